From an optimization exercise on the open Yosys and OpenROAD flow, aimed at small area, a short achievable clock period and few clock cycles; shortcuts taken in it are not production practice. RTL that was checked went through simulation tests only; none was proved equivalent to the original. The runs stand in the order in which they began. Some may have run side by side, so a run need not build on the results above it, and the first need not be the original design. The series may have gaps, and a smaller design here may also do less where the tests do not look. The RTL of runs 2 to 4 was laid out without a check of its function.

==> design.v <==
module ga_line (
    input  wire        clk,
    input  wire        rst,
    input  wire        start,
    input  wire [31:0] op_x0,
    input  wire [31:0] op_y0,
    input  wire [31:0] op_x1,
    input  wire [31:0] op_y1,
    output wire        out_valid,
    input  wire        out_ready,
    output wire [31:0] out_x,
    output wire [31:0] out_y,
    output wire        finish
);
    localparam S_IDLE = 2'd0;
    localparam S_NORM = 2'd1;
    localparam S_INIT = 2'd2;
    localparam S_RUN  = 2'd3;
    reg [1:0] state;
    reg signed [33:0] ax0, ay0, ax1, ay1;
    reg signed [33:0] wx0, wy0, wx1, wy1;
    reg               steep;
    reg signed [33:0] dx, dy, err, cx, cy;
    reg               yneg;
    wire signed [33:0] ddx   = ax1 - ax0;
    wire signed [33:0] ddy   = ay1 - ay0;
    wire signed [33:0] adx   = ddx[33] ? -ddx : ddx;
    wire signed [33:0] ady   = ddy[33] ? -ddy : ddy;
    wire               st    = ady > adx;
    wire signed [33:0] tx0   = st ? ay0 : ax0;
    wire signed [33:0] ty0   = st ? ax0 : ay0;
    wire signed [33:0] tx1   = st ? ay1 : ax1;
    wire signed [33:0] ty1   = st ? ax1 : ay1;
    wire               swp   = tx0 > tx1;
    wire signed [33:0] ndx   = wx1 - wx0;
    wire signed [33:0] ndyr  = wy1 - wy0;
    wire signed [33:0] ndy   = ndyr[33] ? -ndyr : ndyr;
    wire signed [33:0] e1    = err - dy;
    wire               last  = (cx == wx1);
    assign out_valid = (state == S_RUN);
    assign out_x     = steep ? cy[31:0] : cx[31:0];
    assign out_y     = steep ? cx[31:0] : cy[31:0];
    assign finish    = (state == S_RUN) && out_ready && last;
    always @(posedge clk) begin
        if (rst) begin
            state <= S_IDLE;
        end else begin
            case (state)
                S_IDLE: begin
                    if (start) begin
                        ax0   <= {{2{op_x0[31]}}, op_x0};
                        ay0   <= {{2{op_y0[31]}}, op_y0};
                        ax1   <= {{2{op_x1[31]}}, op_x1};
                        ay1   <= {{2{op_y1[31]}}, op_y1};
                        state <= S_NORM;
                    end
                end
                S_NORM: begin
                    steep <= st;
                    if (swp) begin
                        wx0 <= tx1; wy0 <= ty1; wx1 <= tx0; wy1 <= ty0;
                    end else begin
                        wx0 <= tx0; wy0 <= ty0; wx1 <= tx1; wy1 <= ty1;
                    end
                    state <= S_INIT;
                end
                S_INIT: begin
                    dx    <= ndx;
                    dy    <= ndy;
                    err   <= ndx >>> 1;
                    yneg  <= wy1 < wy0;
                    cx    <= wx0;
                    cy    <= wy0;
                    state <= S_RUN;
                end
                S_RUN: begin
                    if (out_ready) begin
                        if (last) begin
                            state <= S_IDLE;
                        end else begin
                            cx <= cx + 34'sd1;
                            if (e1 < 0) begin
                                cy  <= yneg ? cy - 34'sd1 : cy + 34'sd1;
                                err <= e1 + dx;
                            end else begin
                                err <= e1;
                            end
                        end
                    end
                end
            endcase
        end
    end
endmodule
module ga_disk (
    input  wire        clk,
    input  wire        rst,
    input  wire        start,
    input  wire [31:0] op_cx,
    input  wire [31:0] op_cy,
    input  wire [31:0] op_r,
    input  wire [31:0] op_w,
    input  wire [31:0] op_h,
    output wire        out_valid,
    input  wire        out_ready,
    output wire [31:0] out_x,
    output wire [31:0] out_y,
    output wire        finish
);
    localparam S_IDLE  = 3'd0;
    localparam S_INIT  = 3'd1;
    localparam S_CHECK = 3'd2;
    localparam S_SPAN  = 3'd3;
    localparam S_EMIT  = 3'd4;
    localparam S_ADV   = 3'd5;
    reg [2:0] state;
    reg signed [33:0] cx, cy, r, w, h;
    reg signed [33:0] x, y;
    reg signed [35:0] d;
    reg        [1:0]  j;
    reg signed [33:0] col, cend, crow;
    wire signed [33:0] half  = j[1] ? y : x;
    wire signed [33:0] row   = (j == 2'd0) ? cy + y :
                               (j == 2'd1) ? cy - y :
                               (j == 2'd2) ? cy + x : cy - x;
    wire               guard = (j == 2'd0) ? 1'b1 :
                               (j == 2'd1) ? (y != 34'sd0) :
                               (j == 2'd2) ? (x != y) : ((x != y) && (x != 34'sd0));
    wire signed [33:0] xl    = cx - half;
    wire signed [33:0] xr    = cx + half;
    wire signed [33:0] wm1   = w - 34'sd1;
    wire signed [33:0] sa    = (xl < 0) ? 34'sd0 : xl;
    wire signed [33:0] sb    = (xr > wm1) ? wm1 : xr;
    wire               inrow = (row >= 0) && (row < h);
    wire               take  = guard && inrow && (sa <= sb);
    wire signed [33:0] y1    = y + 34'sd1;
    wire signed [33:0] x1    = x - 34'sd1;
    wire signed [35:0] dlt   = {{2{y1[33]}}, y1} - {{2{x1[33]}}, x1};
    assign out_valid = (state == S_EMIT);
    assign out_x     = col[31:0];
    assign out_y     = crow[31:0];
    assign finish    = (state == S_CHECK) && (x < y);
    always @(posedge clk) begin
        if (rst) begin
            state <= S_IDLE;
        end else begin
            case (state)
                S_IDLE: begin
                    if (start) begin
                        cx    <= {{2{op_cx[31]}}, op_cx};
                        cy    <= {{2{op_cy[31]}}, op_cy};
                        r     <= {{2{op_r[31]}}, op_r};
                        w     <= {{2{op_w[31]}}, op_w};
                        h     <= {{2{op_h[31]}}, op_h};
                        state <= S_INIT;
                    end
                end
                S_INIT: begin
                    x     <= r;
                    y     <= 34'sd0;
                    d     <= 36'sd1 - {{2{r[33]}}, r};
                    state <= S_CHECK;
                end
                S_CHECK: begin
                    j <= 2'd0;
                    if (x < y) state <= S_IDLE;
                    else       state <= S_SPAN;
                end
                S_SPAN: begin
                    if (take) begin
                        col   <= sa;
                        cend  <= sb;
                        crow  <= row;
                        state <= S_EMIT;
                    end else if (j == 2'd3) begin
                        state <= S_ADV;
                    end else begin
                        j <= j + 2'd1;
                    end
                end
                S_EMIT: begin
                    if (out_ready) begin
                        if (col == cend) begin
                            if (j == 2'd3) begin
                                state <= S_ADV;
                            end else begin
                                j     <= j + 2'd1;
                                state <= S_SPAN;
                            end
                        end else begin
                            col <= col + 34'sd1;
                        end
                    end
                end
                S_ADV: begin
                    y <= y1;
                    if (d < 0) begin
                        d <= d + {{1{y1[33]}}, y1, 1'b0} + 36'sd1;
                    end else begin
                        x <= x1;
                        d <= d + {dlt[34:0], 1'b0} + 36'sd1;
                    end
                    state <= S_CHECK;
                end
                default: state <= S_IDLE;
            endcase
        end
    end
endmodule
module ga_core (
    input  wire        clk,
    input  wire        rst,
    input  wire [4:0]  reg_idx,
    input  wire        reg_wr,
    input  wire        reg_rd,
    input  wire [31:0] reg_wdata,
    output reg  [31:0] reg_rdata,
    output wire        pix_valid,
    input  wire        pix_ready,
    output wire [31:0] pix_x,
    output wire [31:0] pix_y
);
    localparam [4:0] R_CMD    = 5'd0;
    localparam [4:0] R_STATUS = 5'd1;
    localparam [4:0] R_PX0    = 5'd2;
    localparam [4:0] R_PY0    = 5'd3;
    localparam [4:0] R_PX1    = 5'd4;
    localparam [4:0] R_PY1    = 5'd5;
    localparam [4:0] R_PRM    = 5'd6;
    localparam [4:0] R_CANW   = 5'd7;
    localparam [4:0] R_CANH   = 5'd8;
    localparam [31:0] C_NOP    = 32'h0000_0000;
    localparam [31:0] C_LINE   = 32'h0000_0001;
    localparam [31:0] C_DISK   = 32'h0000_0002;
    localparam [31:0] C_CLRERR = 32'h0000_000F;
    localparam [3:0] E_NONE   = 4'd0;
    localparam [3:0] E_ILLCMD = 4'd1;
    localparam [3:0] E_BUSY   = 4'd2;
    reg [31:0] px0, py0, px1, py1, prm, canw, canh;
    reg        busy, done;
    reg [3:0]  err;
    reg        opc_disk;    
    wire       is_oper = (reg_idx >= R_PX0) && (reg_idx <= R_CANH);
    wire       cmd_wr  = reg_wr && (reg_idx == R_CMD);
    wire       start_line = cmd_wr && !busy && (err == E_NONE) && (reg_wdata == C_LINE);
    wire       start_disk = cmd_wr && !busy && (err == E_NONE) && (reg_wdata == C_DISK);
    wire        line_valid, line_finish, disk_valid, disk_finish;
    wire [31:0] line_x, line_y, disk_x, disk_y;
    ga_line u_line (
        .clk(clk), .rst(rst), .start(start_line),
        .op_x0(px0), .op_y0(py0), .op_x1(px1), .op_y1(py1),
        .out_valid(line_valid), .out_ready(pix_ready),
        .out_x(line_x), .out_y(line_y), .finish(line_finish)
    );
    ga_disk u_disk (
        .clk(clk), .rst(rst), .start(start_disk),
        .op_cx(px0), .op_cy(py0), .op_r(prm), .op_w(canw), .op_h(canh),
        .out_valid(disk_valid), .out_ready(pix_ready),
        .out_x(disk_x), .out_y(disk_y), .finish(disk_finish)
    );
    assign pix_valid = busy && (opc_disk ? disk_valid : line_valid);
    assign pix_x     = opc_disk ? disk_x : line_x;
    assign pix_y     = opc_disk ? disk_y : line_y;
    wire finish = busy && (opc_disk ? disk_finish : line_finish);
    always @(posedge clk) begin
        if (rst) begin
            px0 <= 32'd0; py0 <= 32'd0; px1 <= 32'd0; py1 <= 32'd0;
            prm <= 32'd0; canw <= 32'd0; canh <= 32'd0;
            busy <= 1'b0; done <= 1'b0; err <= E_NONE; opc_disk <= 1'b0;
        end else begin
            if (finish) begin
                busy <= 1'b0;
                done <= 1'b1;
            end
            if (reg_wr) begin
                if (busy && (cmd_wr || is_oper)) begin
                    if (err == E_NONE) err <= E_BUSY;
                end else if (is_oper) begin
                    case (reg_idx)
                        R_PX0:   px0  <= reg_wdata;
                        R_PY0:   py0  <= reg_wdata;
                        R_PX1:   px1  <= reg_wdata;
                        R_PY1:   py1  <= reg_wdata;
                        R_PRM:   prm  <= reg_wdata;
                        R_CANW:  canw <= reg_wdata;
                        default: canh <= reg_wdata;
                    endcase
                end else if (cmd_wr) begin
                    case (reg_wdata)
                        C_NOP:    ;
                        C_CLRERR: err <= E_NONE;
                        C_LINE, C_DISK: begin
                            if (err == E_NONE) begin
                                busy     <= 1'b1;
                                done     <= 1'b0;
                                opc_disk <= (reg_wdata == C_DISK);
                            end
                        end
                        default:  if (err == E_NONE) err <= E_ILLCMD;
                    endcase
                end
            end
        end
    end
    always @(*) begin
        case (reg_idx)
            R_STATUS: reg_rdata = {24'd0, err, 1'b0, 1'b0, done, busy};
            R_PX0:    reg_rdata = px0;
            R_PY0:    reg_rdata = py0;
            R_PX1:    reg_rdata = px1;
            R_PY1:    reg_rdata = py1;
            R_PRM:    reg_rdata = prm;
            R_CANW:   reg_rdata = canw;
            R_CANH:   reg_rdata = canh;
            default:  reg_rdata = 32'd0;
        endcase
    end
endmodule
==> run.sh <==
#!/bin/bash
# synth_recipe.tcl (not shown) runs the flow's synth.tcl, then flattens the netlist and writes it again
# the make line also repeats each setting of config.mk as NAME=value (left out here)
make -C /OpenROAD-flow-scripts/flow DESIGN_CONFIG=/design/flow/config.mk WORK_HOME=/design/flow/orfs CLKGATE_MAP_FILE= SYNTH_SCRIPT=/design/flow/synth_recipe.tcl finish
==> config.mk <==
export PLATFORM = sky130hd
export DESIGN_NAME = ga_core
export DESIGN_NICKNAME = ga_core
export VERILOG_FILES = /design/flow/design.v
export SDC_FILE = /design/flow/constraint.sdc
export NUM_CORES = 4
export LEC_CHECK = 0
export CAP_MARGIN = 20
export CORE_MARGIN = 2
export CORE_UTILIZATION = 40
export SLEW_MARGIN = 20
==> constraint.sdc <==
create_clock -name core_clock -period 11.0 [get_ports {clk}]
set_input_delay 2.2000 -clock core_clock [delete_from_list [all_inputs] [get_ports {clk}]]
set_output_delay 2.2000 -clock core_clock [all_outputs]
set_load 0.01 [all_outputs]
==> results of run 1 <==
-- cell families (layout without fill, tap and decap cells) --
| group | after synthesis | in the layout | synth area share |
|---|---|---|---|
| xor+xnor | 771 | 771 | 0.0880 |
| simple gates | 2585 | 2585 | 0.158 |
| fa+ha+maj | 656 | 656 | 0.108 |
| flops | 1026 | 1026 | 0.371 |
| compound gates | 2012 | 2012 | 0.165 |
| mux | 489 | 489 | 0.0644 |
| other cells | 2 | 22 | 0.0000979 |
| buf+inv | 900 | 1070 | 0.0449 |
-- repair_timing --
item,in CTS,in global routing
pin swaps,0,6
setup buffers,0,9
hold buffers,0,0
gates cloned,0,3
resized for setup,1,63
setup endpoints to repair,10,233
-- stage by stage --
step	util	setup WS [ns]	hold WS [ns]	cells
floorplan	-	0.0736	0.424	8442
global placement	0.428	0.0222	0.436	10894
detailed placement	0.428	0.112	0.444	10894
CTS	0.449	0.0154	0.416	11109
global route	0.451	-0.0617	0.427	11127
finish	0.451	0.604	0.416	11142
-- final cells by class --
cell class | instances | area, sq um | share of cell area
timing repair buffer | 356 | 3260 | 0.0380
inverter | 499 | 1870 | 0.0218
clock inverter | 68 | 808 | 0.00941
clock buffer | 147 | 3080 | 0.0358
tap | 2511 | 3140 | 0.0366
sequential | 1026 | 28500 | 0.331
multi-input combinational | 6516 | 45200 | 0.526
antenna | 19 | 47.5 | 0.000553
-- path summary, 6_finish.rpt --
check                                       to  cells after the start  slack, ns   startpoint
worst min register to register    u_disk.r[29]                      0       0.42      prm[29]
worst min-delay path              u_disk.r[29]                      0       0.42      prm[29]
worst max-delay path            u_disk.col[27]                     41       0.60  u_disk.x[1]
worst max register to register  u_disk.col[27]                     41       0.60  u_disk.x[1]
-- placed cells by master, fill, tap and decap left out, types with 69 or more instances in the layout --
| cell | instances |
|---|---|
| sky130_fd_sc_hd__xnor2_1 | 529 |
| sky130_fd_sc_hd__ha_1 | 639 |
| sky130_fd_sc_hd__dfxtp_1 | 233 |
| sky130_fd_sc_hd__a21o_1 | 208 |
| sky130_fd_sc_hd__a31oi_1 | 71 |
| sky130_fd_sc_hd__inv_1 | 494 |
| sky130_fd_sc_hd__clkdlybuf4s50_1 | 135 |
| sky130_fd_sc_hd__nor4_1 | 85 |
| sky130_fd_sc_hd__o21ai_0 | 398 |
| sky130_fd_sc_hd__nand2_1 | 1038 |
| sky130_fd_sc_hd__nand4_1 | 81 |
| sky130_fd_sc_hd__nor2b_1 | 71 |
| sky130_fd_sc_hd__nand3_1 | 142 |
| sky130_fd_sc_hd__nor2_1 | 542 |
| sky130_fd_sc_hd__buf_4 | 197 |
| sky130_fd_sc_hd__and2_1 | 71 |
| sky130_fd_sc_hd__o31ai_1 | 69 |
| sky130_fd_sc_hd__nand2b_1 | 106 |
| sky130_fd_sc_hd__clkbuf_16 | 119 |
| sky130_fd_sc_hd__mux2i_1 | 444 |
| sky130_fd_sc_hd__o21a_1 | 83 |
| sky130_fd_sc_hd__edfxtp_1 | 792 |
| sky130_fd_sc_hd__xor2_1 | 240 |
| sky130_fd_sc_hd__a21oi_1 | 693 |
| sky130_fd_sc_hd__nor3_1 | 148 |
-- per-layer routing --
| layer | part of all wire | vias to the layer above |
|---|---|---|
| met5 | 0.00019 | - |
| met4 | 0.056 | 8 |
| met3 | 0.090 | 496 |
| met2 | 0.42 | 2936 |
| met1 | 0.44 | 32028 |
| li1 | - | 30631 |
-- cell usage after synthesis (22+ instances only) --
library cell / n / area share
sky130_fd_sc_hd__buf_1: 36 / 0.0018
sky130_fd_sc_hd__o31a_1: 22 / 0.0025
sky130_fd_sc_hd__a211oi_1: 59 / 0.0058
sky130_fd_sc_hd__a21oi_1: 699 / 0.046
sky130_fd_sc_hd__clkbuf_1: 329 / 0.016
sky130_fd_sc_hd__or3_1: 62 / 0.0051
sky130_fd_sc_hd__or4_1: 28 / 0.0027
sky130_fd_sc_hd__edfxtp_1: 792 / 0.31
sky130_fd_sc_hd__nand2b_1: 106 / 0.0086
sky130_fd_sc_hd__nor3_1: 149 / 0.0097
sky130_fd_sc_hd__a31oi_1: 72 / 0.0059
sky130_fd_sc_hd__nor4_1: 88 / 0.0072
sky130_fd_sc_hd__a222oi_1: 30 / 0.0039
sky130_fd_sc_hd__and3_1: 61 / 0.0050
sky130_fd_sc_hd__o21bai_1: 51 / 0.0050
sky130_fd_sc_hd__o21a_1: 84 / 0.0082
sky130_fd_sc_hd__inv_1: 496 / 0.024
sky130_fd_sc_hd__o31ai_1: 71 / 0.0069
sky130_fd_sc_hd__nor2b_1: 75 / 0.0061
sky130_fd_sc_hd__a22oi_1: 35 / 0.0034
sky130_fd_sc_hd__ha_1: 641 / 0.10
sky130_fd_sc_hd__buf_2: 27 / 0.0018
sky130_fd_sc_hd__nor2_1: 547 / 0.027
sky130_fd_sc_hd__o211ai_1: 43 / 0.0042
sky130_fd_sc_hd__a221oi_1: 40 / 0.0046
sky130_fd_sc_hd__a21o_1: 208 / 0.020
sky130_fd_sc_hd__mux2i_1: 469 / 0.061
sky130_fd_sc_hd__xor2_1: 240 / 0.027
sky130_fd_sc_hd__nand4_1: 81 / 0.0066
sky130_fd_sc_hd__o21ai_0: 405 / 0.026
sky130_fd_sc_hd__nand2_1: 1038 / 0.051
sky130_fd_sc_hd__xnor2_1: 531 / 0.061
sky130_fd_sc_hd__nand3_1: 142 / 0.0093
sky130_fd_sc_hd__and2_1: 72 / 0.0059
sky130_fd_sc_hd__dfxtp_1: 234 / 0.061
sky130_fd_sc_hd__or2_2: 43 / 0.0035
-- worst max-delay path, delay by kind of cell, from the launching register on --
kind | cells | cell delay, ns
buffers and inverters | 3 | 0.56
XOR/XNOR | 3 | 0.56
adder cells (fa/ha/maj) | 5 | 1.59
AO/OA/AOI/OAI | 16 | 3.12
flip-flops | 1 | 0.55
AND/OR/NAND/NOR | 13 | 3.31
multiplexers | 1 | 0.29
-- flip-flops by register name (all words and copies together), names as in the netlist, 34 cells and up --
register and count:
u_disk.x 34, u_line.cx 34, u_disk.col 34, u_disk.cend 34, u_line.err 34, u_disk.y 34
u_line.dx 34, u_line.dy 34, u_disk.d 36
==> metrics list, run 1 <==
- For this run, the leading register cell type out of synthesis is sky130_fd_sc_hd__edfxtp_1.
- The netlist uses a little over 100 different library cells.
- In the synthesized netlist, the number of instances is 8,441.
- Across the run, the number of max-cap violations was 0.
* Required time of the critical path: 11.49 ns
* Detailed Place HPWL: 238,000 um
* Fraction of the yosys area taken by sequential cells: 0.371
- Detail Route Antenna Nets: 0
* I/O Pins: 139
- The pre-antenna-repair detailed-routing pass consisted of 7 iterations.
* Leftover overflow at the end of global routing: 0
- Among all stages on the critical path, the largest delay is contributed by sky130_fd_sc_hd__or4b_2.
- Dividing the final minimum period by the clock period gives 0.945.
* Setup-violating endpoint count in the final report: 0
* Total DRC errors in the routed layout: 0
* Final layout net count: 9,209
- After routing, the total negative slack on setup checks comes to 0 ns.
* Highest cell delay on the worst timing path: 0.68 ns
- For this run, the total global-route usage over all layers was measured as 0.292.
- Of all nets on the critical path, the largest fanout is 29.
- Placement row count: 160
* CTS tree: built
* Largest net degree at the start of global routing: slightly above 100
* Number of global-route vias before repair: approximately 61,000
* Post-synthesis area per instance: 9.09 sq um
- Die Footprint: between 150,000 and 200,000 sq um
* Post-layout instance area: about 86,000 sq um
- Status: finished clean
- Counting flops with a built-in enable in the synthesized netlist gives 792.
- At the pin with the least slew margin, the transition time is 1.19 ns.
- Data arrival time of the critical path: roughly 11 ns
- Layout-stage area growth over the synthesis result: 12.0%
- Number of port buffers: 137
* Antenna violations before repair: 24
* Slew headroom: 0.196
- Overall die width: approximately 440 um
- Clock Latency Late Sink: 0.84 ns
* CTS root buf: sky130_fd_sc_hd__clkbuf_16
* Yosys warns: 3
- For this run, global-route usage on met1 was measured as 0.413.
- WL/cell: ~27 um
- After synthesis, the share of flip-flops with an asynchronous set or reset is 0.
* Longest Clk Path Bufs: 3
- The worst setup path is captured at a flop.
* Clock period minus final worst setup slack: 10.40 ns
- Setup clock skew after layout: ~0.11 ns
- Fill cells in the final layout number approximately 18,000.
- Starting density of the core: 0.403
* Post-detailed-placement cell area: 81,500 sq um
- STA classifies the critical path startpoint as a flop.
- Path type of the worst setup path: reg -> reg
- For this run, the top clock speed supported by timing is 0.0962 GHz.
- Proportion of layout cells with a drive suffix above 1: 0.0671
- Clock tree synthesis inserted a total of 114 buffers.
* Clock Sinks: about 1,000
* Hold Fails Final Rpt: 0
- Combined area of all synthesized cells: 76,700 sq um
* Global placement routability congestion: approximately 1.0
- For this run, global-route usage on met2 was measured as 0.430.
* Number of synthesized register bits: approximately 1,000
* Pins Over Slew Limit: 0
- Dividing the detail-routed via count by the number of cells gives 5.93.
- Final wirelength: approximately 300,000 um
* Type of the worst min-delay path: reg -> reg
- The die is approximately 440 um tall.
- In this run the standard cell core region covers 190,000 sq um.
- Most crowded layer after global routing: met2
- The H-tree generated during clock tree synthesis spans 3 levels.
- In this run, the number of DRC markers left after iteration 0 of detailed routing was 7,901.
- Met3 track utilization from global routing: 0.0483
- Most frequent CP cell: sky130_fd_sc_hd__a21oi_1
* Clock transition time at the flip-flop clock pins of the worst setup and hold paths: 0.07 ns
- The first global-routing pass estimated 422,000 um of wire.
* Routed vias: 66,099
Testbench counts, summed over its fixed seeds: cycles 301,357.
Power of run 1 is not shown: the default activity estimate is doubtful for this run.
==> run 2, diff against run 1 <==
==> design.v (replaced) <==
module ga_core (
    input  wire        clk,
    input  wire        rst,
    input  wire [4:0]  reg_idx,
    input  wire        reg_wr,
    input  wire        reg_rd,
    input  wire [31:0] reg_wdata,
    output reg  [31:0] reg_rdata,
    output wire        pix_valid,
    input  wire        pix_ready,
    output wire [31:0] pix_x,
    output wire [31:0] pix_y
);
    reg [31:0] px0, py0, px1, py1, prm, canw, canh;
    reg        done;
    reg [1:0]  err;           
    localparam [3:0] S_IDLE = 4'd0, S_L1 = 4'd1, S_L2 = 4'd2, S_L3 = 4'd3,
                     S_L4 = 4'd4, S_L5 = 4'd5, S_L6 = 4'd6, S_L7 = 4'd7,
                     S_LRUN = 4'd8, S_D0 = 4'd9, S_DRUN = 4'd10;
    reg [3:0]  st;
    wire       busy = (st != S_IDLE);
    reg [31:0] X;             
    reg [32:0] Y;             
    reg [32:0] E;             
    reg [32:0] P, Q;          
    reg [33:0] F;             
    reg [1:0]  j;             
    reg        gv;            
    reg        first;         
    reg        steep, sxp, syp;
    wire       is_oper = (reg_idx >= 5'd2) && (reg_idx <= 5'd8);
    wire       cmd_wr  = reg_wr && (reg_idx == 5'd0);
    wire       w_line  = (reg_wdata == 32'd1);
    wire       w_disk  = (reg_wdata == 32'd2);
    wire       w_nop   = (reg_wdata == 32'd0);
    wire       w_clr   = (reg_wdata == 32'd15);
    wire       start   = cmd_wr && !busy && (err == 2'd0) && (w_line || w_disk);
    wire       swap = steep ? ~syp : ~sxp;
    wire       mneg = sxp ^ syp;
    reg        hsel, gax, gay, gh, gv3, s3;
    wire [32:0] h  = hsel ? Q : P;
    wire [32:0] v  = hsel ? P : Q;
    wire [32:0] hg = gh  ? h : 33'd0;
    wire [32:0] vg = gv3 ? v : 33'd0;
    wire [32:0] ax = gax ? {px0[31], px0} : 33'd0;
    wire [32:0] ay = gay ? {py0[31], py0} : 33'd0;
    wire [32:0] A1 = ax - hg;
    wire [32:0] A2 = ax + hg;
    wire [32:0] A3 = ay + (vg ^ {33{s3}}) + {32'd0, s3};
    wire [32:0] D  = P - Q;
    reg        g1, l1, g2, fcin;
    wire [33:0] S1 = g1 ? {v, l1} : 34'd0;
    wire [33:0] S2 = g2 ? {~h, 1'b1} : 34'd0;
    wire [33:0] FA = F + S1 + S2 + {33'd0, fcin};
    wire        fneg = F[33];
    wire        sel  = ~F[33];
    wire [32:0] wx = {canw[31], canw};
    wire [32:0] hx = {canh[31], canh};
    wire        y_lt_h = $signed(Y) < $signed(hx);
    wire        x_lt_w = $signed({1'b0, X}) < $signed(wx);
    wire        dvld   = gv && !Y[32] && y_lt_h && x_lt_w && !E[32];
    wire [32:0] x_p1   = {1'b0, X} + 33'd1;
    wire        dlast  = ({1'b0, X} == E) || (x_p1 == wx);
    wire        dadv   = !dvld || (pix_ready && dlast);
    wire        dend   = (j == 2'd0) && D[32];
    wire        guard  = (j == 2'd0) ? 1'b1 :
                         (j == 2'd1) ? (Q != 33'd0) : (D != 33'd0);
    wire        llast  = ((steep ? Y[31:0] : X) == E[31:0]);
    wire        xdec   = steep & mneg;
    wire [31:0] x_id   = X + {{31{xdec}}, 1'b1};
    wire [31:0] y_id   = Y[31:0] + {{31{~steep & mneg}}, 1'b1};
    assign pix_valid = (st == S_LRUN) || ((st == S_DRUN) && dvld);
    assign pix_x     = X;
    assign pix_y     = Y[31:0];
    wire fin = ((st == S_LRUN) && pix_ready && llast) ||
               ((st == S_DRUN) && dadv && dend);
    always @(*) begin
        hsel = 1'b0; gax = 1'b1; gay = 1'b1; gh = 1'b1; gv3 = 1'b1; s3 = 1'b0;
        g1 = 1'b0; l1 = 1'b0; g2 = 1'b0; fcin = 1'b0;
        case (st)
            S_L1: begin s3 = 1'b1; end
            S_L2: begin gax = 1'b0; gay = 1'b0; s3 = 1'b1; end
            S_L4: begin gh = swap; gv3 = swap; s3 = ~syp; end
            S_L5: begin gh = ~swap; gv3 = ~swap; end
            S_L6: begin hsel = ~steep; gay = 1'b0; end
            S_L7: begin hsel = ~steep; g2 = 1'b1; fcin = 1'b1; end
            S_LRUN: begin hsel = ~steep; g1 = fneg; g2 = 1'b1; fcin = 1'b1; end
            S_D0: begin hsel = 1'b1; gay = 1'b0; s3 = 1'b1; end
            default: begin  
                hsel = j[1]; s3 = j[0];
                g1 = 1'b1; l1 = 1'b1; g2 = sel & ~first; fcin = sel & ~first;
            end
        endcase
    end
    always @(posedge clk) begin
        if (rst) begin
            px0 <= 32'd0; py0 <= 32'd0; px1 <= 32'd0; py1 <= 32'd0;
            prm <= 32'd0; canw <= 32'd0; canh <= 32'd0;
            done <= 1'b0; err <= 2'd0; st <= S_IDLE;
        end else begin
            if (reg_wr) begin
                if (busy && (cmd_wr || is_oper)) begin
                    if (err == 2'd0) err <= 2'd2;
                end else if (is_oper) begin
                    case (reg_idx)
                        5'd2: px0 <= reg_wdata;
                        5'd3: py0 <= reg_wdata;
                        5'd4: px1 <= reg_wdata;
                        5'd5: py1 <= reg_wdata;
                        5'd6: prm <= reg_wdata;
                        5'd7: canw <= reg_wdata;
                        default: canh <= reg_wdata;
                    endcase
                end else if (cmd_wr) begin
                    if (w_clr) err <= 2'd0;
                    else if (!(w_nop || w_line || w_disk)) begin
                        if (err == 2'd0) err <= 2'd1;
                    end
                end
            end
            if (start) done <= 1'b0;
            if (fin) done <= 1'b1;
            case (st)
                S_IDLE: begin
                    if (start) begin
                        if (w_disk) begin
                            P <= {prm[31], prm};
                            Q <= 33'd0;
                            j <= 2'd0; gv <= 1'b0; first <= 1'b1;
                            st <= S_D0;
                        end else begin
                            P <= {px1[31], px1};
                            Q <= {py1[31], py1};
                            st <= S_L1;
                        end
                    end
                end
                S_L1: begin P <= A1; Q <= A3; st <= S_L2; end
                S_L2: begin
                    sxp <= P[32]; syp <= Q[32];
                    if (P[32]) P <= A1;
                    if (Q[32]) Q <= A3;
                    st <= S_L3;
                end
                S_L3: begin steep <= D[32]; st <= S_L4; end
                S_L4: begin X <= sxp ? A2[31:0] : A1[31:0]; Y <= A3; st <= S_L5; end
                S_L5: begin E <= steep ? A3 : A2; st <= S_L6; end
                S_L6: begin F <= {A3[32], A3}; st <= S_L7; end
                S_L7: begin F <= FA; st <= S_LRUN; end
                S_LRUN: begin
                    if (pix_ready) begin
                        if (llast) st <= S_IDLE;
                        else begin
                            F <= FA;
                            if (!steep || fneg) X <= x_id;
                            if (steep || fneg) Y <= {1'b0, y_id};
                        end
                    end
                end
                S_D0: begin F <= {A3[32], A3}; st <= S_DRUN; end
                default: begin  
                    if (dadv) begin
                        if (dend) st <= S_IDLE;
                        else begin
                            X  <= A1[32] ? 32'd0 : A1[31:0];
                            E  <= A2;
                            Y  <= A3;
                            gv <= guard;
                            j  <= j + 2'd1;
                            if (j == 2'd3) begin
                                P <= P - {32'd0, sel};
                                Q <= Q + 33'd1;
                            end
                            if (j == 2'd0) begin
                                F <= FA;
                                first <= 1'b0;
                            end
                        end
                    end else if (pix_ready) begin
                        X <= x_p1[31:0];
                    end
                end
            endcase
        end
    end
    always @(*) begin
        case (reg_idx)
            5'd1: reg_rdata = {24'd0, 2'b00, err, 2'b00, done, busy};
            5'd2: reg_rdata = px0;
            5'd3: reg_rdata = py0;
            5'd4: reg_rdata = px1;
            5'd5: reg_rdata = py1;
            5'd6: reg_rdata = prm;
            5'd7: reg_rdata = canw;
            5'd8: reg_rdata = canh;
            default: reg_rdata = 32'd0;
        endcase
    end
endmodule
==> metrics list, run 2 <==
- Detailed Place HPWL: 147,000 um (-38%)
- Final layout net count: 5,284 (-43%)
- Post-synthesis area per instance: 8.01 sq um (-12%)
- The global-route total usage across every layer came to 0.353 (+0.0607).
- Final worst-path setup slack: 3.23 ns (+2.63 ns)
* Cell with the most instances after synthesis: sky130_fd_sc_hd__nand2_1
* Via/cell ratio: 6.29 (+6.1%)
* Clock Sinks: 436 (-58%)
- WL/cell: 29.9 um (+12%)
- Critical-path maximum fanout: 33 (+14%)
- Max-cap violation count: 0 (unchanged)
- Leaving out fill and tap cells, the most frequent cells in the layout are sky130_fd_sc_hd__nand2_1, sky130_fd_sc_hd__a21oi_1, sky130_fd_sc_hd__nor2_1.
* Post-CTS setup-driven buffer insertion count: 0 (unchanged)
- The register bit total from synthesis is 436 (-58%).
- Startpoint class of the critical path: primary input
- Layout-stage area growth over the synthesis result: 10.9%
* Most used standard cells in the synthesized netlist: sky130_fd_sc_hd__nand2_1, sky130_fd_sc_hd__a21oi_1, sky130_fd_sc_hd__nor2_1
- TritonCTS built the clock tree.
- The number of enable-type register cells in the synthesized netlist came to 205 (-74%).
* First-pass GRT wire length: 261,000 um (-38%)
* Antenna violations before repair: 23 (-4.2%)
* Flip-flop count of the largest register, all copies and words added: 34 (-5.6%)
- The number of inserted filler cells in the final layout came to 9,885 (-46%).
- The initial core utilization was 0.404 (+0.000570).
- Setup-violating endpoint count in the final report: 0 (unchanged)
- Total negative slack for setup checks: 0 ns (unchanged)
- The number of instances resized during post-cts repair was 0 (-1).
- Data arrival time of the critical path: 5.57 ns (-5.32 ns)
- Setup clock skew after layout: 0.0476 ns (-0.0638 ns)
- Pre-CTS setup slack: 3.35 ns (+3.24 ns)
- Status: finished clean
- The number of cells produced by synthesis was 4,957 (-41%).
- The detailed router's first-iteration violation count came to 5,923 (-25%).
* Biggest register: F
- Combined area of all synthesized cells: 39,700 sq um (-48%)
* Number of global-route vias before repair: 35,665 (-41%)
- The pin slew with the least headroom to its limit is 1.26 ns (+0.0649 ns).
- Detail Route Antenna Nets: 0 (unchanged)
- Top achievable clock speed: 0.129 GHz (+34%)
- Type of the worst min-delay path: reg -> reg
- Routed vias: 39,349 (-40%)
- Setup repair after global routing left no endpoint under its margin.
- The data required time at the worst endpoint was 8.80 ns (-2.69 ns).
- The cell sitting at the root of the clock tree is a sky130_fd_sc_hd__clkbuf_16.
- The total grt overflow came to 0 (unchanged).
- The number of hold-repair buffers added at the cts stage came to 0 (unchanged).
- The shortest period the worst path allows was 7.77 ns (-2.63 ns).
* Cell type with the largest total area after synthesis: sky130_fd_sc_hd__edfxtp_1
- Path type of the worst setup path: in -> out
- Clock transition time at the flip-flop clock pins of the worst setup and hold paths: 0.06 ns (about the same)
- The unique cell type count in the Yosys netlist is 107 (+5.9%).
* Die Footprint: 102,000 sq um (-48%)
- Longest Clk Path Bufs: 3 (unchanged)
- Placement row count: 115 (-28%)
* Proportion of layout cells with a drive suffix above 1: 0.0660 (-0.00110)
- Number of port buffers: 137 (unchanged)
* Clock Latency Late Sink: 0.66 ns (-0.18 ns)
- The total core area was 98,400 sq um (-48%).
- The number of iterations in the first detailed-routing pass came to 8 (+1).
- The fraction of registers with async set/reset is 0 (unchanged).
* Largest net degree at the start of global routing: 73 (-28%)
- Die Span Y: 319 um (-28%)
- The share of Yosys cell area claimed by the top area cell type was 0.155 (-0.155).
* Hold Fails Final Rpt: 0 (unchanged)
- Fraction of the yosys area taken by sequential cells: 0.271 (-0.0996)
- Global placement routability congestion: 1.06 (+6.0%)
- Pins Over Slew Limit: 0 (unchanged)
* H-tree depth: 2 (-1)
- Final wirelength: 187,000 um (-37%)
- Yosys warns: 1 (-2)
- Most common library cell in the layout ignoring fill and taps: sky130_fd_sc_hd__nand2_1
- I/O Pins: 139 (unchanged)
- The share of the cycle needed by the critical path after routing came to 0.706 (-0.239).
* Slew headroom: 0.137 (-0.0588)
- Overall die width: 319 um (-28%)
- Total DRC errors in the routed layout: 0 (unchanged)
- Cts bufs inserted: 53 (-54%)
- Most used flip-flop cell after synthesis: sky130_fd_sc_hd__dfxtp_1
- STA classifies the critical path endpoint as an output port.
* Top area cells in the synthesized netlist: sky130_fd_sc_hd__edfxtp_1, sky130_fd_sc_hd__dfxtp_1, sky130_fd_sc_hd__ha_1
run 2: cell types whose count changed in the layout (fill, tap and decap cells not counted), sizes merged, moves of 104 or more:
cell and change:
a21o -104, nand2 -299, ha -348, o21ai -165, xnor2 -315, a21oi -224, nor2 -214, buf -123
inv -271, edfxtp -587, mux2i -309
run 2: cell families (layout without fill, tap and decap cells):
kind of cell    Yosys count  count (layout)  share of synthesized area
compound gates         1340            1340                      0.217
other cells               0              11                          0
simple gates           1709            1709                      0.203
xor+xnor                396             396                     0.0899
buf+inv                 558             554                     0.0582
mux                     184             184                     0.0478
fa+ha+maj               334             334                      0.113
flops                   436             436                      0.271
run 2: cell type report:
cell class / instances / area, sq um / area share
diodes: 11 / 27.5 / 0.000625
clock buffers: 76 / 1570 / 0.0356
clock inverters: 23 / 352 / 0.00798
inverters: 228 / 856 / 0.0194
multi-input cells: 3963 / 26800 / 0.609
flip-flops and latches: 436 / 10800 / 0.245
well taps: 1287 / 1610 / 0.0366
repair buffers: 227 / 2040 / 0.0464
run 2: final timing paths:
path,startpoint,endpoint,depth (start not counted),slack [ns]
setup / recovery,reg_idx[3],reg_rdata[15],10,3.23
hold / removal,prm[30],prm[30],2,0.47
setup reg to reg,st[1],X[18],19,3.33
hold reg to reg,prm[30],prm[30],2,0.47
run 2: worst max-delay path: stages:
cell and delay, ns:
sky130_fd_sc_hd__clkdlybuf4s50_1 0.55, sky130_fd_sc_hd__nor2_1 0.31, sky130_fd_sc_hd__nand2_1 0.64, sky130_fd_sc_hd__nor3_2 0.29, sky130_fd_sc_hd__buf_4 0.44, sky130_fd_sc_hd__a22oi_1 0.16
sky130_fd_sc_hd__nand2_1 0.09, sky130_fd_sc_hd__a21oi_1 0.06, sky130_fd_sc_hd__o21ai_0 0.19, sky130_fd_sc_hd__clkdlybuf4s50_1 0.62
run 2: per-layer routing:
layer / vias to the layer above / GRT usage / routed length [um]
met5: - / 0 / 116
met4: 20 / 0.176 / 11100
met3: 482 / 0.113 / 23900
met2: 2478 / 0.508 / 75800
met1: 18768 / 0.472 / 76000
li1: 17601 / - / -
run 2: per-stage QoR:
| stage | util | hold slack [ns] | cells | instance area [sq um] |
|---|---|---|---|---|
| 6_report | 0.448 | 0.474 | 6251 | 44100 |
| 5_1_grt | 0.447 | 0.484 | 6241 | 44000 |
| 4_1_cts | 0.447 | 0.470 | 6240 | 44000 |
| 3_5_place_dp | 0.428 | 0.462 | 6141 | 42100 |
| 3_3_place_gp | 0.428 | 0.456 | 6141 | 42100 |
| 2_1_floorplan | - | 0.424 | 4957 | 39700 |
Power of run 2 is not shown: the default activity estimate is doubtful for this run.
==> run 3, diff against run 2 <==
--- a/design.v
+++ b/design.v
@@ -1,3 +1,70 @@
+module ga_add #(parameter N = 33) (
+    input  wire [N-1:0] a,
+    input  wire [N-1:0] b,
+    input  wire         cin,
+    output wire [N-1:0] s
+);
+    localparam L = $clog2(N);
+    wire [N-1:0] p  = a ^ b;
+    wire [N-1:0] g0 = a & b;
+    wire [N-1:0] gg [0:2*L];
+    wire [N-1:0] pp [0:L];
+    assign gg[0] = {g0[N-1:1], g0[0] | (p[0] & cin)};
+    assign pp[0] = p;
+    genvar l, i;
+    generate
+        for (l = 0; l < L; l = l + 1) begin : up
+            for (i = 0; i < N; i = i + 1) begin : bit_
+                if (((i + 1) % (1 << (l + 1))) == 0) begin : c
+                    assign gg[l+1][i] = gg[l][i] | (pp[l][i] & gg[l][i - (1 << l)]);
+                    assign pp[l+1][i] = pp[l][i] & pp[l][i - (1 << l)];
+                end else begin : k
+                    assign gg[l+1][i] = gg[l][i];
+                    assign pp[l+1][i] = pp[l][i];
+                end
+            end
+        end
+        for (l = L - 2; l >= 0; l = l - 1) begin : dn
+            for (i = 0; i < N; i = i + 1) begin : bit_
+                if ((i + 1 >= (3 << l)) && (((i + 1) % (1 << (l + 1))) == (1 << l))) begin : c
+                    assign gg[2*L-1-l][i] = gg[2*L-2-l][i] | (pp[L][i] & gg[2*L-2-l][i - (1 << l)]);
+                end else begin : k
+                    assign gg[2*L-1-l][i] = gg[2*L-2-l][i];
+                end
+            end
+        end
+    endgenerate
+    assign s = p ^ {gg[2*L-1][N-2:0], cin};
+endmodule
+module ga_cout #(parameter N = 33) (
+    input  wire [N-1:0] a,
+    input  wire [N-1:0] b,
+    input  wire         cin,
+    output wire         co
+);
+    localparam L = $clog2(N + 1);
+    localparam M = 1 << L;
+    wire [M-1:0] g0 = {{(M-N-1){1'b0}}, a & b, cin};
+    wire [M-1:0] p0 = {{(M-N-1){1'b1}}, a ^ b, 1'b0};
+    wire [M-1:0] gg [0:L];
+    wire [M-1:0] pp [0:L];
+    assign gg[0] = g0;
+    assign pp[0] = p0;
+    genvar l, i;
+    generate
+        for (l = 0; l < L; l = l + 1) begin : lv
+            for (i = 0; i < (M >> (l + 1)); i = i + 1) begin : n
+                assign gg[l+1][i] = gg[l][2*i+1] | (pp[l][2*i+1] & gg[l][2*i]);
+                assign pp[l+1][i] = pp[l][2*i+1] & pp[l][2*i];
+            end
+            if (l + 1 <= L) begin : z
+                assign gg[l+1][M-1:(M >> (l + 1))] = {(M - (M >> (l + 1))){1'b0}};
+                assign pp[l+1][M-1:(M >> (l + 1))] = {(M - (M >> (l + 1))){1'b0}};
+            end
+        end
+    endgenerate
+    assign co = gg[L][0];
+endmodule
 module ga_core (
     input  wire        clk,
     input  wire        rst,
@@ -16,7 +83,8 @@
     reg [1:0]  err;           
     localparam [3:0] S_IDLE = 4'd0, S_L1 = 4'd1, S_L2 = 4'd2, S_L3 = 4'd3,
                      S_L4 = 4'd4, S_L5 = 4'd5, S_L6 = 4'd6, S_L7 = 4'd7,
-                     S_LRUN = 4'd8, S_D0 = 4'd9, S_DRUN = 4'd10;
+                     S_LRUN = 4'd8, S_D0 = 4'd9, S_DRUN = 4'd10,
+                     S_L3A = 4'd11, S_L3B = 4'd12;
     reg [3:0]  st;
     wire       busy = (st != S_IDLE);
     reg [31:0] X;             
@@ -27,6 +95,7 @@
     reg [1:0]  j;             
     reg        gv;            
     reg        first;         
+    reg        lc;            
     reg        steep, sxp, syp;
     wire       is_oper = (reg_idx >= 5'd2) && (reg_idx <= 5'd8);
     wire       cmd_wr  = reg_wr && (reg_idx == 5'd0);
@@ -44,31 +113,44 @@
     wire [32:0] vg = gv3 ? v : 33'd0;
     wire [32:0] ax = gax ? {px0[31], px0} : 33'd0;
     wire [32:0] ay = gay ? {py0[31], py0} : 33'd0;
-    wire [32:0] A1 = ax - hg;
-    wire [32:0] A2 = ax + hg;
-    wire [32:0] A3 = ay + (vg ^ {33{s3}}) + {32'd0, s3};
-    wire [32:0] D  = P - Q;
+    wire [32:0] A1, A2, A3;
+    ga_add #(33) u_a1 (.a(ax), .b(~hg), .cin(1'b1), .s(A1));
+    ga_add #(33) u_a2 (.a(ax), .b(hg), .cin(1'b0), .s(A2));
+    ga_add #(33) u_a3 (.a(ay), .b(vg ^ {33{s3}}), .cin(s3), .s(A3));
     reg        g1, l1, g2, fcin;
     wire [33:0] S1 = g1 ? {v, l1} : 34'd0;
     wire [33:0] S2 = g2 ? {~h, 1'b1} : 34'd0;
-    wire [33:0] FA = F + S1 + S2 + {33'd0, fcin};
+    wire [33:0] cs_s = F ^ S1 ^ S2;
+    wire [33:0] cs_c = (F & S1) | (F & S2) | (S1 & S2);
+    wire [33:0] FA;
+    ga_add #(34) u_fa (.a(cs_s), .b({cs_c[32:0], fcin}), .cin(1'b0), .s(FA));
     wire        fneg = F[33];
     wire        sel  = ~F[33];
     wire [32:0] wx = {canw[31], canw};
     wire [32:0] hx = {canh[31], canh};
-    wire        y_lt_h = $signed(Y) < $signed(hx);
-    wire        x_lt_w = $signed({1'b0, X}) < $signed(wx);
+    wire        y_ge_h, x_ge_w;
+    ga_cout #(33) u_yh (.a(Y ^ 33'h100000000), .b(~(hx ^ 33'h100000000)), .cin(1'b1), .co(y_ge_h));
+    ga_cout #(33) u_xw (.a({1'b0, X} ^ 33'h100000000), .b(~(wx ^ 33'h100000000)), .cin(1'b1), .co(x_ge_w));
+    wire        y_lt_h = ~y_ge_h;
+    wire        x_lt_w = ~x_ge_w;
     wire        dvld   = gv && !Y[32] && y_lt_h && x_lt_w && !E[32];
-    wire [32:0] x_p1   = {1'b0, X} + 33'd1;
-    wire        dlast  = ({1'b0, X} == E) || (x_p1 == wx);
+    wire        dlast  = ({1'b0, X} == E) || ({1'b0, x_id} == wx);
     wire        dadv   = !dvld || (pix_ready && dlast);
-    wire        dend   = (j == 2'd0) && D[32];
+    wire        eq_pq  = (P == Q);
+    wire        eq_pq1 = (P == q_inc);
+    wire        dend   = (j == 2'd0) && !lc;
     wire        guard  = (j == 2'd0) ? 1'b1 :
-                         (j == 2'd1) ? (Q != 33'd0) : (D != 33'd0);
+                         (j == 2'd1) ? (Q != 33'd0) : !eq_pq;
     wire        llast  = ((steep ? Y[31:0] : X) == E[31:0]);
-    wire        xdec   = steep & mneg;
-    wire [31:0] x_id   = X + {{31{xdec}}, 1'b1};
-    wire [31:0] y_id   = Y[31:0] + {{31{~steep & mneg}}, 1'b1};
+    wire        lrun   = (st == S_LRUN);
+    wire        xdec   = lrun & steep & mneg;
+    wire        ydec   = ~steep & mneg;
+    wire [31:0] x_id, y_id;
+    wire [32:0] p_dec, q_inc;
+    ga_add #(32) u_xi (.a(X), .b({32{xdec}}), .cin(~xdec), .s(x_id));
+    ga_add #(32) u_yi (.a(Y[31:0]), .b({32{ydec}}), .cin(~ydec), .s(y_id));
+    ga_add #(33) u_pd (.a(P), .b({33{sel}}), .cin(1'b0), .s(p_dec));
+    ga_add #(33) u_qi (.a(Q), .b(33'd0), .cin(1'b1), .s(q_inc));
     assign pix_valid = (st == S_LRUN) || ((st == S_DRUN) && dvld);
     assign pix_x     = X;
     assign pix_y     = Y[31:0];
@@ -80,6 +162,8 @@
         case (st)
             S_L1: begin s3 = 1'b1; end
             S_L2: begin gax = 1'b0; gay = 1'b0; s3 = 1'b1; end
+            S_L3: begin gay = 1'b0; gv3 = 1'b0; end
+            S_L3A: begin hsel = 1'b1; g1 = 1'b1; g2 = 1'b1; fcin = 1'b1; end
             S_L4: begin gh = swap; gv3 = swap; s3 = ~syp; end
             S_L5: begin gh = ~swap; gv3 = ~swap; end
             S_L6: begin hsel = ~steep; gay = 1'b0; end
@@ -126,7 +210,7 @@
                         if (w_disk) begin
                             P <= {prm[31], prm};
                             Q <= 33'd0;
-                            j <= 2'd0; gv <= 1'b0; first <= 1'b1;
+                            j <= 2'd0; gv <= 1'b0; first <= 1'b1; lc <= ~prm[31];
                             st <= S_D0;
                         end else begin
                             P <= {px1[31], px1};
@@ -142,7 +226,9 @@
                     if (Q[32]) Q <= A3;
                     st <= S_L3;
                 end
-                S_L3: begin steep <= D[32]; st <= S_L4; end
+                S_L3: begin F <= {A3[32], A3}; st <= S_L3A; end
+                S_L3A: begin F <= FA; st <= S_L3B; end
+                S_L3B: begin steep <= F[33]; st <= S_L4; end
                 S_L4: begin X <= sxp ? A2[31:0] : A1[31:0]; Y <= A3; st <= S_L5; end
                 S_L5: begin E <= steep ? A3 : A2; st <= S_L6; end
                 S_L6: begin F <= {A3[32], A3}; st <= S_L7; end
@@ -168,8 +254,9 @@
                             gv <= guard;
                             j  <= j + 2'd1;
                             if (j == 2'd3) begin
-                                P <= P - {32'd0, sel};
-                                Q <= Q + 33'd1;
+                                P <= p_dec;
+                                Q <= q_inc;
+                                lc <= !eq_pq && !(eq_pq1 && sel);
                             end
                             if (j == 2'd0) begin
                                 F <= FA;
@@ -177,7 +264,7 @@
                             end
                         end
                     end else if (pix_ready) begin
-                        X <= x_p1[31:0];
+                        X <= x_id;
                     end
                 end
             endcase
--- a/config.mk
+++ b/config.mk
@@ -8,4 +8,5 @@
 export CAP_MARGIN = 20
 export CORE_MARGIN = 2
 export CORE_UTILIZATION = 40
+export SETUP_SLACK_MARGIN = 5
 export SLEW_MARGIN = 20
==> metrics list, run 3 <==
* First DRT Iteration DRCs: 5,580 (-5.8%)
* Number of synthesized register bits: 437 (+0.23%)
* Overall die width: 308 um (-3.4%)
* Cell type with the largest total area after synthesis: sky130_fd_sc_hd__edfxtp_1
- Worst hold path endpoint: px0[12]
* Multi-input gate area: 25,500 sq um (-4.8%)
- The routed via count divided by cell count is 6.36 (+1.0%).
- Ranked by flip-flop count, first place goes to F.
* Most used standard cells in the synthesized netlist: sky130_fd_sc_hd__nand2_1, sky130_fd_sc_hd__a21oi_1, sky130_fd_sc_hd__nor2_1
- The pin slew with the least headroom to its limit is 1.25 ns (-0.00834 ns).
- Setup clock skew after layout: 0.0592 ns (+0.0116 ns)
- CTS root buf: sky130_fd_sc_hd__clkbuf_16
* Depth of the most critical reg-to-reg path: 26 (+7)
* Critical-path maximum fanout: 9 (-73%)
- Path type of the worst setup path: in -> reg
- The top cell types in the final layout, fill and taps aside, are sky130_fd_sc_hd__nand2_1, sky130_fd_sc_hd__a21oi_1, sky130_fd_sc_hd__nor2_1.
* Starting density of the core: 0.404 (+0.000411)
* H-tree depth: 2 (unchanged)
* Status: finished clean
* Final wirelength: 179,000 um (-4.0%)
* Reg2reg start: st[1]
- Cts bufs inserted: 53 (unchanged)
- Number of synthesized flops with an enable pin: 206 (+0.49%)
- Global placement routability congestion: 1.03 (-3.2%)
- Number of port buffers: 137 (unchanged)
* Hold Fails Final Rpt: 0 (unchanged)
* Pins Over Slew Limit: 0 (unchanged)
* CTS tree: built
- Longest Clk Path Bufs: 3 (unchanged)
- Total DRC errors in the routed layout: 0 (unchanged)
* Final layout net count: 4,898 (-7.3%)
- Type of the worst min-delay path: reg -> reg
* Clock transition time at the flip-flop clock pins of the worst setup and hold paths: 0.06 ns (about the same)
* Setup-violating endpoint count in the final report: 0 (unchanged)
- Layout-stage area growth over the synthesis result: 22.0%
- The total core area was 91,700 sq um (-6.9%).
- The total grt overflow was 0 (unchanged).
- Number of global-route vias before repair: 32,990 (-7.5%)
* Max-cap violation count: 0 (unchanged)
- Number of instances in the synthesized netlist: 4,319 (-13%)
* Fraction of the yosys area taken by sequential cells: 0.292 (+0.0205)
* Most used flip-flop cell after synthesis: sky130_fd_sc_hd__dfxtp_1
* Hold slack: 0.462 ns (-0.0114 ns)
* Proportion of layout cells with a drive suffix above 1: 0.158 (+0.0922)
* Die Footprint: 95,000 sq um (-6.7%)
- The maximum number of pins on one net before global-route repair came to 139 (+90%).
- The upper clock frequency limit was 0.154 GHz (+19%).
- Post-synthesis async set-or-reset flop share: 0 (unchanged)
- Post-synthesis cell type count: 84 (-21%)
- Detail Route Antenna Nets: 0 (unchanged)
- The number of iterations in the first detailed-routing pass is 9 (+1).
* Post-cts hold buffer count: 0 (unchanged)
* Die Span Y: 308 um (-3.4%)
- Detailed Place HPWL: 126,000 um (-14%)
* Yosys warns: 5 (+4)
* Flip-flop count of the largest register, all copies and words added: 34 (unchanged)
* RSZ-0062 raised after global routing: yes
* All-Layer GR Usage: 0.365 (+0.0125)
* Slew headroom: 0.164 (+0.0267)
- The count of standard-cell rows was 111 (-3.5%).
- Fraction of synthesized cell area taken by the top area cell type: 0.167 (+0.0121)
- The area used by sequential logic in the layout came to 10,800 sq um (+0.43%).
* Antenna violations before repair: 16 (-30%)
- I/O Pins: 139 (unchanged)
- Required time of the critical path: 11.34 ns (+2.54 ns)
- CP endpoint kind: flop
* Post-synthesis area per instance: 8.57 sq um (+7.0%)
* Total negative slack for setup checks: 0 ns (unchanged)
- The wire length of the first global-routing pass came to 247,000 um (-5.6%).
* Worst R2R End: F[33]
- The share of the cycle needed by the critical path after routing is 0.591 (-0.115).
- Top area cells in the synthesized netlist: sky130_fd_sc_hd__edfxtp_1, sky130_fd_sc_hd__dfxtp_1, sky130_fd_sc_hd__ha_1
- Worst hold path stage count: 2 (unchanged)
* Combined area of all synthesized cells: 37,000 sq um (-6.8%)
* Clock Latency Late Sink: 0.67 ns (about the same)
- STA classifies the critical path startpoint as a primary input.
- The library cell used most frequently in the layout, excluding fill and tap cells, is sky130_fd_sc_hd__nand2_1.
* Clock Sinks: 437 (+0.23%)
- The total vias in the final route came to 36,137 (-8.2%).
- The reg-to-reg setup timing slack was 4.50 ns (+1.17 ns).
- The arrival time at the worst endpoint was 6.85 ns (+1.28 ns).
- Among all cell types in the netlist, the one instantiated most often is sky130_fd_sc_hd__nand2_1.
- The startpoint identified for the worst hold timing path is px0[12].
- WL/cell: 31.6 um (+5.6%)
* Number of fillers in the final layout: 8,661 (-12%)
- Clock period minus final worst setup slack: 6.50 ns (-1.26 ns)
run 3: cell types whose count changed after synthesis, moves of 42 or more:
cell / previous run / this run
sky130_fd_sc_hd__o21ai_0: 242 / 102
sky130_fd_sc_hd__nand2_1: 738 / 610
sky130_fd_sc_hd__fa_1: 40 / 131
sky130_fd_sc_hd__a221o_1: 16 / 72
sky130_fd_sc_hd__a22oi_1: 74 / 20
sky130_fd_sc_hd__o221ai_1: 48 / 1
sky130_fd_sc_hd__xnor2_1: 215 / 173
run 3: worst max-delay path, stage by stage:
cell and delay (ns):
sky130_fd_sc_hd__clkdlybuf4s50_1 0.72, sky130_fd_sc_hd__nor4_1 0.47, sky130_fd_sc_hd__nand2_1 0.16, sky130_fd_sc_hd__or3_1 0.54, sky130_fd_sc_hd__nor3_1 0.34, sky130_fd_sc_hd__nand4b_1 0.59, sky130_fd_sc_hd__nand2_1 0.37, sky130_fd_sc_hd__nand2b_1 0.31
sky130_fd_sc_hd__nor2_2 0.74, sky130_fd_sc_hd__o22a_4 0.38
run 3: cell type report:
cell class                      count  share of cell area
Multi-Input combinational cell   3345               0.565
Tap cell                         1186              0.0329
Antenna cell                       10            0.000554
Inverter                          217              0.0183
Sequential cell                   437               0.240
Clock buffer                       74              0.0352
Clock inverter                     26             0.00712
Timing Repair Buffer              388               0.101
run 3: kinds of logic after synthesis:
family,after synthesis,synth area share
AOI/OAI and AO/OA,973,0.168
xor gates and xnor gates,358,0.0847
adders and majority gates,415,0.167
buffers and inverters,549,0.0603
DFF,437,0.292
muxes,208,0.0584
and+or+nand+nor,1379,0.170
run 3: metal layers:
layer,up-vias,part of all wire,global-route usage
met1,17596,0.39,0.482
met4,12,0.073,0.210
met2,2552,0.40,0.520
met5,-,0.00043,0.00207
met3,537,0.14,0.119
li1,15440,-,-
run 3: timing repair:
item                       in CTS  in global routing
pin swaps                      83                 62
hold endpoints to repair        0                  0
setup buffers                  77                 68
gates cloned                   39                  8
setup endpoints to repair     397                320
resized for setup             301                173
run 3: metrics by stage:
stage | utilization | instances | setup slack (ns) | area, sq um
floorplan | - | 4319 | 4.54 | 37400
global placement | 0.430 | 5380 | 2.48 | 39400
detailed placement | 0.430 | 5380 | 2.57 | 39400
CTS | 0.476 | 5596 | 4.56 | 43600
global route | 0.493 | 5674 | 4.37 | 45100
finish | 0.493 | 5683 | 4.50 | 45200
run 3: worst max path at each step:
stage	startpoint	end	slack (ns)	depth (start not counted)
finish	reg_wdata[27]	Q[1]	4.50	10
global route	st[1]	P[28]	4.37	29
CTS	sxp	P[20]	4.56	29
detailed placement	sxp	P[13]	2.57	23
global placement	sxp	P[15]	2.48	23
floorplan	st[0]	Y[0]	4.54	32
Power of run 3 is not shown: the default activity estimate is doubtful for this run.
==> run 4, diff against run 3 <==
--- a/design.v
+++ b/design.v
@@ -96,6 +96,7 @@
     reg        gv;            
     reg        first;         
     reg        lc;            
+    reg        wk;            
     reg        steep, sxp, syp;
     wire       is_oper = (reg_idx >= 5'd2) && (reg_idx <= 5'd8);
     wire       cmd_wr  = reg_wr && (reg_idx == 5'd0);
@@ -106,17 +107,18 @@
     wire       start   = cmd_wr && !busy && (err == 2'd0) && (w_line || w_disk);
     wire       swap = steep ? ~syp : ~sxp;
     wire       mneg = sxp ^ syp;
-    reg        hsel, gax, gay, gh, gv3, s3;
+    reg        hsel, gax, gay, gh, gv3, s3, c3, gm1;
+    wire       lrun = (st == S_LRUN);
     wire [32:0] h  = hsel ? Q : P;
     wire [32:0] v  = hsel ? P : Q;
     wire [32:0] hg = gh  ? h : 33'd0;
     wire [32:0] vg = gv3 ? v : 33'd0;
-    wire [32:0] ax = gax ? {px0[31], px0} : 33'd0;
-    wire [32:0] ay = gay ? {py0[31], py0} : 33'd0;
+    wire [32:0] ax = gm1 ? {33{1'b1}} : gax ? {px0[31], px0} : 33'd0;
+    wire [32:0] ay = !gay ? 33'd0 : lrun ? Y : {py0[31], py0};
     wire [32:0] A1, A2, A3;
     ga_add #(33) u_a1 (.a(ax), .b(~hg), .cin(1'b1), .s(A1));
     ga_add #(33) u_a2 (.a(ax), .b(hg), .cin(1'b0), .s(A2));
-    ga_add #(33) u_a3 (.a(ay), .b(vg ^ {33{s3}}), .cin(s3), .s(A3));
+    ga_add #(33) u_a3 (.a(ay), .b(vg ^ {33{s3}}), .cin(c3), .s(A3));
     reg        g1, l1, g2, fcin;
     wire [33:0] S1 = g1 ? {v, l1} : 34'd0;
     wire [33:0] S2 = g2 ? {~h, 1'b1} : 34'd0;
@@ -134,30 +136,28 @@
     wire        y_lt_h = ~y_ge_h;
     wire        x_lt_w = ~x_ge_w;
     wire        dvld   = gv && !Y[32] && y_lt_h && x_lt_w && !E[32];
-    wire        dlast  = ({1'b0, X} == E) || ({1'b0, x_id} == wx);
+    wire [32:0] xw_p   = wx ^ ~{1'b0, X};
+    wire [32:0] xw_k   = wx | ~{1'b0, X};
+    wire        xw_last = (xw_p == {xw_k[31:0], 1'b0});
+    wire        eqE    = (((lrun & steep) ? Y[31:0] : X) == E[31:0]);
+    wire        dlast  = (eqE && !E[32]) || xw_last;
     wire        dadv   = !dvld || (pix_ready && dlast);
     wire        eq_pq  = (P == Q);
-    wire        eq_pq1 = (P == q_inc);
+    wire        eq_pq1 = (P == A3);
     wire        dend   = (j == 2'd0) && !lc;
     wire        guard  = (j == 2'd0) ? 1'b1 :
                          (j == 2'd1) ? (Q != 33'd0) : !eq_pq;
-    wire        llast  = ((steep ? Y[31:0] : X) == E[31:0]);
-    wire        lrun   = (st == S_LRUN);
+    wire        llast  = eqE;
     wire        xdec   = lrun & steep & mneg;
-    wire        ydec   = ~steep & mneg;
-    wire [31:0] x_id, y_id;
-    wire [32:0] p_dec, q_inc;
+    wire [31:0] x_id;
     ga_add #(32) u_xi (.a(X), .b({32{xdec}}), .cin(~xdec), .s(x_id));
-    ga_add #(32) u_yi (.a(Y[31:0]), .b({32{ydec}}), .cin(~ydec), .s(y_id));
-    ga_add #(33) u_pd (.a(P), .b({33{sel}}), .cin(1'b0), .s(p_dec));
-    ga_add #(33) u_qi (.a(Q), .b(33'd0), .cin(1'b1), .s(q_inc));
     assign pix_valid = (st == S_LRUN) || ((st == S_DRUN) && dvld);
     assign pix_x     = X;
     assign pix_y     = Y[31:0];
     wire fin = ((st == S_LRUN) && pix_ready && llast) ||
-               ((st == S_DRUN) && dadv && dend);
+               ((st == S_DRUN) && !wk && dadv && dend);
     always @(*) begin
-        hsel = 1'b0; gax = 1'b1; gay = 1'b1; gh = 1'b1; gv3 = 1'b1; s3 = 1'b0;
+        hsel = 1'b0; gax = 1'b1; gay = 1'b1; gh = 1'b1; gv3 = 1'b1; s3 = 1'b0; c3 = 1'b0; gm1 = 1'b0;
         g1 = 1'b0; l1 = 1'b0; g2 = 1'b0; fcin = 1'b0;
         case (st)
             S_L1: begin s3 = 1'b1; end
@@ -168,13 +168,16 @@
             S_L5: begin gh = ~swap; gv3 = ~swap; end
             S_L6: begin hsel = ~steep; gay = 1'b0; end
             S_L7: begin hsel = ~steep; g2 = 1'b1; fcin = 1'b1; end
-            S_LRUN: begin hsel = ~steep; g1 = fneg; g2 = 1'b1; fcin = 1'b1; end
+            S_LRUN: begin gv3 = 1'b0; s3 = ~steep & mneg; c3 = ~(~steep & mneg); hsel = ~steep; g1 = fneg; g2 = 1'b1; fcin = 1'b1; end
             S_D0: begin hsel = 1'b1; gay = 1'b0; s3 = 1'b1; end
             default: begin  
-                hsel = j[1]; s3 = j[0];
+                hsel = wk ? 1'b0 : j[1]; s3 = wk ? 1'b0 : j[0];
+                gax = !wk; gm1 = wk & sel; gay = !wk;
                 g1 = 1'b1; l1 = 1'b1; g2 = sel & ~first; fcin = sel & ~first;
             end
         endcase
+        if (st != S_LRUN) c3 = s3;
+        if (st == S_DRUN && wk) c3 = 1'b1;
     end
     always @(posedge clk) begin
         if (rst) begin
@@ -210,7 +213,7 @@
                         if (w_disk) begin
                             P <= {prm[31], prm};
                             Q <= 33'd0;
-                            j <= 2'd0; gv <= 1'b0; first <= 1'b1; lc <= ~prm[31];
+                            j <= 2'd0; gv <= 1'b0; first <= 1'b1; lc <= ~prm[31]; wk <= 1'b0;
                             st <= S_D0;
                         end else begin
                             P <= {px1[31], px1};
@@ -239,13 +242,22 @@
                         else begin
                             F <= FA;
                             if (!steep || fneg) X <= x_id;
-                            if (steep || fneg) Y <= {1'b0, y_id};
+                            if (steep || fneg) Y <= A3;
                         end
                     end
                 end
                 S_D0: begin F <= {A3[32], A3}; st <= S_DRUN; end
                 default: begin  
-                    if (dadv) begin
+                    if (wk) begin
+                        P  <= A2;
+                        Q  <= A3;
+                        lc <= !eq_pq && !(eq_pq1 && sel);
+                        wk <= 1'b0;
+                        if (dvld && pix_ready) begin
+                            if (dlast) gv <= 1'b0;
+                            else X <= x_id;
+                        end
+                    end else if (dadv) begin
                         if (dend) st <= S_IDLE;
                         else begin
                             X  <= A1[32] ? 32'd0 : A1[31:0];
@@ -253,11 +265,7 @@
                             Y  <= A3;
                             gv <= guard;
                             j  <= j + 2'd1;
-                            if (j == 2'd3) begin
-                                P <= p_dec;
-                                Q <= q_inc;
-                                lc <= !eq_pq && !(eq_pq1 && sel);
-                            end
+                            if (j == 2'd3) wk <= 1'b1;
                             if (j == 2'd0) begin
                                 F <= FA;
                                 first <= 1'b0;
==> metrics list, run 4 <==
- Path type of the worst setup path: reg -> reg
- Most used standard cells in the synthesized netlist: sky130_fd_sc_hd__nand2_1, sky130_fd_sc_hd__a21oi_1, sky130_fd_sc_hd__inv_1
* Setup clock skew after layout: 0.0349 ns (-0.0243 ns)
- Clock Latency Late Sink: 0.64 ns (-0.03 ns)
- The number of H-tree branching levels is 2 (unchanged).
- The via count of the first global-routing pass came to 30,506 (-7.5%).
- Flip-flop count of the largest register, all copies and words added: 34 (unchanged)
- Routed wl met2: 65,800 um (-9.5%)
- The total of endpoints with negative setup slack in the final report was 0 (unchanged).
- The post-synthesis instance area is 34,300 sq um (-7.4%).
- The met3 routed wirelength is 22,800 um (-6.9%).
- Fraction of the yosys area taken by sequential cells: 0.316 (+0.0242)
- The utilization after layout came to 0.484 (-0.00902).
- Final wirelength: 162,000 um (-9.5%)
- The number of buffer cells added on primary ports came to 137 (unchanged).
- Detail Route Antenna Nets: 0 (unchanged)
* Max-cap violation count: 0 (unchanged)
- Clock period minus final worst setup slack: 6.73 ns (+0.225 ns)
- The number of iterations in the first detailed-routing pass was 6 (-3).
- The detailed router's first-iteration violation count came to 4,562 (-18%).
- The routed via count divided by cell count came to 6.13 (-3.5%).
- Total negative slack for setup checks: 0 ns (unchanged)
- The count of nets after finishing came to 4,542 (-7.3%).
- The path class of the tightest hold or removal check is reg -> reg.
- Among all cell types in the netlist, the one instantiated most often is sky130_fd_sc_hd__nand2_1.
- The unique cell type count in the Yosys netlist came to 83 (-1.2%).
- The initial core utilization came to 0.403 (-0.000648).
- The cell that appears most often on the critical path is sky130_fd_sc_hd__fa_2.
* Post-synthesis async set-or-reset flop share: 0 (unchanged)
- The data required time at the worst endpoint is 11.34 ns (about the same).
- The detailed-routing wirelength on met1 was 61,400 um (-11%).
- The number of buffers inserted during clock tree synthesis came to 53 (unchanged).
- Post-synthesis area per instance: 8.48 sq um (-1.1%)
* Overall die width: 297 um (-3.7%)
- All-Layer GR Usage: 0.356 (-0.00889)
- Multi-input gate area: 22,600 sq um (-11%)
- The total vias in the final route is 32,738 (-9.4%).
- The biggest area contributor in the post-synthesis netlist is sky130_fd_sc_hd__edfxtp_1.
* Hold Fails Final Rpt: 0 (unchanged)
* Startpoint class of the critical path: flop
* Data arrival time of the critical path: 7.07 ns (+0.22 ns)
* Post-cts hold buffer count: 0 (unchanged)
- Die Span Y: 297 um (-3.7%)
* Slew headroom: 0.171 (+0.00699)
- The placer's final routability congestion estimate is 1.06 (+2.9%).
- The reg-to-reg setup timing slack came to 4.27 ns (-0.22 ns).
- Core area: 85,000 sq um (-7.3%)
- Fraction of synthesized cell area taken by the top area cell type: 0.181 (+0.0142)
- The number of antenna violations at the first check in global routing came to 8 (-8).
- From synthesis to final layout, the design area changed by 20.0%.
- In the layout the commonest cells are sky130_fd_sc_hd__nand2_1, sky130_fd_sc_hd__a21oi_1, sky130_fd_sc_hd__inv_1.
- Pins Over Slew Limit: 0 (unchanged)
- The register bit total from synthesis is 438 (+0.23%).
* Most used flip-flop cell after synthesis: sky130_fd_sc_hd__dfxtp_1
- Biggest register: F
* Number of fillers in the final layout: 8,187 (-5.5%)
- The share of the cycle needed by the critical path after routing is 0.612 (+0.0204).
- The number of sinks handled by clock tree synthesis was 438 (+0.23%).
- The maximum number of pins on one net before global-route repair is 107 (-23%).
* Proportion of layout cells with a drive suffix above 1: 0.144 (-0.0138)
- Critical-path maximum fanout: 22 (+13)
- RSZ-0062 raised after global routing: yes
* Yosys warns: 5 (unchanged)
- Total DRC errors in the routed layout: 0 (unchanged)
- The run finished with no timing, DRC or antenna violations.
* CTS tree: built
* Hold slack: 0.453 ns (-0.00954 ns)
- Crit-path slowest cell: sky130_fd_sc_hd__fa_2
* Most common library cell in the layout ignoring fill and taps: sky130_fd_sc_hd__nand2_1
- Top achievable clock speed: 0.149 GHz (-3.3%)
- Actual slew at the worst max-slew pin: 1.21 ns (-0.0376 ns)
- Longest Clk Path Bufs: 3 (unchanged)
- STA classifies the critical path endpoint as a flop.
- The area used by sequential logic in the layout came to 10,800 sq um (+0.20%).
- Die Footprint: 88,100 sq um (-7.3%)
* Clock transition time at the flip-flop clock pins of the worst setup and hold paths: 0.07 ns (about the same)
* I/O Pins: 139 (unchanged)
- Placement row count: 107 (-3.6%)
- First-pass GRT wire length: 226,000 um (-8.4%)
- Detailed Place HPWL: 117,000 um (-7.3%)
- The total grt overflow came to 0 (unchanged).
- The stage delay of the slowest cell on the critical path was 0.53 ns (-0.21 ns).
- The number of enable-type register cells in the synthesized netlist came to 207 (+0.49%).
- Signal routing reaches up to met5.
* Number of instances in the synthesized netlist: 4,044 (-6.4%)
- Top area cells in the synthesized netlist: sky130_fd_sc_hd__edfxtp_1, sky130_fd_sc_hd__dfxtp_1, sky130_fd_sc_hd__ha_1
- CTS root buf: sky130_fd_sc_hd__clkbuf_16
* WL/cell: 30.4 um (-3.7%)
## run 4: cell count changes in the layout (fill, tap and decap cells not counted), sizes merged, moves of 52 or more
| cell | change |
|---|---|
| nand2 | +117 |
| o21ai | +102 |
| xor2 | -74 |
| ha | -61 |
| a21oi | -65 |
| buf | -52 |
| mux2 | -62 |
| a221o | -66 |
| nor2 | -143 |
## run 4: path summary, 6_finish.rpt
check	startpoint	to	cells after the start
min reg2reg	canw[5]	canw[5]	2
min	canw[5]	canw[5]	2
max	sxp	lc	28
max reg2reg	sxp	lc	28
## run 4: timing repair
item,4_1_cts,5_1_grt
gates resized for setup,295,172
endpoints found under the setup margin,244,156
cloned,11,2
pin swaps,53,78
hold endpoints to repair,0,0
setup buffers,79,48
## run 4: cell type report
class | instances | area share
timing repair buffer | 341 | 0.0822
clock buffer | 79 | 0.0403
inverter | 266 | 0.0245
sequential | 438 | 0.264
antenna | 5 | 0.000304
timing repair inverter | 1 | 0.000122
multi-input combinational | 3047 | 0.551
tap | 1144 | 0.0348
clock inverter | 16 | 0.00338
## run 4: kinds of logic after synthesis
logic type               count (synthesis)  share of synthesized area
AND/OR/NAND/NOR                       1277                      0.168
AO/OA/AOI/OAI                          992                      0.176
buffers and inverters                  561                     0.0672
flip-flops                             438                      0.316
adder cells (fa/ha/maj)                353                      0.157
XOR/XNOR                               234                     0.0598
multiplexers                           189                     0.0553
## run 4: per-layer routing
layer	vias up	global-route usage
met5	-	0
met4	14	0.225
met3	482	0.133
met2	2201	0.501
met1	15818	0.459
li1	14223	-
## run 4: stage by stage
step	cell area, sq um	setup WS (ns)	instances
finish	41100	4.27	5337
global placement	36400	2.22	5097
global route	41100	4.12	5332
CTS	40100	4.41	5282
floorplan	34300	4.43	4044
detailed placement	36400	2.19	5097
## run 4: worst max-delay path: cells and delay by family (launching register included)
kind | cells | cell delay [ns]
AND/OR/NAND/NOR | 9 | 1.48
adder cells (fa/ha/maj) | 3 | 1.05
buffers and inverters | 2 | 0.64
XOR/XNOR | 2 | 0.43
multiplexers | 1 | 0.08
flip-flops | 1 | 0.35
AO/OA/AOI/OAI | 11 | 2.41
Power of run 4 is not shown: the default activity estimate is doubtful for this run.
==> run 5, diff against run 4 <==
--- a/design.v
+++ b/design.v
@@ -4,7 +4,7 @@
     input  wire         cin,
     output wire [N-1:0] s
 );
-    localparam L = $clog2(N);
+    localparam L = (N <= 2) ? 1 : (N <= 4) ? 2 : (N <= 8) ? 3 : (N <= 16) ? 4 : (N <= 32) ? 5 : (N <= 64) ? 6 : 7;   
     wire [N-1:0] p  = a ^ b;
     wire [N-1:0] g0 = a & b;
     wire [N-1:0] gg [0:2*L];
@@ -42,7 +42,7 @@
     input  wire         cin,
     output wire         co
 );
-    localparam L = $clog2(N + 1);
+    localparam L = (N < 2) ? 1 : (N < 4) ? 2 : (N < 8) ? 3 : (N < 16) ? 4 : (N < 32) ? 5 : (N < 64) ? 6 : 7;   
     localparam M = 1 << L;
     wire [M-1:0] g0 = {{(M-N-1){1'b0}}, a & b, cin};
     wire [M-1:0] p0 = {{(M-N-1){1'b1}}, a ^ b, 1'b0};
@@ -105,7 +105,8 @@
     wire       w_nop   = (reg_wdata == 32'd0);
     wire       w_clr   = (reg_wdata == 32'd15);
     wire       start   = cmd_wr && !busy && (err == 2'd0) && (w_line || w_disk);
-    wire       swap = steep ? ~syp : ~sxp;
+    wire       stp  = (st == S_L4) ? F[33] : steep;    
+    wire       swap = stp ? ~syp : ~sxp;
     wire       mneg = sxp ^ syp;
     reg        hsel, gax, gay, gh, gv3, s3, c3, gm1;
     wire       lrun = (st == S_LRUN);
@@ -141,12 +142,16 @@
     wire        xw_last = (xw_p == {xw_k[31:0], 1'b0});
     wire        eqE    = (((lrun & steep) ? Y[31:0] : X) == E[31:0]);
     wire        dlast  = (eqE && !E[32]) || xw_last;
-    wire        dadv   = !dvld || (pix_ready && dlast);
+    wire        dnext  = !dvld || dlast;         
+    wire        dgo    = !dvld || pix_ready;     
     wire        eq_pq  = (P == Q);
-    wire        eq_pq1 = (P == A3);
+    wire [32:0] pq_p   = P ^ ~Q;
+    wire [32:0] pq_k   = P | ~Q;
+    wire        eq_pq1 = (pq_p == {pq_k[31:0], 1'b0});
     wire        dend   = (j == 2'd0) && !lc;
-    wire        guard  = (j == 2'd0) ? 1'b1 :
-                         (j == 2'd1) ? (Q != 33'd0) : !eq_pq;
+    wire        qz     = (Q == 33'd0);
+    wire        skip23 = ((j == 2'd0) && qz) ? eq_pq : ((j == 2'd1) && eq_pq);
+    wire [1:0]  jnext  = skip23 ? 2'd0 : ((j == 2'd0) && qz) ? 2'd2 : j + 2'd1;
     wire        llast  = eqE;
     wire        xdec   = lrun & steep & mneg;
     wire [31:0] x_id;
@@ -155,14 +160,14 @@
     assign pix_x     = X;
     assign pix_y     = Y[31:0];
     wire fin = ((st == S_LRUN) && pix_ready && llast) ||
-               ((st == S_DRUN) && !wk && dadv && dend);
+               ((st == S_DRUN) && dgo && !wk && dnext && dend);
     always @(*) begin
         hsel = 1'b0; gax = 1'b1; gay = 1'b1; gh = 1'b1; gv3 = 1'b1; s3 = 1'b0; c3 = 1'b0; gm1 = 1'b0;
         g1 = 1'b0; l1 = 1'b0; g2 = 1'b0; fcin = 1'b0;
         case (st)
             S_L1: begin s3 = 1'b1; end
             S_L2: begin gax = 1'b0; gay = 1'b0; s3 = 1'b1; end
-            S_L3: begin gay = 1'b0; gv3 = 1'b0; end
+            S_IDLE: begin gay = 1'b0; gv3 = 1'b0; end
             S_L3A: begin hsel = 1'b1; g1 = 1'b1; g2 = 1'b1; fcin = 1'b1; end
             S_L4: begin gh = swap; gv3 = swap; s3 = ~syp; end
             S_L5: begin gh = ~swap; gv3 = ~swap; end
@@ -218,6 +223,7 @@
                         end else begin
                             P <= {px1[31], px1};
                             Q <= {py1[31], py1};
+                            F <= {A3[32], A3};    
                             st <= S_L1;
                         end
                     end
@@ -227,12 +233,10 @@
                     sxp <= P[32]; syp <= Q[32];
                     if (P[32]) P <= A1;
                     if (Q[32]) Q <= A3;
-                    st <= S_L3;
-                end
-                S_L3: begin F <= {A3[32], A3}; st <= S_L3A; end
-                S_L3A: begin F <= FA; st <= S_L3B; end
-                S_L3B: begin steep <= F[33]; st <= S_L4; end
-                S_L4: begin X <= sxp ? A2[31:0] : A1[31:0]; Y <= A3; st <= S_L5; end
+                    st <= S_L3A;
+                end
+                S_L3A: begin F <= FA; st <= S_L4; end
+                S_L4: begin steep <= F[33]; X <= sxp ? A2[31:0] : A1[31:0]; Y <= A3; st <= S_L5; end
                 S_L5: begin E <= steep ? A3 : A2; st <= S_L6; end
                 S_L6: begin F <= {A3[32], A3}; st <= S_L7; end
                 S_L7: begin F <= FA; st <= S_LRUN; end
@@ -248,31 +252,33 @@
                 end
                 S_D0: begin F <= {A3[32], A3}; st <= S_DRUN; end
                 default: begin  
+                    if (dgo) begin
                     if (wk) begin
                         P  <= A2;
                         Q  <= A3;
                         lc <= !eq_pq && !(eq_pq1 && sel);
                         wk <= 1'b0;
-                        if (dvld && pix_ready) begin
+                        if (dvld) begin
                             if (dlast) gv <= 1'b0;
                             else X <= x_id;
                         end
-                    end else if (dadv) begin
+                    end else if (dnext) begin
                         if (dend) st <= S_IDLE;
                         else begin
                             X  <= A1[32] ? 32'd0 : A1[31:0];
                             E  <= A2;
                             Y  <= A3;
-                            gv <= guard;
-                            j  <= j + 2'd1;
-                            if (j == 2'd3) wk <= 1'b1;
+                            gv <= 1'b1;
+                            j  <= jnext;
+                            if ((j == 2'd3) || skip23) wk <= 1'b1;
                             if (j == 2'd0) begin
                                 F <= FA;
                                 first <= 1'b0;
                             end
                         end
-                    end else if (pix_ready) begin
+                    end else begin
                         X <= x_id;
+                    end
                     end
                 end
             endcase
--- a/config.mk
+++ b/config.mk
@@ -7,6 +7,6 @@
 export LEC_CHECK = 0
 export CAP_MARGIN = 20
 export CORE_MARGIN = 2
-export CORE_UTILIZATION = 40
+export CORE_UTILIZATION = 65
 export SETUP_SLACK_MARGIN = 5
 export SLEW_MARGIN = 20
==> metrics list, run 5 <==
* Depth of the most critical reg-to-reg path: 24 (-14%)
- The setup TNS after final layout is 0 ns (unchanged).
* Total DRC errors in the routed layout: 0 (unchanged)
* Core utilization of the finished layout: 0.758 (+0.274)
- Longest Clk Path Bufs: 3 (unchanged)
- The count of nets after finishing was 4,440 (-2.2%).
- The flip-flop count of the largest register, all copies and words added was 34 (unchanged).
* WL/cell: 31.8 um (+4.5%)
- Most used standard cells in the synthesized netlist: sky130_fd_sc_hd__nand2_1, sky130_fd_sc_hd__a21oi_1, sky130_fd_sc_hd__inv_1
- The global-route total usage across every layer was 0.544 (+0.188).
- The signal on the critical path passes through buf_12 -> nor4b_4 -> buf_6 -> mux2_2 -> mux2i_1 -> xnor2_1 -> nor3b_4 -> buf_4 -> clkbuf_4 -> or2_2 -> ha_1 -> or3_1 -> o211ai_1 -> a21oi_2 -> buf_4 -> a21oi_4 -> nand2_1 -> a21o_1 -> a21o_1 -> fa_1 -> xnor2_2 -> o21ai_0 -> a221oi_2 -> a21oi_1.
* Core area: 51,300 sq um (-40%)
* Post-layout instance area: 38,900 sq um (-5.4%)
- Actual slew at the worst max-slew pin: 1.15 ns (-0.0654 ns)
- First DRT Iteration DRCs: 6,473 (+42%)
- Fraction of synthesized cell area taken by the top area cell type: 0.184 (+0.00307)
- Proportion of layout cells with a drive suffix above 1: 0.115 (-0.0295)
- Worst hold path stage count: 2 (unchanged)
- The portion of netlist area occupied by mux cells is 0.0431 (-0.0122).
- Number of synthesized register bits: 438 (unchanged)
* Synthesized-area fraction occupied by xor and xnor cells: 0.0566 (-0.00314)
- Number of synthesized flops with an enable pin: 207 (unchanged)
- The number of iterations in the first detailed-routing pass was 11 (+5).
- Type of the worst min-delay path: reg -> reg
* Worst R2R End: P[23]
- The synthesized-area fraction occupied by and/or/nand/nor cells is 0.169 (+0.00106).
- Largest net degree at the start of global routing: 84 (-21%)
- Antenna violations before repair: 16 (+8)
* Highest cell delay on the worst timing path: 0.43 ns (-0.10 ns)
- The number of H-tree branching levels came to 2 (unchanged).
- Detailed Place HPWL: 104,000 um (-11%)
- The synthesized area divided by synthesized cell count is 8.55 sq um (+0.85%).
- Clock Latency Late Sink: 0.65 ns (about the same)
* Cell type with the largest total area after synthesis: sky130_fd_sc_hd__edfxtp_1
- Multi-input gate area: 21,400 sq um (-5.6%)
* Top area cells in the synthesized netlist: sky130_fd_sc_hd__edfxtp_1, sky130_fd_sc_hd__dfxtp_1, sky130_fd_sc_hd__ha_1
- Relative to the synthesized area, the layout overhead comes to 15.4%.
- Biggest register: F
- The total of endpoints with negative setup slack in the final report came to 0 (unchanged).
- Number of instances in the synthesized netlist: 3,943 (-2.5%)
- After synthesis, the largest family of logic cells by area is adder cells.
- Required time of the critical path: 11.41 ns (+0.07 ns)
- sky130_fd_sc_hd__nand2_1 is the most common cell in the netlist.
- I/O Pins: 139 (unchanged)
- Setup repair after global routing could not meet its margin everywhere.
- Clock period minus final worst setup slack: 6.10 ns (-0.628 ns)
- The placer's final routability congestion estimate was 1.11 (+4.9%).
- Dominant delay contributor by cell family on the critical path: compound AO/OA/AOI/OAI gates
- The upper clock frequency limit is 0.164 GHz (+10%).
* Share of the synthesized area in compound gates (AO/OA/AOI/OAI): 0.169 (-0.00700)
- The share of the cycle needed by the critical path after routing came to 0.555 (-0.0571).
- Bufs and invs on worst path: 5 (+3)
* Die Span Y: 232 um (-22%)
* Most used flip-flop cell after synthesis: sky130_fd_sc_hd__dfxtp_1
* Starting density of the core: 0.657 (+0.254)
- Crit-path slowest cell: sky130_fd_sc_hd__fa_1
- Die Footprint: 53,700 sq um (-39%)
- The total vias in the final route came to 34,172 (+4.4%).
- Yosys warns: 5 (unchanged)
- The total grt overflow is 0 (unchanged).
- The number of buffer cells added on primary ports came to 137 (unchanged).
- CP endpoint kind: flop
- TritonCTS built the clock tree.
* Number of global-route vias before repair: 32,093 (+5.2%)
- Number of fillers in the final layout: 3,472 (-58%)
- Detail Route Antenna Nets: 0 (unchanged)
- Slew headroom: 0.235 (+0.0636)
- The area used by sequential logic in the layout is 10,800 sq um (about the same).
- The top cell types in the final layout, fill and taps aside, are sky130_fd_sc_hd__nand2_1, sky130_fd_sc_hd__a21oi_1, sky130_fd_sc_hd__inv_1.
- Post-synthesis async set-or-reset flop share: 0 (unchanged)
- STA classifies the critical path startpoint as a flop.
- Status: finished clean
* Post-synthesis cell type count: 86 (+3.6%)
* Max-cap violation count: 0 (unchanged)
* Critical-path maximum fanout: 16 (-27%)
* Setup clock skew after layout: 0.0278 ns (-0.00714 ns)
- Via/cell ratio: 7.20 (+17%)
- Path type of the worst setup path: reg -> reg
* First-pass GRT wire length: 212,000 um (-6.3%)
- Leaving out fill and tap cells, the most frequent cell in the layout is sky130_fd_sc_hd__nand2_1.
- The total wire length is 151,000 um (-7.1%).
- Cts bufs inserted: 50 (-5.7%)
- The width of the die came to 232 um (-22%).
- Worst hold path endpoint: canw[5]
- Combined area of all synthesized cells: 33,700 sq um (-1.7%)
- The number of failing hold endpoints at the final stage came to 0 (unchanged).
* CTS root buf: sky130_fd_sc_hd__clkbuf_16
- In this run the most critical hold path is launched from canw[5].
- Clock Sinks: 438 (unchanged)
- The adder-cell area share of the yosys netlist came to 0.171 (+0.0142).
- The reg-to-reg setup timing slack came to 4.90 ns (+0.63 ns).
- Post-detailed-placement cell area: 35,300 sq um (-3.2%)
* Fraction of the yosys area taken by sequential cells: 0.322 (+0.00535)
- The number of pins with negative max-slew slack in the final report was 0 (unchanged).
- The clock slew seen by the registers of the worst setup and hold paths came to 0.06 ns (about the same).
- Reg2reg start: st[3]
- The arrival time at the worst endpoint was 6.51 ns (-0.56 ns).
- The count of standard-cell rows came to 83 (-22%).
[run 5: logic make-up (layout without fill, tap and decap cells)]
group | after synthesis | count (layout)
simple gates | 1277 | 1279
buf+inv | 568 | 677
flops | 438 | 438
mux | 144 | 144
other cells | 0 | 10
compound gates | 914 | 914
xor+xnor | 218 | 218
fa+ha+maj | 384 | 384
[run 5: what timing repair did]
action	CTS	global route
hold buffers	0	0
setup buffers	39	54
setup endpoints to repair	221	226
pin swaps	28	37
gates cloned	12	4
resized for setup	144	141
[run 5: metal layers]
layer	wire, um	up-vias	track usage	part of all wire
li1	-	13743	-	-
met1	49600	16016	0.668	0.33
met2	58600	3411	0.760	0.39
met3	27700	988	0.250	0.18
met4	14600	14	0.366	0.097
met5	227	-	0.0156	0.0015
[run 5: worst max-delay path by stage]
stage          startpoint       endpoint  cells past startpoint  slack (ns)
6_report            st[3]          P[23]                     24        4.90
5_1_grt             st[3]          F[30]                     24        4.87
4_1_cts        reg_idx[3]  reg_rdata[31]                      8        4.79
3_5_place_dp           wk          F[33]                     24        3.27
3_3_place_gp           wk          F[33]                     24        3.38
2_1_floorplan       st[1]          F[33]                     28        5.11
[run 5: layout make-up]
type	instances	area share
multi-input cells	2939	0.550
flip-flops and latches	438	0.279
repair buffers	299	0.0774
clock buffers	60	0.0342
inverters	286	0.0279
well taps	680	0.0219
clock inverters	32	0.00920
diodes	10	0.000643
[run 5: tightest hold or removal path: cells and delay by family, from the launching register on]
family	cells	cell delay (ns)
simple gates	1	0.05
flops	1	0.32
compound gates	1	0.06
[run 5: stage by stage]
stage	cells	setup WS (ns)	hold WS [ns]
4_1_cts	4676	4.79	0.472
6_report	4744	4.90	0.477
3_3_place_gp	4532	3.38	0.455
5_1_grt	4735	4.87	0.484
2_1_floorplan	3943	5.11	0.424
3_5_place_dp	4533	3.27	0.464
Testbench counts for the RTL of run 5, summed over its fixed seeds: cycles 289,441.
Power of run 5 is not shown: the default activity estimate is doubtful for this run.
==> run 6, diff against run 5 <==
--- a/config.mk
+++ b/config.mk
@@ -8,5 +8,5 @@
 export CAP_MARGIN = 20
 export CORE_MARGIN = 2
 export CORE_UTILIZATION = 65
-export SETUP_SLACK_MARGIN = 5
+export SETUP_SLACK_MARGIN = 4
 export SLEW_MARGIN = 20
==> metrics list, run 6 <==
* Status: finished clean
- The worst hold path cell count is 2 (unchanged).
- The global-route total usage across every layer is 0.523 (-0.0210).
- The total wire length came to 143,000 um (-5.2%).
- Combined area of all synthesized cells: 33,700 sq um (unchanged)
- H-tree depth: 2 (unchanged)
- I/O Pins: 139 (unchanged)
- CTS tree: built
* Clock Sinks: 438 (unchanged)
- CP endpoint kind: flop
* Number of synthesized flops with an enable pin: 207 (unchanged)
- Setup clock skew after layout: 0.0190 ns (-0.00878 ns)
- First-pass GRT wire length: 204,000 um (-3.6%)
* Most used standard cells in the synthesized netlist: sky130_fd_sc_hd__nand2_1, sky130_fd_sc_hd__a21oi_1, sky130_fd_sc_hd__inv_1
- Yosys warns: 5 (unchanged)
- Placement row count: 83 (unchanged)
- The flip-flop count of the largest register, all copies and words added is 34 (unchanged).
- Via/cell ratio: 7.08 (-1.7%)
* Cells along the critical path: buf_4 -> nor4b_2 -> buf_6 -> mux2_2 -> mux2i_1 -> xnor2_1 -> nor3b_2 -> buf_4 -> or2_2 -> ha_1 -> or4_1 -> and4b_1 -> o211ai_1 -> a21o_1 -> a31oi_1 -> a311o_1 -> a21oi_1 -> o21bai_1 -> fa_1 -> nand2_1 -> o221ai_1
- RSZ-0062 raised after global routing: yes
- Actual slew at the worst max-slew pin: 1.23 ns (+0.0814 ns)
- Path type of the worst setup path: reg -> reg
- Slack of the worst reg-to-reg path: 3.92 ns (-0.98 ns)
- Antenna violations before repair: 12 (-4)
* Core utilization of the finished layout: 0.726 (-0.0326)
- The top cell types in the final layout, fill and taps aside, are sky130_fd_sc_hd__nand2_1, sky130_fd_sc_hd__a21oi_1, sky130_fd_sc_hd__inv_1.
- Max-cap violation count: 0 (unchanged)
- The number of cells produced by synthesis is 3,943 (unchanged).
- The unique cell type count in the Yosys netlist is 86 (unchanged).
* Post-synthesis async set-or-reset flop share: 0 (unchanged)
- Data arrival time of the critical path: 7.36 ns (+0.85 ns)
- Dominant delay contributor by cell family on the critical path: simple AND/OR/NAND/NOR gates
- The cell that appears most often on the critical path is sky130_fd_sc_hd__buf_4.
- The layout cell share with drive strength beyond 1 came to 0.0656 (-0.0493).
- Overall die width: 232 um (unchanged)
- Most used flip-flop cell after synthesis: sky130_fd_sc_hd__dfxtp_1
- The peak fanout along the critical path was 33 (+17).
- From synthesis to final layout, the design area changed by 10.4%.
- The number of cells on the worst reg-to-reg path is 21 (-13%).
- The die boundary height came to 232 um (unchanged).
- Global placement routability congestion: 1.10 (-1.0%)
- Number of fillers in the final layout: 3,789 (+9.1%)
- The initial core utilization was 0.657 (unchanged).
* Number of synthesized register bits: 438 (unchanged)
- The total core area came to 51,300 sq um (unchanged).
- Cell with the most instances after synthesis: sky130_fd_sc_hd__nand2_1
- Share of the clock period used by the worst path after layout: 0.644 (+0.0891)
- First DRT Iteration DRCs: 6,899 (+6.6%)
- The count of nets after finishing is 4,332 (-2.4%).
- Longest Clk Path Bufs: 3 (unchanged)
* Setup-violating endpoint count in the final report: 0 (unchanged)
- Clock Latency Late Sink: 0.62 ns (-0.03 ns)
- The total grt overflow was 0 (unchanged).
- Top achievable clock speed: 0.141 GHz (-14%)
- The total vias in the final route is 32,824 (-3.9%).
- First drt pass iteration count: 10 (-1)
- The path class of the tightest hold or removal check is reg -> reg.
- Biggest register: F
- The worst path buffer plus inverter count is 3 (-2).
- The number of buffers inserted during clock tree synthesis came to 49 (-2.0%).
- Total DRC errors in the routed layout: 0 (unchanged)
- The stage delay of the slowest cell on the critical path was 0.66 ns (+0.23 ns).
- Among all stages on the critical path, the largest delay is contributed by sky130_fd_sc_hd__or4_1.
- Leaving out fill and tap cells, the most frequent cell in the layout is sky130_fd_sc_hd__nand2_1.
- The data required time at the worst endpoint is 11.28 ns (-0.13 ns).
* Fraction of the yosys area taken by sequential cells: 0.322 (unchanged)
- Startpoint class of the critical path: flop
* Clock transition time at the flip-flop clock pins of the worst setup and hold paths: 0.07 ns (about the same)
- The number of pins with negative max-slew slack in the final report is 0 (unchanged).
- The synthesized area divided by synthesized cell count was 8.55 sq um (unchanged).
- Clock period minus final worst setup slack: 7.08 ns (+0.981 ns)
- The normalized max-slew margin was 0.179 (-0.0561).
- Total negative slack for setup checks: 0 ns (unchanged)
- Die Footprint: 53,700 sq um (unchanged)
* Detail Route Antenna Nets: 0 (unchanged)
- By area the synthesized netlist is led by sky130_fd_sc_hd__edfxtp_1, sky130_fd_sc_hd__dfxtp_1, sky130_fd_sc_hd__ha_1.
- Hold Fails Final Rpt: 0 (unchanged)
- Detailed Place HPWL: 105,000 um (+0.75%)
- WL/cell: 30.8 um (-3.0%)
* Number of port buffers: 137 (unchanged)
* Number of cells on the critical path: 21 (-13%)
- Fraction of synthesized cell area taken by the top area cell type: 0.184 (unchanged)
* Largest net degree at the start of global routing: 112 (+33%)
* Cell type with the largest total area after synthesis: sky130_fd_sc_hd__edfxtp_1
- The cell sitting at the root of the clock tree is a sky130_fd_sc_hd__clkbuf_16.
* Number of global-route vias before repair: 31,205 (-2.8%)
-- run 6: cell type report --
type,count,area [sq um],area share
well taps,680,851,0.0229
multi-input cells,2938,20800,0.559
clock buffers,63,1370,0.0368
clock inverters,29,378,0.0102
diodes,10,25.0,0.000672
flip-flops and latches,438,10800,0.291
inverters,286,1070,0.0288
repair buffers,193,1870,0.0503
-- run 6: layer usage --
layer  global-route usage  part of all wire
met3                0.225              0.18
met1                0.669              0.34
met4                0.304             0.081
met2                0.734              0.40
met5              0.00460           0.00064
-- run 6: repair_timing --
| action | in CTS | in global routing |
|---|---|---|
| hold buffers | 0 | 0 |
| endpoints found under the setup margin | 138 | 46 |
| setup buffers | 3 | 2 |
| pin swaps | 2 | 0 |
| gates cloned | 1 | 0 |
| resized for setup | 14 | 15 |
-- run 6: path summary, 6_finish.rpt --
| check | startpoint | to |
|---|---|---|
| worst max-delay path | st[3] | P[30] |
| worst min-delay path | px1[14] | px1[14] |
| worst max register to register | st[3] | P[30] |
| worst min register to register | px1[14] | px1[14] |
-- run 6: metrics by stage --
stage / hold WS, ns / cell area, sq um / std cells / setup WS (ns)
after floorplan: 0.424 / 33700 / 3943 / 4.81
after global placement: 0.455 / 35200 / 4528 / 3.36
after detailed placement: 0.463 / 35300 / 4529 / 3.13
after CTS: 0.471 / 37100 / 4625 / 3.84
after global routing: 0.488 / 37200 / 4627 / 3.98
final: 0.472 / 37200 / 4637 / 3.92
-- run 6: logic make-up after synthesis --
group | synth area share
AOI/OAI and AO/OA | 0.169
and+or+nand+nor | 0.169
xor gates and xnor gates | 0.0566
DFF | 0.322
adders and majority gates | 0.171
muxes | 0.0431
buffers and inverters | 0.0689
-- run 6: worst min-delay path, delay by kind of cell, from the launching register on --
kind / cells / cell delay [ns]
flops: 1 / 0.32
simple gates: 1 / 0.05
compound gates: 1 / 0.05
Power of run 6 is not shown: the default activity estimate is doubtful for this run.
==> run 7, diff against run 6 <==
==> config.mk (replaced) <==
export PLATFORM = sky130hd
export DESIGN_NAME = ga_core
export DESIGN_NICKNAME = ga_core
export VERILOG_FILES = /design/flow/design.v
export SDC_FILE = /design/flow/constraint.sdc
export NUM_CORES = 4
export LEC_CHECK = 0
export CAP_MARGIN = 10
export CORE_MARGIN = 2
export CORE_UTILIZATION = 65
export SETUP_SLACK_MARGIN = 5
export SLEW_MARGIN = 10
==> metrics list, run 7 <==
- Biggest register: F
- The peak fanout along the critical path was 10 (-70%).
- Routed wl met2: 59,400 um (+5.1%)
* Core area: 51,300 sq um (unchanged)
- The upper clock frequency limit came to 0.157 GHz (+11%).
- H-tree depth: 2 (unchanged)
- The detailed router used layers up to and including met5.
- Most used standard cells in the synthesized netlist: sky130_fd_sc_hd__nand2_1, sky130_fd_sc_hd__a21oi_1, sky130_fd_sc_hd__inv_1
* Fraction of the yosys area taken by sequential cells: 0.322 (unchanged)
- Highest cell delay on the worst timing path: 0.51 ns (-0.15 ns)
- Flip-flop count of the largest register, all copies and words added: 34 (unchanged)
* Most used flip-flop cell after synthesis: sky130_fd_sc_hd__dfxtp_1
- CTS tree: built
* First-pass GRT wire length: 213,000 um (+4.2%)
* RSZ-0062 raised after global routing: yes
* Combined area of all synthesized cells: 33,700 sq um (unchanged)
- The number of buffers inserted during clock tree synthesis came to 49 (unchanged).
* Worst hold path stage count: 2 (unchanged)
- The worst path buffer plus inverter count came to 6 (+3).
- Detailed-route wire length on metal 1: 49,600 um (+1.7%)
- The cell family contributing the most delay on the critical path is compound AO/OA/AOI/OAI gates.
* Die Span Y: 232 um (unchanged)
- Sorting the synthesized cells by area gives the leading types as sky130_fd_sc_hd__edfxtp_1, sky130_fd_sc_hd__dfxtp_1, sky130_fd_sc_hd__ha_1.
- The number of top-level design ports was 139 (unchanged).
- The setup path with the least slack is of type reg -> reg.
- The total vias in the final route was 34,382 (+4.7%).
- The worst hold path belongs to the class reg -> reg.
- The number of pins with negative max-slew slack in the final report was 0 (unchanged).
- Clock Latency Late Sink: 0.63 ns (about the same)
* Crit-path slowest cell: sky130_fd_sc_hd__a21oi_1
* First drt pass iteration count: 13 (+3)
* Hold slack: 0.471 ns (-0.00103 ns)
- Yosys warns: 5 (unchanged)
- The count of standard-cell rows is 83 (unchanged).
* Global placement routability congestion: 1.11 (+1.0%)
- Final layout net count: 4,450 (+2.7%)
- Max-cap violation count: 0 (unchanged)
- The unique cell type count in the Yosys netlist is 86 (unchanged).
* Hold Fails Final Rpt: 0 (unchanged)
* Worst hold path endpoint: py1[5]
* Most common library cell in the layout ignoring fill and taps: sky130_fd_sc_hd__nand2_1
- Top library cells by usage in the layout, fill and taps aside: sky130_fd_sc_hd__nand2_1, sky130_fd_sc_hd__a21oi_1, sky130_fd_sc_hd__inv_1
- Die Footprint: 53,700 sq um (unchanged)
- The clock slew seen by the registers of the worst setup and hold paths is 0.06 ns (about the same).
- Final worst-path setup slack: 4.62 ns (+0.698 ns)
- Slack of the worst reg-to-reg path: 4.62 ns (+0.70 ns)
* Post-synthesis area per instance: 8.55 sq um (unchanged)
- Actual slew at the worst max-slew pin: 1.25 ns (+0.0183 ns)
* Worst Setup SP: st[1]
- Clock Sinks: 438 (unchanged)
- Starting density of the core: 0.657 (unchanged)
* Status: finished clean
- The average wire per cell in the routed design came to 32.3 um (+4.9%).
* Post-synthesis async set-or-reset flop share: 0 (unchanged)
- The met3 routed wirelength was 28,900 um (+11%).
- Post-cts hold buffer count: 0 (unchanged)
- Number of synthesized flops with an enable pin: 207 (unchanged)
- The number of cells on the worst reg-to-reg path was 28 (+33%).
- The global-route total usage across every layer came to 0.547 (+0.0238).
- Longest Clk Path Bufs: 3 (unchanged)
- Reg2reg start: st[1]
* Final wirelength: 154,000 um (+7.4%)
* Data arrival time of the critical path: 6.73 ns (-0.63 ns)
- Overall die width: 232 um (unchanged)
- The shortest period the worst path allows came to 6.38 ns (-0.698 ns).
- The number of buffer cells added on primary ports is 137 (unchanged).
- Core utilization of the finished layout: 0.763 (+0.0380)
* Detailed Place HPWL: 104,000 um (-0.88%)
* Setup-violating endpoint count in the final report: 0 (unchanged)
* Layout-stage area growth over the synthesis result: 16.2%
* Worst R2R End: F[27]
- Setup clock skew after layout: 0.0298 ns (+0.0108 ns)
- The maximum number of pins on one net before global-route repair is 84 (-25%).
- First DRT Iteration DRCs: 6,647 (-3.7%)
- The routed via count divided by cell count was 7.24 (+2.3%).
- The normalized max-slew margin was 0.165 (-0.0140).
* CP endpoint kind: flop
* Share of the clock period used by the worst path after layout: 0.580 (-0.0635)
- The root buffer cell chosen for the clock tree is sky130_fd_sc_hd__clkbuf_16.
* Cell with the most instances after synthesis: sky130_fd_sc_hd__nand2_1
* Detail Route Antenna Nets: 0 (unchanged)
- STA classifies the critical path startpoint as a flop.
* Cell type with the largest total area after synthesis: sky130_fd_sc_hd__edfxtp_1
- Fraction of synthesized cell area taken by the top area cell type: 0.184 (unchanged)
- The register bit total from synthesis is 438 (unchanged).
* Leftover overflow at the end of global routing: 0 (unchanged)
* Source of the worst hold timing path: py1[5]
* Pre-CTS setup slack: 3.20 ns (+0.0760 ns)
* Number of global-route vias before repair: 32,080 (+2.8%)
- The setup TNS after final layout came to 0 ns (unchanged).
* Total DRC errors in the routed layout: 0 (unchanged)
* Antenna violations before repair: 12 (unchanged)
- The number of cells produced by synthesis was 3,943 (unchanged).
- The data required time at the worst endpoint is 11.35 ns (+0.07 ns).
- The layout cell share with drive strength beyond 1 came to 0.124 (+0.0584).
==> run 7: cell types whose count changed in the layout (fill, tap and decap cells not counted), moves of 12 or more <==
| cell | change |
|---|---|
| sky130_fd_sc_hd__clkdlybuf4s50_1 | -36 |
| sky130_fd_sc_hd__clkbuf_2 | +27 |
| sky130_fd_sc_hd__buf_12 | +20 |
| sky130_fd_sc_hd__ha_1 | -12 |
| sky130_fd_sc_hd__buf_4 | +77 |
==> run 7: worst max-delay path by stage <==
stage | slack, ns | depth (start not counted) | to
after CTS | 4.88 | 26 | F[33]
after floorplan | 5.11 | 28 | F[33]
final | 4.62 | 28 | F[27]
after detailed placement | 3.20 | 24 | F[33]
after global routing | 4.56 | 28 | F[27]
after global placement | 3.38 | 24 | F[33]
==> run 7: logic make-up (layout without fill, tap and decap cells) <==
logic type	Yosys count	count (layout)	share of synthesized area
xor gates and xnor gates	218	218	0.0566
AOI/OAI and AO/OA	914	914	0.169
muxes	144	144	0.0431
buffers and inverters	568	688	0.0689
adders and majority gates	384	384	0.171
DFF	438	438	0.322
other	0	5	0
and+or+nand+nor	1277	1279	0.169
==> run 7: final cells by class <==
| type | instances | area, sq um |
|---|---|---|
| Fill cell | 3477 | 12100 |
| Multi-Input combinational cell | 2939 | 21500 |
| Antenna cell | 5 | 12.5 |
| Clock inverter | 32 | 324 |
| Inverter | 286 | 1080 |
| Clock buffer | 60 | 1360 |
| Tap cell | 680 | 851 |
| Sequential cell | 438 | 10800 |
| Timing Repair Buffer | 310 | 3150 |
==> run 7: metal layers <==
metal / global-route usage / vias up
met4: 0.382 / 18
met5: 0 / -
met2: 0.755 / 3494
met3: 0.247 / 1082
li1: - / 13754
met1: 0.677 / 16034
==> run 7: stage by stage <==
| stage | cells | cell area (sq um) |
|---|---|---|
| floorplan | 3943 | 33700 |
| global placement | 4532 | 35300 |
| detailed placement | 4532 | 35300 |
| CTS | 4677 | 38000 |
| global route | 4745 | 39200 |
| finish | 4750 | 39200 |
==> run 7: worst register-to-register path, delay by kind of cell (launching register included) <==
family	cells	cell delay [ns]
AND/OR/NAND/NOR	6	0.94
buffers and inverters	6	0.85
flip-flops	1	0.35
multiplexers	2	0.48
adder cells (fa/ha/maj)	3	0.89
AO/OA/AOI/OAI	8	1.86
XOR/XNOR	3	0.74
==> run 7: timing repair <==
item / in CTS / in global routing
pin swaps: 27 / 43
setup buffers: 41 / 63
setup endpoints to repair: 288 / 249
resized for setup: 159 / 196
gates cloned: 12 / 5
hold endpoints to repair: 0 / 0
Power of run 7 is not shown: the default activity estimate is doubtful for this run.

[re-timing with driven ports]
The results above use ideal ports. As a check the final layouts listed here were re-extracted and re-timed, cells and wires unchanged. Step 1 sets driving cells, clkbuf_16 on the clock port and buf_2 on the other inputs (assumed; they add their load-dependent delay and slew). Step 2 moves the port delays by t, midway between the first and last clock arrival at a register: inputs arrive t later, outputs are due t later. That takes back most of the time a late clock gives input paths. Three values: ideal ports, drivers, drivers and shift; two values: the first two.
run | t (ns) | slack for setup (ns) | hold slack, ns | slew at the worst register clock pin (ns) | worst slew at a driven data input, ns
run 1 | 0.875 | 0.604 / 0.604 / 0.604 | 0.416 / 0.416 / 0.416 | 0.07 / 0.07 | 0.12
run 2 | 0.712 | 3.235 / 3.213 / 3.213 | 0.474 / 0.474 / 0.474 | 0.07 / 0.07 | 0.06
run 3 | 0.718 | 4.497 / 4.504 / 3.831 | 0.462 / 0.462 / 0.462 | 0.07 / 0.07 | 0.08
run 4 | 0.693 | 4.272 / 4.272 / 4.023 | 0.453 / 0.453 / 0.453 | 0.07 / 0.07 | 0.22
run 5 | 0.693 | 4.900 / 4.887 / 4.289 | 0.477 / 0.477 / 0.477 | 0.07 / 0.07 | 0.04
run 6 | 0.666 | 3.920 / 3.920 / 3.920 | 0.472 / 0.472 / 0.472 | 0.07 / 0.07 | 0.05
run 7 | 0.680 | 4.618 / 4.618 / 4.213 | 0.471 / 0.471 / 0.471 | 0.07 / 0.07 | 0.05
After both steps every run listed still meets setup and hold. For run 3, which loses most, drivers alone change the setup slack by +0.007 ns; drivers and shift together by -0.666 ns.
